This is an optimization exercise on Yosys and OpenROAD, whose aim is small area, not a production implementation.
In this exercise RTL edits were held to simulation tests only and were not proved equivalent to the original.
Runs are listed by start time; runs that overlapped did not see each other's results, and the first one shown may already differ from the original design.
Not every run is shown, and edits may drop behaviour that the tests do not exercise.
No activity file was given, so power comes from the tool's default toggle rates.

===== flow/config.mk =====
export PLATFORM = sky130hd
export DESIGN_NAME = swpd
export DESIGN_NICKNAME = swpd
export VERILOG_FILES = /design/flow/design.v
export SDC_FILE = /design/flow/constraint.sdc
export NUM_CORES = 4
export LEC_CHECK = 0
export CAP_MARGIN = 20
export CORE_MARGIN = 2
export CORE_UTILIZATION = 40
export PLACE_DENSITY = 0.6
export SLEW_MARGIN = 20

===== flow/constraint.sdc =====
create_clock -name core_clock -period 12.0 [get_ports {clk}]
set_input_delay 2.4000 -clock core_clock [delete_from_list [all_inputs] [get_ports {clk}]]
set_output_delay 2.4000 -clock core_clock [all_outputs]
set_load 0.01 [all_outputs]

===== flow/design.v =====
module swpd (
    input  wire        clk,
    input  wire        rst,
    input  wire [31:0] now_us,
    input  wire        line_i,
    output wire        line_oe,
    output wire        line_o,
    input  wire [5:0]  bus_addr,
    input  wire        bus_we,
    input  wire [31:0] bus_wdata,
    output reg  [31:0] bus_rdata,
    output wire        done_o,
    output wire        busy_o
);
    localparam [2:0] S_IDLE          = 3'd0;
    localparam [2:0] S_START_LOW     = 3'd1;
    localparam [2:0] S_START_REL     = 3'd2;
    localparam [2:0] S_HS_WAIT_LOW   = 3'd3;
    localparam [2:0] S_HS_WAIT_HIGH  = 3'd4;
    localparam [2:0] S_HS_WAIT_DATA  = 3'd5;
    localparam [2:0] S_BIT_WAIT_HIGH = 3'd6;
    localparam [2:0] S_BIT_MEASURE   = 3'd7;
    localparam [3:0] R_NONE          = 4'd0;
    localparam [3:0] R_OK            = 4'd1;
    localparam [3:0] R_CHECKSUM_ERR  = 4'd2;
    localparam [3:0] R_NO_RESPONSE   = 4'd3;
    localparam [3:0] R_TIMEOUT       = 4'd4;
    localparam [3:0] R_INVALID_PULSE = 4'd5;
    localparam [3:0] A_CTRL      = 4'd0;
    localparam [3:0] A_STATUS    = 4'd1;
    localparam [3:0] A_DATA      = 4'd2;
    localparam [3:0] A_CHECK     = 4'd3;
    localparam [3:0] A_ERR_INFO  = 4'd4;
    localparam [3:0] A_ERR_DUR   = 4'd5;
    localparam [3:0] A_TIMEOUT   = 4'd6;
    localparam [3:0] A_START_LOW = 4'd7;
    localparam [3:0] A_RELEASE   = 4'd8;
    localparam [3:0] A_BIT0_MIN  = 4'd9;
    localparam [3:0] A_BIT0_MAX  = 4'd10;
    localparam [3:0] A_BIT1_MIN  = 4'd11;
    localparam [3:0] A_BIT1_MAX  = 4'd12;
    reg [2:0]  state;
    reg [31:0] t_mark;
    reg [39:0] shift;
    reg [39:0] frame;
    reg        frame_valid;
    reg [5:0]  bit_cnt;
    reg        done;
    reg [3:0]  result;
    reg [5:0]  err_bit;
    reg [2:0]  err_state;
    reg [31:0] err_dur;
    reg [31:0] cfg_timeout;
    reg [31:0] cfg_start_low;
    reg [31:0] cfg_release;
    reg [31:0] cfg_bit0_min;
    reg [31:0] cfg_bit0_max;
    reg [31:0] cfg_bit1_min;
    reg [31:0] cfg_bit1_max;
    wire [3:0] slot    = bus_addr[5:2];
    wire       idle    = (state == S_IDLE);
    wire       op_ctrl = bus_we && (slot == A_CTRL);
    wire       op_start = op_ctrl && bus_wdata[0];
    wire       op_clear = op_ctrl && (bus_wdata[1:0] == 2'b10);
    wire [31:0] elapsed     = now_us - t_mark;
    wire        timed_out   = (elapsed >= cfg_timeout);
    wire        is_zero     = (cfg_bit0_min <= elapsed) && (elapsed <= cfg_bit0_max);
    wire        is_one      = (cfg_bit1_min <= elapsed) && (elapsed <= cfg_bit1_max);
    wire        malformed   = !is_zero && !is_one;
    wire [39:0] shifted     = {shift[38:0], is_zero ? 1'b0 : 1'b1};
    wire [7:0] frame_sum   = frame[39:32] + frame[31:24] + frame[23:16] + frame[15:8];
    wire [7:0] shifted_sum = shifted[39:32] + shifted[31:24] + shifted[23:16] + shifted[15:8];
    wire       chk_ok    = frame_valid && (frame_sum == frame[7:0]);
    assign line_oe = (state == S_START_LOW);
    assign line_o  = 1'b0;
    assign done_o  = done;
    assign busy_o  = !idle;
    always @(*) begin
        case (slot)
            A_STATUS:    bus_rdata = {10'd0, bit_cnt, result, 1'b0, state, 3'b000,
                                      line_oe, chk_ok, frame_valid, done, busy_o};
            A_DATA:      bus_rdata = frame[39:8];
            A_CHECK:     bus_rdata = {16'd0, frame_sum, frame[7:0]};
            A_ERR_INFO:  bus_rdata = {21'd0, err_state, 2'b00, err_bit};
            A_ERR_DUR:   bus_rdata = err_dur;
            A_TIMEOUT:   bus_rdata = cfg_timeout;
            A_START_LOW: bus_rdata = cfg_start_low;
            A_RELEASE:   bus_rdata = cfg_release;
            A_BIT0_MIN:  bus_rdata = cfg_bit0_min;
            A_BIT0_MAX:  bus_rdata = cfg_bit0_max;
            A_BIT1_MIN:  bus_rdata = cfg_bit1_min;
            A_BIT1_MAX:  bus_rdata = cfg_bit1_max;
            default:     bus_rdata = 32'd0;
        endcase
    end
    always @(posedge clk) begin
        if (rst) begin
            state         <= S_IDLE;
            t_mark        <= 32'd0;
            shift         <= 40'd0;
            frame         <= 40'd0;
            frame_valid   <= 1'b0;
            bit_cnt       <= 6'd0;
            done          <= 1'b0;
            result        <= R_NONE;
            err_bit       <= 6'd0;
            err_state     <= 3'd0;
            err_dur       <= 32'd0;
            cfg_timeout   <= 32'd1000;
            cfg_start_low <= 32'd18000;
            cfg_release   <= 32'd30;
            cfg_bit0_min  <= 32'd40;
            cfg_bit0_max  <= 32'd50;
            cfg_bit1_min  <= 32'd65;
            cfg_bit1_max  <= 32'd75;
        end else begin
            if (op_clear)
                done <= 1'b0;
            if (bus_we && idle) begin
                case (slot)
                    A_TIMEOUT:   cfg_timeout   <= bus_wdata;
                    A_START_LOW: cfg_start_low <= bus_wdata;
                    A_RELEASE:   cfg_release   <= bus_wdata;
                    A_BIT0_MIN:  cfg_bit0_min  <= bus_wdata;
                    A_BIT0_MAX:  cfg_bit0_max  <= bus_wdata;
                    A_BIT1_MIN:  cfg_bit1_min  <= bus_wdata;
                    A_BIT1_MAX:  cfg_bit1_max  <= bus_wdata;
                    default: ;
                endcase
            end
            case (state)
                S_IDLE: begin
                    if (op_start) begin
                        state       <= S_START_LOW;
                        t_mark      <= now_us;
                        bit_cnt     <= 6'd0;
                        shift       <= 40'd0;
                        frame       <= 40'd0;
                        frame_valid <= 1'b0;
                        done        <= 1'b0;
                        result      <= R_NONE;
                        err_bit     <= 6'd0;
                        err_state   <= 3'd0;
                        err_dur     <= 32'd0;
                    end
                end
                S_START_LOW: begin
                    if (elapsed >= cfg_start_low) begin
                        state  <= S_START_REL;
                        t_mark <= now_us;
                    end
                end
                S_START_REL: begin
                    if (elapsed >= cfg_release) begin
                        state  <= S_HS_WAIT_LOW;
                        t_mark <= now_us;
                    end
                end
                S_HS_WAIT_LOW, S_HS_WAIT_HIGH, S_HS_WAIT_DATA: begin
                    if (line_i == (state == S_HS_WAIT_HIGH)) begin
                        state  <= state + 3'd1;
                        t_mark <= now_us;
                    end else if (timed_out) begin
                        state     <= S_IDLE;
                        result    <= R_NO_RESPONSE;
                        err_bit   <= 6'd0;
                        err_state <= state;
                        err_dur   <= 32'd0;
                        done      <= 1'b1;
                    end
                end
                S_BIT_WAIT_HIGH: begin
                    if (line_i) begin
                        state  <= S_BIT_MEASURE;
                        t_mark <= now_us;
                    end else if (timed_out) begin
                        state     <= S_IDLE;
                        result    <= R_TIMEOUT;
                        err_bit   <= bit_cnt;
                        err_state <= state;
                        err_dur   <= 32'd0;
                        done      <= 1'b1;
                    end
                end
                S_BIT_MEASURE: begin
                    if (!line_i) begin
                        if (malformed) begin
                            state     <= S_IDLE;
                            result    <= R_INVALID_PULSE;
                            err_bit   <= bit_cnt;
                            err_state <= state;
                            err_dur   <= elapsed;
                            done      <= 1'b1;
                        end else if (bit_cnt == 6'd39) begin
                            shift       <= shifted;
                            frame       <= shifted;
                            frame_valid <= 1'b1;
                            bit_cnt     <= 6'd40;
                            result      <= (shifted_sum == shifted[7:0]) ? R_OK
                                                                           : R_CHECKSUM_ERR;
                            done        <= 1'b1;
                            state       <= S_IDLE;
                        end else begin
                            shift   <= shifted;
                            bit_cnt <= bit_cnt + 6'd1;
                            state   <= S_BIT_WAIT_HIGH;
                            t_mark  <= now_us;
                        end
                    end else if (timed_out) begin
                        state     <= S_IDLE;
                        result    <= R_TIMEOUT;
                        err_bit   <= bit_cnt;
                        err_state <= state;
                        err_dur   <= 32'd0;
                        done      <= 1'b1;
                    end
                end
                default: ;
            endcase
        end
    end
endmodule

===== flow/run.sh =====
#!/bin/bash
# synth_recipe.tcl (not shown) runs the flow's synth.tcl, then flattens the netlist and writes it again
# the make line also repeats each setting of config.mk as NAME=value (left out here)
make -C /OpenROAD-flow-scripts/flow DESIGN_CONFIG=/design/flow/config.mk WORK_HOME=/design/flow/orfs CLKGATE_MAP_FILE= SYNTH_SCRIPT=/design/flow/synth_recipe.tcl finish

==> flow_metrics.py, run 1 <==
metrics = {
    "status": {
        "outcome": "complete, no violations",
    },
    "layout": {
        "largest_reg_flops": 40,
        "largest_register": "frame",
        "finalNonFillerCells": 3923,
        "nets": 3476,
        "synthToLayoutAreaGrowth_pct": 14.3,
        "fin_area_um2": 28100,
        "layout-drive-gt1-share_pct": 6.15,
        "reg_top3": "frame x40, shift x39",
    },
    "timing": {
        "final.setup.tns_ns": 0,
        "hold_ws_ns": 0.458,
        "worst_slew_pin_slew_ns": 1.18,
        "fmax_ghz": 0.104,
        "setup_viol": 0,
        "drv_slew": 0,
        "rsz0062_at_grt": "no",
        "fin_skew_ns": 0.0297,
        "period_needed_ns": 9.64,
        "finalWorstSetupSlack_ns": 2.36,
        "hold_viol": 0,
        "fin_crit_sh_pct": 80.4,
        "relSlewSlack_pct": 21.1,
    },
    "worst_setup_path": {
        "crit_slowest_cell": "a21oi_4",
        "startpoint_type": "primary input",
        "r2r_cells": 26,
        "r2r-end": "frame[14]$_SDFFE_PP0P_",
        "required_ns": 12.53,
        "path_class": "in2reg",
        "reg2reg_from": "t_mark[1]$_SDFFE_PP0P_",
        "path_max_fanout": 47,
        "reg2reg_setup_slack_ns": 4.31,
        "cpPeakStageDelay_ns": 0.91,
        "end_kind": "flip-flop",
        "arrival_ns": 10.17,
    },
    "clock_network": {
        "cts_sinks": 391,
        "cts_max_level": 2,
        "tritoncts": "built",
        "holdBufCountCts": 0,
        "root_buffer": "clkbuf_16",
        "cts_buffer_depth": 3,
        "cts_buffers": 47,
        "post_cts_resized": 0,
        "post_cts_buffers": 0,
        "clk_latency_ns": 0.61,
        "clk_pin_slew_ns": 0.06,
    },
    "yosys": {
        "ys.flop_type": "dfxtp_1",
        "yosysMostFrequentCell": "nand2_1",
        "seq_area_frac_synth_pct": 31.8,
        "synth_edf_count": 0,
        "syn_inst": 3057,
        "synth_top_area_share_pct": 31.8,
        "syn-num-nets": 3431,
        "synth_area_um2": 24600,
        "yosysUniqueCellTypes": 79,
        "yosys_register_bits": 391,
        "synth.area.top_cells": "dfxtp_1 32%, ha_1 14%, nand2_1 9.3%, a21oi_1 7.0%, a22o_1 3.8%",
        "yosys.area.top_type": "dfxtp_1",
        "synthArstFlopShare_pct": 0,
        "syn_avg_cell_area_um2": 8.05,
        "yosysWarnings": 1,
        "yosys-top-cells-count": "610 x nand2_1, 391 x dfxtp_1, 345 x a21oi_1, 271 x ha_1, 246 x inv_1",
    },
    "floorplan": {
        "fp.dieH_um": 252,
        "rows": 90,
        "core_um2": 60600,
        "initial_core_util_pct": 40.6,
        "fp.dieW_um": 252,
        "dieArea_um2": 63500,
        "ioPinCount": 110,
    },
    "grt": {
        "first_global_vias": 23006,
        "overflow": 0,
        "grt_max_degree": 102,
        "track_usage_pct": 29.5,
        "antenna_found_initial": 3,
        "grt_pass1_wl_um": 142000,
    },
    "detailed_routing": {
        "drt_iter0_drc": 2819,
        "vias": 23785,
        "drc": 0,
        "detail_route.wl_per_cell_um": 24.4,
        "totalWireLength_um": 95900,
        "antenna_left": 0,
        "firstDrtPassIters": 6,
        "via_per_inst": 6.06,
    },
    "placement": {
        "gp_congestion": 0.952,
        "dp_cells": 3834,
        "dp_slack_ns": 1.91,
        "portBuffers": 106,
        "hpwl_um": 65600,
        "place_area_um2": 26400,
    },
    "flow_run": {
        "cap_viol_max_count": 0,
    },
    "power_and_ir_drop": {
        "leakagePower_nw": 10.8,
        "ir_drop_mv": 0.0852,
        "power_density_nw_per_um2": 143,
    },
    "min_path": {
        "hold_start": "t_mark[28]$_SDFFE_PP0P_",
        "hold_class": "reg2reg",
        "worstHoldEndpoint": "t_mark[28]$_SDFFE_PP0P_",
        "holdPathStages": 2,
    },
}
worst max-delay path: cells and delay by family:
kind,cells,cell delay (ns)
AOI/OAI and AO/OA,14,3.78
xor gates and xnor gates,1,0.70
adders and majority gates,2,0.72
buffers and inverters,3,1.12
and+or+nand+nor,6,1.41
cell families (layout without fill, tap and decap cells):
| group | count (synthesis) | after routing | share of synthesized area, % |
|---|---|---|---|
| muxes | 34 | 34 | 1.38 |
| DFF | 391 | 391 | 31.8 |
| buffers and inverters | 414 | 497 | 6.80 |
| and+or+nand+nor | 969 | 969 | 17.3 |
| other | 1 | 2 | 0.0152 |
| AOI/OAI and AO/OA | 886 | 886 | 24.3 |
| xor gates and xnor gates | 60 | 60 | 2.17 |
| adders and majority gates | 302 | 302 | 16.2 |
metal layers:
layer	up-vias	GRT usage [%]	share of wire, %
li1	10967	-	-
met1	11399	39.5	42
met2	1186	46.0	43
met3	229	6.89	10
met4	4	11.6	4.1
met5	-	0	0.026
through the flow:
step                      power, mW  utilization, %
after detailed placement       2.47            43.6
after floorplan                2.08               -
final                          4.02            46.4
after CTS                      4.01            46.4
after global placement         2.45            43.6
after global routing           4.20            46.4
layout make-up:
type	instances	area, um^2
Tap cell	782	978
Inverter	249	938
Fill cell	5880	32500
Clock buffer	67	1410
Timing Repair Buffer	161	1500
Clock inverter	20	253
Antenna cell	1	2.50
Multi-Input combinational cell	2252	15200
Sequential cell	391	7830
placed cells by master, fill, tap and decap left out, types with 54 or more instances in the layout:
cell type	netlist	routed
nand2_1	610	605
dfxtp_1	391	391
a21oi_1	345	345
ha_1	271	270
inv_1	246	245
a22o_1	107	107
clkdlybuf4s50_1	0	105
nand3_1	94	94
o21ai_0	69	69
nor2_1	73	67
a21o_1	62	62
a22oi_1	62	62
nand4_1	54	54
buf_4	2	54
how the worst max path moves through the flow:
stage	depth (start not counted)	from	endpoint
after floorplan	29	now_us[0]	frame[19]$_SDFFE_PP0P_
after global placement	31	now_us[0]	frame[5]$_SDFFE_PP0P_
after detailed placement	26	now_us[1]	frame[38]$_SDFFE_PP0P_
after CTS	26	now_us[1]	frame[14]$_SDFFE_PP0P_
after global routing	26	now_us[1]	frame[38]$_SDFFE_PP0P_
final	26	now_us[1]	frame[14]$_SDFFE_PP0P_
power breakdown:
group / leakage (nW) / internal, mW / switching, mW / total [mW]
registers: 3.16 / 1.33 / 0.0228 / 1.35
clock network: 0.824 / 0.927 / 0.621 / 1.55
logic: 6.79 / 0.411 / 0.712 / 1.12
==> run 2: changes to the inputs <==
==> flow/design.v (replaced) <==
module swpd (
    input  wire        clk,
    input  wire        rst,
    input  wire [31:0] now_us,
    input  wire        line_i,
    output wire        line_oe,
    output wire        line_o,
    input  wire [5:0]  bus_addr,
    input  wire        bus_we,
    input  wire [31:0] bus_wdata,
    output reg  [31:0] bus_rdata,
    output wire        done_o,
    output wire        busy_o
);
    reg        busy;
    reg [2:0]  code;
    reg [31:0] t_mark;
    reg [39:0] shift;
    reg [5:0]  bit_cnt;
    reg        done;
    reg [31:0] cfg_timeout;
    reg [31:0] cfg_start_low;
    reg [31:0] cfg_release;
    reg [31:0] cfg_bit0_min;
    reg [31:0] cfg_bit0_max;
    reg [31:0] cfg_bit1_min;
    reg [31:0] cfg_bit1_max;
    wire [3:0] slot     = bus_addr[5:2];
    wire       op_ctrl  = bus_we && (slot == 4'd0);
    wire       op_start = op_ctrl && bus_wdata[0];
    wire       op_clear = op_ctrl && (bus_wdata[1:0] == 2'b10);
    wire [31:0] elapsed   = now_us - t_mark;
    wire [31:0] lim       = (code == 3'd1) ? cfg_start_low :
                            (code == 3'd2) ? cfg_release : cfg_timeout;
    wire        lim_hit   = (elapsed >= lim);
    wire        timed_out = lim_hit;
    wire        is_zero   = (elapsed >= cfg_bit0_min) && (cfg_bit0_max >= elapsed);
    wire        is_one    = (elapsed >= cfg_bit1_min) && (cfg_bit1_max >= elapsed);
    wire        malformed = !is_zero && !is_one;
    wire        last_bit  = bit_cnt[5] & bit_cnt[2] & bit_cnt[1] & bit_cnt[0];
    wire        frame_valid = !busy && (code == 3'd1);
    wire [7:0]  sum4        = shift[39:32] + shift[31:24] + shift[23:16] + shift[15:8];
    wire        sum_ok      = (sum4 == shift[7:0]);
    wire        chk_ok      = frame_valid && sum_ok;
    wire [2:0]  state       = busy ? code : 3'd0;
    reg  [3:0]  result;
    reg  [2:0]  err_state;
    always @(*) begin
        result    = 4'd0;
        err_state = 3'd0;
        if (!busy) begin
            case (code)
                3'd1:       result = sum_ok ? 4'd1 : 4'd2;
                3'd2:       begin result = 4'd5; err_state = 3'd7; end
                3'd3, 3'd4, 3'd5: begin result = 4'd3; err_state = code; end
                3'd6, 3'd7: begin result = 4'd4; err_state = code; end
                default: ;
            endcase
        end
    end
    wire        err_any = !busy && (code[2] | code[1]);
    wire [5:0]  err_bit = err_any ? bit_cnt : 6'd0;
    wire        inv     = !busy && (code == 3'd2);
    assign line_oe = busy && (code == 3'd1);
    assign line_o  = 1'b0;
    assign done_o  = done;
    assign busy_o  = busy;
    always @(*) begin
        case (slot)
            4'd1:  bus_rdata = {10'd0, bit_cnt, result, 1'b0, state, 3'b000,
                               line_oe, chk_ok, frame_valid, done, busy};
            4'd2:  bus_rdata = frame_valid ? shift[39:8] : 32'd0;
            4'd3:  bus_rdata = frame_valid ? {16'd0, sum4, shift[7:0]} : 32'd0;
            4'd4:  bus_rdata = {21'd0, err_state, 2'b00, err_bit};
            4'd5:  bus_rdata = inv ? t_mark : 32'd0;
            4'd6:  bus_rdata = cfg_timeout;
            4'd7:  bus_rdata = cfg_start_low;
            4'd8:  bus_rdata = cfg_release;
            4'd9:  bus_rdata = cfg_bit0_min;
            4'd10: bus_rdata = cfg_bit0_max;
            4'd11: bus_rdata = cfg_bit1_min;
            4'd12: bus_rdata = cfg_bit1_max;
            default: bus_rdata = 32'd0;
        endcase
    end
    wire        cfg_wr = bus_we && !busy;
    wire [31:0] w_lo   = bus_wdata & {32{~rst}};
    wire [31:0] w_hi   = bus_wdata | {32{rst}};
    function [31:0] rv(input [31:0] r);
        integer i;
        for (i = 0; i < 32; i = i + 1)
            rv[i] = r[i] ? w_hi[i] : w_lo[i];
    endfunction
    always @(posedge clk) begin
        if (rst || (cfg_wr && slot == 4'd6))  cfg_timeout   <= rv(32'd1000);
        if (rst || (cfg_wr && slot == 4'd7))  cfg_start_low <= rv(32'd18000);
        if (rst || (cfg_wr && slot == 4'd8))  cfg_release   <= rv(32'd30);
        if (rst || (cfg_wr && slot == 4'd9))  cfg_bit0_min  <= rv(32'd40);
        if (rst || (cfg_wr && slot == 4'd10)) cfg_bit0_max  <= rv(32'd50);
        if (rst || (cfg_wr && slot == 4'd11)) cfg_bit1_min  <= rv(32'd65);
        if (rst || (cfg_wr && slot == 4'd12)) cfg_bit1_max  <= rv(32'd75);
    end
    always @(posedge clk) begin
        if (!busy) begin
            if (op_start)
                t_mark <= now_us;
        end else begin
            case (code)
                3'd1: if (lim_hit) t_mark <= now_us;
                3'd2: if (lim_hit) t_mark <= now_us;
                3'd3, 3'd4, 3'd5:
                      if (line_i == (code == 3'd4)) t_mark <= now_us;
                3'd6: if (line_i) t_mark <= now_us;
                3'd7: if (!line_i) t_mark <= malformed ? elapsed : now_us;
                default: ;
            endcase
        end
        if (busy && code == 3'd7 && !line_i && !malformed)
            shift <= {shift[38:0], !is_zero};
    end
    always @(posedge clk) begin
        if (rst) begin
            busy          <= 1'b0;
            code          <= 3'd0;
            bit_cnt       <= 6'd0;
            done          <= 1'b0;
        end else begin
            if (op_clear)
                done <= 1'b0;
            if (!busy) begin
                if (op_start) begin
                    busy    <= 1'b1;
                    code    <= 3'd1;
                    bit_cnt <= 6'd0;
                    done    <= 1'b0;
                end
            end else begin
                case (code)
                    3'd1: if (lim_hit) code <= 3'd2;
                    3'd2: if (lim_hit) code <= 3'd3;
                    3'd3, 3'd4, 3'd5, 3'd6: begin
                        if (line_i == (code == 3'd4 || code == 3'd6))
                            code <= code + 3'd1;
                        else if (timed_out) begin
                            busy <= 1'b0;
                            done <= 1'b1;
                        end
                    end
                    default: begin  
                        if (!line_i) begin
                            if (malformed) begin
                                busy <= 1'b0;
                                code <= 3'd2;
                                done <= 1'b1;
                            end else begin
                                bit_cnt <= bit_cnt + 6'd1;
                                if (last_bit) begin
                                    busy <= 1'b0;
                                    code <= 3'd1;
                                    done <= 1'b1;
                                end else
                                    code <= 3'd6;
                            end
                        end else if (timed_out) begin
                            busy <= 1'b0;
                            done <= 1'b1;
                        end
                    end
                endcase
            end
        end
    end
endmodule
--- a/flow/config.mk
+++ b/flow/config.mk
@@ -5,6 +5,7 @@
 export SDC_FILE = /design/flow/constraint.sdc
 export NUM_CORES = 4
 export LEC_CHECK = 0
+export ABC_AREA = 1
 export CAP_MARGIN = 20
 export CORE_MARGIN = 2
 export CORE_UTILIZATION = 40
==> flow_metrics.py, run 2 <==
metrics = {
    "layout": {
        "layout_commonest_cell": "nand2_1",
        "largest_reg_flops": 40,
        "num_antenna_cells": 0,
        "nets": 2557,
        "finalNonFillerCells": 2967,
        "synthToLayoutAreaGrowth_pct": 16.4,
        "largest_register": "shift",
        "layout-drive-gt1-share_pct": 7.99,
        "layout_common_cells": "434 x nand2_1, 375 x inv_1, 296 x edfxtp_1, 191 x ha_1, 133 x nor2_1",
    },
    "yosys": {
        "ys.flop_type": "edfxtp_1",
        "seq_area_frac_synth_pct": 46.1,
        "synth_top_area_share_pct": 45.0,
        "yosysWarnings": 1,
        "synth_edf_count": 296,
        "syn_avg_cell_area_um2": 9.18,
        "yosys.area.top_type": "edfxtp_1",
        "yosys-top-cells-count": "434 x nand2_1, 377 x inv_1, 296 x edfxtp_1, 191 x ha_1, 138 x nor2_1",
        "syn_inst": 2154,
        "yosysMostFrequentCell": "nand2_1",
        "synth_area_um2": 19800,
        "synthArstFlopShare_pct": 0,
        "yosysUniqueCellTypes": 56,
        "syn-num-nets": 2434,
        "synth.area.top_cells": "edfxtp_1 45%, ha_1 12%, nand2_1 8.2%, inv_1 7.2%, nor2_1 2.6%",
        "yosys_register_bits": 307,
    },
    "detailed_routing": {
        "firstDrtPassIters": 5,
        "vias": 16750,
        "drc": 0,
        "totalWireLength_um": 71200,
        "drt_iter0_drc": 1683,
        "detail_route.wl_per_cell_um": 24.0,
        "via_per_inst": 5.65,
        "antenna_left": 0,
    },
    "power_and_ir_drop": {
        "ir_drop_mv": 0.0802,
        "power_density_nw_per_um2": 129,
        "leakagePower_nw": 9.99,
    },
    "timing": {
        "hold_viol": 0,
        "fin_crit_sh_pct": 73.8,
        "final.setup.tns_ns": 0,
        "fmax_ghz": 0.113,
        "fin_skew_ns": 0.0338,
        "setup_viol": 0,
        "rsz0062_at_grt": "no",
        "drv_slew": 0,
        "worst_slew_pin_slew_ns": 1.15,
        "relSlewSlack_pct": 21.5,
        "period_needed_ns": 8.86,
    },
    "placement": {
        "dp_cells": 2902,
        "portBuffers": 106,
        "hpwl_um": 52700,
        "gp_congestion": 1.00,
    },
    "grt": {
        "first_global_vias": 16422,
        "track_usage_pct": 28.1,
        "overflow": 0,
        "grt_pass1_wl_um": 104000,
        "antenna_found_initial": 1,
        "grt_max_degree": 66,
    },
    "worst_setup_path": {
        "required_ns": 9.60,
        "arrival_ns": 6.46,
        "path_class": "in2out",
        "startpoint_type": "primary input",
        "end_kind": "output port",
        "path_max_fanout": 16,
    },
    "status": {
        "outcome": "complete, no violations",
    },
    "clock_network": {
        "root_buffer": "clkbuf_16",
        "cts_buffers": 37,
        "cts_max_level": 2,
        "clk_latency_ns": 0.58,
        "post_cts_resized": 0,
        "holdBufCountCts": 0,
        "tritoncts": "built",
        "clk_pin_slew_ns": 0.06,
        "post_cts_buffers": 0,
        "cts_sinks": 307,
        "cts_buffer_depth": 3,
    },
    "floorplan": {
        "dieArea_um2": 51200,
        "fp.dieW_um": 226,
        "initial_core_util_pct": 40.5,
        "fp.dieH_um": 226,
        "ioPinCount": 110,
        "rows": 81,
        "core_um2": 48800,
    },
    "flow_run": {
        "cap_viol_max_count": 0,
    },
    "min_path": {
        "hold_class": "reg2reg",
    },
}
run 2: cell types whose count changed after synthesis, moves of 31 or more:
cell / before / now
clkbuf_1: 129 / 38
nor2_1: 73 / 138
mux2i_1: 34 / 0
inv_1: 246 / 377
a21o_1: 62 / 5
a22o_1: 107 / 2
dfxtp_1: 391 / 11
a21oi_1: 345 / 99
edfxtp_1: 0 / 296
a22oi_1: 62 / 11
ha_1: 271 / 191
nand4_1: 54 / 23
nand2_1: 610 / 434
run 2: cell families after synthesis:
logic type	synth area share, %
compound gates	13.8
fa+ha+maj	13.6
xor+xnor	1.95
flops	46.1
other cells	0.0190
buf+inv	8.60
simple gates	16.0
run 2: worst max-delay path, stage by stage:
cell and delay (ns):
clkdlybuf4s50_1 0.61, inv_1 0.11, nor2_1 0.26, inv_1 0.18
nor2_2 0.87, buf_4 0.48, inv_1 0.32, o22ai_1 0.25
a2111oi_0 0.10, o211ai_1 0.23, clkdlybuf4s50_1 0.63
run 2: through the flow:
step | instance area, um^2 | power [mW] | util, % | hold WS (ns) | setup WS, ns
finish | 23000 | 2.97 | 47.1 | 0.449 | 3.14
global route | 23000 | 3.09 | 47.1 | 0.459 | 2.74
CTS | 23000 | 2.98 | 47.1 | 0.448 | 3.27
detailed placement | 21700 | 1.79 | 44.5 | 0.432 | 2.71
global placement | 21700 | 1.78 | 44.5 | 0.430 | 2.90
floorplan | 19800 | 1.58 | - | 0.426 | 4.75
run 2: power by group:
part	internal (mW)	switching [mW]
combinational	0.183	0.342
sequential	1.23	0.0223
clock	0.728	0.469
total	2.14	0.833
run 2: per-layer routing:
metal | part of all wire, % | global-route usage [%]
met5 | 0 | 0
met4 | 4.9 | 13.1
met3 | 8.6 | 5.34
met2 | 46 | 45.3
met1 | 41 | 36.4
run 2: cell type report:
cell class,instances,area [um^2]
flip-flops and latches,307,9110
repair buffers,135,1270
fillers,4646,25800
clock inverters,22,278
inverters,386,1460
well taps,664,831
clock buffers,43,1000
multi-input cells,1410,9060
run 2: final timing paths:
kind	startpoint	to	slack [ns]	depth (start not counted)
setup / recovery	bus_addr[5]	bus_rdata[1]	3.14	11
hold / removal	shift[10]$_DFFE_PP_	shift[11]$_DFFE_PP_	0.45	0
setup reg to reg	t_mark[0]$_DFFE_PP_	t_mark[20]$_DFFE_PP_	5.20	31
hold reg to reg	shift[10]$_DFFE_PP_	shift[11]$_DFFE_PP_	0.45	0
==> run 3: changes to the inputs <==
--- a/flow/design.v
+++ b/flow/design.v
@@ -29,13 +29,43 @@
     wire       op_ctrl  = bus_we && (slot == 4'd0);
     wire       op_start = op_ctrl && bus_wdata[0];
     wire       op_clear = op_ctrl && (bus_wdata[1:0] == 2'b10);
-    wire [31:0] elapsed   = now_us - t_mark;
+    function [31:0] sub32(input [31:0] a, input [31:0] b);
+        integer j;
+        reg [31:0] p, g;
+        reg c, r;
+        begin
+            p = ~(a ^ b);
+            g = a & ~b;
+            c = 1'b1;
+            for (j = 0; j < 32; j = j + 2) begin
+                sub32[j]   = p[j] ^ c;
+                r          = g[j] | (p[j] & c);
+                sub32[j+1] = p[j+1] ^ r;
+                c = (g[j+1] | (p[j+1] & g[j])) | (p[j+1] & p[j] & c);
+            end
+        end
+    endfunction
+    function cmp32(input [31:0] a, input [31:0] b, input ci);
+        integer j;
+        reg [31:0] p, g;
+        reg c;
+        begin
+            g = a & ~b;
+            p = a | ~b;
+            c = ci;
+            for (j = 0; j < 32; j = j + 4)
+                c = (g[j+3] | (p[j+3] & (g[j+2] | (p[j+2] & (g[j+1] | (p[j+1] & g[j]))))))
+                  | (p[j+3] & p[j+2] & p[j+1] & p[j] & c);
+            cmp32 = c;
+        end
+    endfunction
+    wire [31:0] elapsed   = sub32(now_us, t_mark);
     wire [31:0] lim       = (code == 3'd1) ? cfg_start_low :
                             (code == 3'd2) ? cfg_release : cfg_timeout;
-    wire        lim_hit   = (elapsed >= lim);
+    wire        lim_hit   = !cmp32(lim, elapsed, 1'b0);
     wire        timed_out = lim_hit;
-    wire        is_zero   = (elapsed >= cfg_bit0_min) && (cfg_bit0_max >= elapsed);
-    wire        is_one    = (elapsed >= cfg_bit1_min) && (cfg_bit1_max >= elapsed);
+    wire        is_zero   = !cmp32(cfg_bit0_min, elapsed, 1'b0) && cmp32(cfg_bit0_max, elapsed, 1'b1);
+    wire        is_one    = !cmp32(cfg_bit1_min, elapsed, 1'b0) && cmp32(cfg_bit1_max, elapsed, 1'b1);
     wire        malformed = !is_zero && !is_one;
     wire        last_bit  = bit_cnt[5] & bit_cnt[2] & bit_cnt[1] & bit_cnt[0];
     wire        frame_valid = !busy && (code == 3'd1);
==> flow_metrics.py, run 3 <==
metrics = {
    "clock_network": {
        "post_cts_resized": 0,
        "post_cts_buffers": 0,
        "clk_latency_ns": 0.56,
        "holdBufCountCts": 0,
        "cts_buffer_depth": 3,
        "cts_sinks": 307,
        "cts_buffers": 35,
        "clk_pin_slew_ns": 0.06,
        "tritoncts": "built",
        "cts_max_level": 2,
        "root_buffer": "clkbuf_16",
    },
    "grt": {
        "track_usage_pct": 25.5,
        "overflow": 0,
        "grt_pass1_wl_um": 88700,
        "grt_max_degree": 57,
        "first_global_vias": 14469,
        "antenna_found_initial": 0,
    },
    "timing": {
        "hold_viol": 0,
        "fin_crit_sh_pct": 71.6,
        "drv_slew": 0,
        "setup_viol": 0,
        "relSlewSlack_pct": 29.5,
        "finalWorstSetupSlack_ns": 3.41,
        "fin_skew_ns": 0.0339,
        "fmax_ghz": 0.116,
        "hold_ws_ns": 0.508,
        "worst_slew_pin_slew_ns": 1.06,
        "final.setup.tns_ns": 0,
        "rsz0062_at_grt": "no",
        "period_needed_ns": 8.59,
    },
    "yosys": {
        "syn_inst": 1962,
        "yosysWarnings": 1,
        "syn_avg_cell_area_um2": 9.13,
        "seq_area_frac_synth_pct": 50.9,
        "yosys_register_bits": 307,
        "yosys.area.top_type": "edfxtp_1",
        "synth_edf_count": 296,
        "synth_area_um2": 17900,
        "yosysMostFrequentCell": "nand2_1",
        "yosys-top-cells-count": "459 x nand2_1, 296 x edfxtp_1, 264 x inv_1, 160 x nor2_1, 102 x nand3_1",
        "syn-num-nets": 2109,
        "synthArstFlopShare_pct": 0,
        "synth_top_area_share_pct": 49.6,
        "synth.area.top_cells": "edfxtp_1 50%, nand2_1 9.6%, inv_1 5.5%, nor2_1 3.4%, fa_1 3.2%",
        "ys.flop_type": "edfxtp_1",
        "yosysUniqueCellTypes": 60,
    },
    "detailed_routing": {
        "via_per_inst": 5.64,
        "drt_iter0_drc": 1518,
        "vias": 15156,
        "antenna_left": 0,
        "drc": 0,
        "firstDrtPassIters": 6,
        "totalWireLength_um": 59900,
        "detail_route.wl_per_cell_um": 22.3,
    },
    "layout": {
        "layout_commonest_cell": "nand2_1",
        "largest_register": "shift",
        "multi_input_area_um2": 7460,
        "n_fill_cell": 4128,
        "nets": 2217,
        "synthToLayoutAreaGrowth_pct": 16.5,
        "largest_reg_flops": 40,
        "layout-drive-gt1-share_pct": 8.15,
        "layout_common_cells": "459 x nand2_1, 296 x edfxtp_1, 264 x inv_1, 155 x nor2_1, 105 x clkdlybuf4s50_1",
        "num_antenna_cells": 0,
        "seqCellArea_um2": 9110,
    },
    "floorplan": {
        "dieArea_um2": 46500,
        "fp.dieW_um": 216,
        "ioPinCount": 110,
        "initial_core_util_pct": 40.5,
        "fp.dieH_um": 216,
        "rows": 77,
        "core_um2": 44200,
    },
    "worst_setup_path": {
        "crit_start": "bus_addr[5]",
        "reg2reg_from": "t_mark[1]$_DFFE_PP_",
        "end_kind": "output port",
        "startpoint_type": "primary input",
        "path_class": "in2out",
        "required_ns": 9.60,
        "arrival_ns": 6.19,
        "path_max_fanout": 14,
    },
    "flow_run": {
        "cap_viol_max_count": 0,
    },
    "placement": {
        "dp_slack_ns": 2.86,
        "hpwl_um": 41900,
        "gp_congestion": 0.936,
        "portBuffers": 106,
    },
    "power_and_ir_drop": {
        "power_mw": 2.82,
        "power_density_nw_per_um2": 135,
        "ir_drop_mv": 0.0824,
        "leakagePower_nw": 8.53,
    },
    "status": {
        "outcome": "complete, no violations",
    },
    "min_path": {
        "hold_start": "bit_cnt[4]$_SDFFE_PP0P_",
        "hold_class": "reg2reg",
    },
}
[run 3: area by class of cell]
cell class / instances / share of cell area [%]
Sequential cell: 307 / 43.7
Multi-Input combinational cell: 1310 / 35.7
Tap cell: 592 / 3.55
Clock inverter: 22 / 1.41
Timing Repair Buffer: 134 / 6.07
Inverter: 282 / 5.10
Clock buffer: 42 / 4.47
[run 3: path summary, 6_finish.rpt]
path                                  end  slack [ns]  cells past startpoint
setup / recovery             bus_rdata[1]        3.41                     14
hold / removal    bit_cnt[4]$_SDFFE_PP0P_        0.51                      2
setup reg to reg     t_mark[11]$_DFFE_PP_        5.62                     39
hold reg to reg   bit_cnt[4]$_SDFFE_PP0P_        0.51                      2
[run 3: stage by stage]
step	utilization (%)	cells	instance area, um^2
after floorplan	-	1962	17900
after global placement	44.4	2625	19600
after detailed placement	44.4	2625	19600
after CTS	47.2	2689	20900
after global routing	47.2	2689	20900
final	47.2	2689	20900
[run 3: kinds of logic after synthesis]
group / Yosys count / share of synthesized area (%)
buffers and inverters: 345 / 8.17
flip-flops: 307 / 50.9
AND/OR/NAND/NOR: 802 / 18.8
adder cells (fa/ha/maj): 73 / 6.32
AO/OA/AOI/OAI: 411 / 14.7
other: 1 / 0.0209
XOR/XNOR: 23 / 1.12
[run 3: routing by layer]
layer,vias up,wire length [um],track usage [%],part of all wire (%)
met5,-,0,0,0
met2,781,26800,39.9,45
met1,7229,25500,35.4,43
met3,138,5340,4.23,8.9
met4,0,2290,10.3,3.8
li1,7008,-,-,-
[run 3: where the power goes]
part | switching, mW | leakage [nW] | total [mW] | internal, mW
Clock | 0.460 | 0.587 | 1.15 | 0.691
Combinational | 0.270 | 4.91 | 0.414 | 0.144
Sequential | 0.0281 | 3.02 | 1.26 | 1.23
[run 3: worst max-delay path, stage by stage]
cell	delay, ns
clkdlybuf4s50_1	0.51
inv_1	0.08
nor2_1	0.23
inv_1	0.16
nor2_2	0.69
buf_4	0.41
clkinv_1	0.18
buf_4	0.26
o22ai_1	0.18
a221oi_1	0.08
nand2_1	0.13
a221oi_1	0.06
o221ai_1	0.16
clkdlybuf4s50_1	0.62
==> run 4: changes to the inputs <==
--- a/flow/config.mk
+++ b/flow/config.mk
@@ -8,6 +8,7 @@
 export ABC_AREA = 1
 export CAP_MARGIN = 20
 export CORE_MARGIN = 2
-export CORE_UTILIZATION = 40
-export PLACE_DENSITY = 0.6
+export CORE_UTILIZATION = 60
+export CTS_BUF_LIST = sky130_fd_sc_hd__clkbuf_4
+export PLACE_DENSITY = 0.7
 export SLEW_MARGIN = 20
==> flow_metrics.py, run 4 <==
metrics = {
    "yosys": {
        "yosys_register_bits": 307,
        "syn_inst": 1962,
        "synth.area.top_cells": "edfxtp_1 50%, nand2_1 9.6%, inv_1 5.5%, nor2_1 3.4%, fa_1 3.2%",
        "yosys-top-cells-count": "459 x nand2_1, 296 x edfxtp_1, 264 x inv_1, 160 x nor2_1, 102 x nand3_1",
        "synth_edf_count": 296,
        "syn-num-nets": 2109,
        "yosysMostFrequentCell": "nand2_1",
        "yosysWarnings": 1,
        "synth_area_um2": 17900,
        "yosysUniqueCellTypes": 60,
        "seq_area_frac_synth_pct": 50.9,
        "yosys.area.top_type": "edfxtp_1",
        "ys.flop_type": "edfxtp_1",
        "synthArstFlopShare_pct": 0,
        "syn_avg_cell_area_um2": 9.13,
        "synth_top_area_share_pct": 49.6,
    },
    "floorplan": {
        "fp.dieW_um": 177,
        "rows": 63,
        "ioPinCount": 110,
        "core_um2": 29500,
        "dieArea_um2": 31200,
        "initial_core_util_pct": 60.8,
        "fp.dieH_um": 177,
    },
    "min_path": {
        "hold_class": "reg2reg",
        "hold_start": "shift[16]$_DFFE_PP_",
    },
    "grt": {
        "overflow": 0,
        "track_usage_pct": 37.0,
        "grt_max_degree": 64,
        "grt_pass1_wl_um": 85600,
        "first_global_vias": 14828,
        "antenna_found_initial": 1,
    },
    "timing": {
        "fmax_ghz": 0.114,
        "setup_viol": 0,
        "relSlewSlack_pct": 34.5,
        "period_needed_ns": 8.75,
        "final.setup.tns_ns": 0,
        "rsz0062_at_grt": "no",
        "fin_crit_sh_pct": 72.9,
        "drv_slew": 0,
        "worst_slew_pin_slew_ns": 0.981,
        "fin_skew_ns": 0.0629,
        "hold_viol": 0,
    },
    "worst_setup_path": {
        "startpoint_type": "primary input",
        "cp.buffers_inverters": 6,
        "cpPeakStageDelay_ns": 0.67,
        "reg2reg_from": "t_mark[0]$_DFFE_PP_",
        "path_max_fanout": 13,
        "r2r-end": "t_mark[22]$_DFFE_PP_",
        "cp_cell_sequence": "clkdlybuf4s50_1 -> inv_1 -> nor2_1 -> inv_1 -> nor2_2 -> buf_4 -> inv_1 -> o22ai_1 -> a221oi_1 -> o2111ai_1 -> a31oi_1 -> o31ai_1 -> clkdlybuf4s50_1",
        "cp_num_cells": 13,
        "end_kind": "output port",
        "critPathMostFrequentCell": "inv_1",
        "path_delay_family": "buffers and inverters",
        "worstSetupEndpoint": "bus_rdata[13]",
        "crit_start": "bus_addr[5]",
        "required_ns": 9.60,
        "arrival_ns": 6.35,
        "reg2reg_setup_slack_ns": 5.62,
        "r2r_cells": 41,
        "crit_slowest_cell": "nor2_2",
        "path_class": "in2out",
    },
    "layout": {
        "largest_reg_flops": 40,
        "layout_common_cells": "458 x nand2_1, 296 x edfxtp_1, 264 x inv_1, 155 x nor2_1, 116 x clkbuf_4",
        "finalNonFillerCells": 2566,
        "nets": 2262,
        "synthToLayoutAreaGrowth_pct": 14.0,
        "layout_commonest_cell": "nand2_1",
        "largest_register": "shift",
        "layout-drive-gt1-share_pct": 10.9,
    },
    "power_and_ir_drop": {
        "leakagePower_nw": 8.54,
        "power_density_nw_per_um2": 128,
        "ir_drop_mv": 0.0827,
    },
    "placement": {
        "gp_congestion": 0.968,
        "dp_cells": 2421,
        "hpwl_um": 39300,
        "portBuffers": 106,
    },
    "clock_network": {
        "cts_buffer_depth": 3,
        "post_cts_resized": 0,
        "root_buffer": "clkbuf_4",
        "cts_buffers": 82,
        "cts_sinks": 307,
        "cts_max_level": 3,
        "holdBufCountCts": 0,
        "clk_latency_ns": 0.74,
        "post_cts_buffers": 0,
        "tritoncts": "built",
        "clk_pin_slew_ns": 0.06,
    },
    "detailed_routing": {
        "vias": 15759,
        "totalWireLength_um": 57600,
        "via_per_inst": 6.14,
        "drt_iter0_drc": 1968,
        "firstDrtPassIters": 6,
        "detail_route.wl_per_cell_um": 22.4,
        "antenna_left": 0,
        "drc": 0,
    },
    "flow_run": {
        "cap_viol_max_count": 0,
    },
    "status": {
        "outcome": "complete, no violations",
    },
}
## run 4: cell type report
cell class              count  area [um^2]
well taps                 390          488
diodes                      1         2.50
flip-flops and latches    307         9110
inverters                 282         1060
repair buffers            132         1250
multi-input cells        1310         7460
fillers                  2364         9060
clock buffers             116          871
clock inverters            28          173
## run 4: how the worst min path moves through the flow
stage,endpoint,slack [ns],cells past startpoint
finish,shift[17]$_DFFE_PP_,0.50,0
global route,shift[24]$_DFFE_PP_,0.52,0
CTS,shift[17]$_DFFE_PP_,0.50,0
detailed placement,bit_cnt[0]$_SDFFE_PP0P_,0.49,1
global placement,bit_cnt[0]$_SDFFE_PP0P_,0.47,1
floorplan,bit_cnt[0]$_SDFFE_PP0P_,0.45,1
## run 4: metrics by stage
step	instance area [um^2]	power, mW	worst slack, ns	hold WS [ns]	utilization (%)
after detailed placement	19400	1.68	3.12	0.485	65.7
after global placement	19400	1.67	3.19	0.473	65.7
after CTS	20400	2.61	3.36	0.502	69.2
after floorplan	17900	1.53	2.60	0.450	-
final	20400	2.62	3.25	0.498	69.3
after global routing	20400	2.71	3.24	0.519	69.3
## run 4: routing by layer
metal | vias up | part of all wire (%) | GRT usage (%)
li1 | 7156 | - | -
met1 | 7391 | 40 | 52.7
met2 | 1043 | 44 | 56.0
met3 | 169 | 13 | 8.20
met4 | 0 | 3.5 | 13.6
met5 | - | 0 | 0
## run 4: cells by family (layout without fill, tap and decap cells)
family | count (synthesis) | after routing | share of synthesized area, %
buffers and inverters | 345 | 558 | 8.17
DFF | 307 | 307 | 50.9
xor gates and xnor gates | 23 | 23 | 1.12
other | 1 | 2 | 0.0209
adders and majority gates | 73 | 73 | 6.32
and+or+nand+nor | 802 | 802 | 18.8
AOI/OAI and AO/OA | 411 | 411 | 14.7
## run 4: where the power goes
group          internal [mW]  switching [mW]  total, mW
combinational          0.144           0.268      0.412
clock                  0.489           0.458      0.947
sequential              1.23          0.0285       1.26
==> run 5: changes to the inputs <==
--- a/flow/design.v
+++ b/flow/design.v
@@ -14,7 +14,7 @@
 );
     reg        busy;
     reg [2:0]  code;
-    reg [31:0] t_mark;
+    reg [31:0] nt_mark;
     reg [39:0] shift;
     reg [5:0]  bit_cnt;
     reg        done;
@@ -29,13 +29,13 @@
     wire       op_ctrl  = bus_we && (slot == 4'd0);
     wire       op_start = op_ctrl && bus_wdata[0];
     wire       op_clear = op_ctrl && (bus_wdata[1:0] == 2'b10);
-    function [31:0] sub32(input [31:0] a, input [31:0] b);
+    function [31:0] sub32(input [31:0] a, input [31:0] nb);
         integer j;
         reg [31:0] p, g;
         reg c, r;
         begin
-            p = ~(a ^ b);
-            g = a & ~b;
+            p = a ^ nb;
+            g = a & nb;
             c = 1'b1;
             for (j = 0; j < 32; j = j + 2) begin
                 sub32[j]   = p[j] ^ c;
@@ -59,17 +59,35 @@
             cmp32 = c;
         end
     endfunction
-    wire [31:0] elapsed   = sub32(now_us, t_mark);
+    wire [31:0] elapsed   = sub32(now_us, nt_mark);
+    wire        meas_low  = (code == 3'd7) && !line_i;
     wire [31:0] lim       = (code == 3'd1) ? cfg_start_low :
-                            (code == 3'd2) ? cfg_release : cfg_timeout;
+                            (code == 3'd2) ? cfg_release :
+                            meas_low ? cfg_bit0_min : cfg_timeout;
     wire        lim_hit   = !cmp32(lim, elapsed, 1'b0);
     wire        timed_out = lim_hit;
-    wire        is_zero   = !cmp32(cfg_bit0_min, elapsed, 1'b0) && cmp32(cfg_bit0_max, elapsed, 1'b1);
+    wire        is_zero   = lim_hit && cmp32(cfg_bit0_max, elapsed, 1'b1);
     wire        is_one    = !cmp32(cfg_bit1_min, elapsed, 1'b0) && cmp32(cfg_bit1_max, elapsed, 1'b1);
     wire        malformed = !is_zero && !is_one;
     wire        last_bit  = bit_cnt[5] & bit_cnt[2] & bit_cnt[1] & bit_cnt[0];
     wire        frame_valid = !busy && (code == 3'd1);
-    wire [7:0]  sum4        = shift[39:32] + shift[31:24] + shift[23:16] + shift[15:8];
+    function [7:0] add4(input [7:0] a, input [7:0] b, input [7:0] c, input [7:0] d);
+        integer i;
+        reg [7:0] s1, c1, s2, c2;
+        reg cy;
+        begin
+            s1 = a ^ b ^ c;
+            c1 = {(a[6:0] & b[6:0]) | (a[6:0] & c[6:0]) | (b[6:0] & c[6:0]), 1'b0};
+            s2 = s1 ^ c1 ^ d;
+            c2 = {(s1[6:0] & c1[6:0]) | (s1[6:0] & d[6:0]) | (c1[6:0] & d[6:0]), 1'b0};
+            cy = 1'b0;
+            for (i = 0; i < 8; i = i + 1) begin
+                add4[i] = s2[i] ^ c2[i] ^ cy;
+                cy = (s2[i] & c2[i]) | (s2[i] & cy) | (c2[i] & cy);
+            end
+        end
+    endfunction
+    wire [7:0]  sum4        = add4(shift[39:32], shift[31:24], shift[23:16], shift[15:8]);
     wire        sum_ok      = (sum4 == shift[7:0]);
     wire        chk_ok      = frame_valid && sum_ok;
     wire [2:0]  state       = busy ? code : 3'd0;
@@ -102,7 +120,7 @@
             4'd2:  bus_rdata = frame_valid ? shift[39:8] : 32'd0;
             4'd3:  bus_rdata = frame_valid ? {16'd0, sum4, shift[7:0]} : 32'd0;
             4'd4:  bus_rdata = {21'd0, err_state, 2'b00, err_bit};
-            4'd5:  bus_rdata = inv ? t_mark : 32'd0;
+            4'd5:  bus_rdata = inv ? ~nt_mark : 32'd0;
             4'd6:  bus_rdata = cfg_timeout;
             4'd7:  bus_rdata = cfg_start_low;
             4'd8:  bus_rdata = cfg_release;
@@ -133,15 +151,15 @@
     always @(posedge clk) begin
         if (!busy) begin
             if (op_start)
-                t_mark <= now_us;
+                nt_mark <= ~now_us;
         end else begin
             case (code)
-                3'd1: if (lim_hit) t_mark <= now_us;
-                3'd2: if (lim_hit) t_mark <= now_us;
+                3'd1: if (lim_hit) nt_mark <= ~now_us;
+                3'd2: if (lim_hit) nt_mark <= ~now_us;
                 3'd3, 3'd4, 3'd5:
-                      if (line_i == (code == 3'd4)) t_mark <= now_us;
-                3'd6: if (line_i) t_mark <= now_us;
-                3'd7: if (!line_i) t_mark <= malformed ? elapsed : now_us;
+                      if (line_i == (code == 3'd4)) nt_mark <= ~now_us;
+                3'd6: if (line_i) nt_mark <= ~now_us;
+                3'd7: if (!line_i) nt_mark <= ~(malformed ? elapsed : now_us);
                 default: ;
             endcase
         end
==> flow/flow/run.sh (new file) <==
#!/bin/bash
# Own layout flow: the standard flow (standard.sh, unchanged synthesis
# script and register mapping) with two changes to how the layout is made:
#   * the ABC technology-mapping script is area-oriented (flow/abc_area.script)
#   * the port buffers are the smallest buffer cell.
# Every tool's output stays in ORFS's own logs under orfs/logs; make's output
# goes to make.log here.
set -euo pipefail
W=$(pwd)
rm -rf "$W/scripts_own"
cp -r "$FLOW_HOME/scripts" "$W/scripts_own"
cp "$W/flow/abc_area.script" "$W/scripts_own/abc_area.script"
bash "$W/standard.sh" \
  SCRIPTS_DIR="$W/scripts_own" \
  BUFFER_PORTS_ARGS="-buffer_cell sky130_fd_sc_hd__buf_1" \
  finish > "$W/make.log" 2>&1
==> flow/flow/abc_area.script (new file) <==
&get -n
&st
&dch
&nf
&put
topo
stime -c
==> flow/standard.sh (new file) <==
#!/bin/bash
# synth_recipe.tcl (not shown) runs the flow's synth.tcl, then flattens the netlist and writes it again
# the make line also repeats each setting of config.mk as NAME=value (left out here)
make -C /OpenROAD-flow-scripts/flow DESIGN_CONFIG=/design/flow/config.mk WORK_HOME=/design/flow/orfs CLKGATE_MAP_FILE= SYNTH_SCRIPT=/design/flow/synth_recipe.tcl "${@:-finish}"
--- a/flow/config.mk
+++ b/flow/config.mk
@@ -8,7 +8,6 @@
 export ABC_AREA = 1
 export CAP_MARGIN = 20
 export CORE_MARGIN = 2
-export CORE_UTILIZATION = 60
-export CTS_BUF_LIST = sky130_fd_sc_hd__clkbuf_4
-export PLACE_DENSITY = 0.7
+export CORE_UTILIZATION = 40
+export PLACE_DENSITY = 0.6
 export SLEW_MARGIN = 20
removed: flow/run.sh
==> flow_metrics.py, run 5 <==
metrics = {
    "floorplan": {
        "fp.dieH_um": 204,
        "initial_core_util_pct": 40.5,
        "rows": 73,
        "dieArea_um2": 41800,
        "core_um2": 39600,
        "ioPinCount": 110,
        "fp.dieW_um": 204,
    },
    "clock_network": {
        "cts_buffer_depth": 3,
        "clk_pin_slew_ns": 0.06,
        "cts_max_level": 2,
        "post_cts_buffers": 0,
        "clk_latency_ns": 0.51,
        "post_cts_resized": 0,
        "holdBufCountCts": 0,
        "root_buffer": "clkbuf_16",
        "cts_sinks": 307,
        "cts_buffers": 35,
        "tritoncts": "built",
    },
    "worst_setup_path": {
        "required_ns": 12.23,
        "crit_slowest_cell": "and3_2",
        "r2r-end": "nt_mark[14]$_DFFE_PP_",
        "path_class": "in2reg",
        "cpPeakStageDelay_ns": 0.60,
        "startpoint_type": "primary input",
        "reg2reg_from": "nt_mark[0]$_DFFE_PP_",
        "r2r_cells": 30,
        "arrival_ns": 10.32,
        "crit_start": "now_us[0]",
        "worstSetupEndpoint": "nt_mark[14]$_DFFE_PP_",
        "path_max_fanout": 37,
        "critPathMostFrequentCell": "o21a_1",
        "end_kind": "flip-flop",
        "reg2reg_setup_slack_ns": 3.54,
    },
    "layout": {
        "layout-drive-gt1-share_pct": 6.59,
        "largest_register": "shift",
        "finalNonFillerCells": 2058,
        "n_fill_cell": 3677,
        "largest_reg_flops": 40,
        "multi_input_area_um2": 6800,
        "layout_commonest_cell": "edfxtp_1",
        "synthToLayoutAreaGrowth_pct": 16.0,
        "num_antenna_cells": 0,
        "seqCellArea_um2": 9110,
        "layout_common_cells": "296 x edfxtp_1, 108 x nand2_1, 105 x buf_1, 103 x o21ai_0, 95 x nor2_1",
        "nets": 1654,
        "fin_area_um2": 18600,
    },
    "yosys": {
        "syn_inst": 1333,
        "ys.flop_type": "edfxtp_1",
        "synth_edf_count": 296,
        "yosysUniqueCellTypes": 57,
        "syn-num-nets": 1479,
        "yosys-top-cells-count": "296 x edfxtp_1, 108 x nand2_1, 103 x o21ai_0, 100 x nor2_1, 67 x a21oi_1",
        "synth_area_um2": 16100,
        "synthArstFlopShare_pct": 0,
        "seq_area_frac_synth_pct": 56.7,
        "syn_avg_cell_area_um2": 12.0,
        "yosysWarnings": 1,
        "synth_top_area_share_pct": 55.4,
        "yosysMostFrequentCell": "edfxtp_1",
        "synth.area.top_cells": "edfxtp_1 55%, fa_1 4.1%, o21ai_0 3.2%, ha_1 3.0%, a222oi_1 2.9%",
        "yosys_register_bits": 307,
        "yosys.area.top_type": "edfxtp_1",
    },
    "power_and_ir_drop": {
        "leakagePower_nw": 6.21,
        "p_comb_share_pct": 12.6,
        "power_density_nw_per_um2": 148,
        "p_clk_share_pct": 40.3,
        "ir_drop_mv": 0.0845,
        "power.internal_mw": 2.07,
        "seq_power_share_pct": 47.1,
        "switching_share_pct": 25.2,
        "switching_power_mw": 0.696,
    },
    "detailed_routing": {
        "via_per_inst": 6.28,
        "drc": 0,
        "firstDrtPassIters": 10,
        "antenna_left": 0,
        "totalWireLength_um": 51900,
        "vias": 12932,
        "detail_route.wl_per_cell_um": 25.2,
        "drt_iter0_drc": 1863,
    },
    "timing": {
        "hold_ws_ns": 0.502,
        "hold_viol": 0,
        "period_needed_ns": 10.08,
        "rsz0062_at_grt": "no",
        "relSlewSlack_pct": 31.6,
        "fin_skew_ns": 0.0195,
        "setup_viol": 0,
        "finalWorstSetupSlack_ns": 1.92,
        "drv_slew": 0,
        "worst_slew_pin_slew_ns": 1.02,
        "fmax_ghz": 0.0992,
        "final.setup.tns_ns": 0,
        "fin_crit_sh_pct": 84.0,
    },
    "min_path": {
        "hold_class": "reg2reg",
        "holdPathStages": 0,
        "hold_start": "shift[5]$_DFFE_PP_",
    },
    "grt": {
        "antenna_found_initial": 0,
        "first_global_vias": 12580,
        "overflow": 0,
        "track_usage_pct": 24.5,
        "grt_pass1_wl_um": 76800,
        "grt_max_degree": 63,
    },
    "flow_run": {
        "cap_viol_max_count": 0,
    },
    "placement": {
        "dp_slack_ns": 1.31,
        "portBuffers": 106,
        "gp_congestion": 0.895,
        "place_area_um2": 17400,
        "dp_cells": 1996,
        "hpwl_um": 35500,
    },
    "status": {
        "outcome": "complete, no violations",
    },
}
## run 5: changes by cell type after synthesis, sizes merged, moves of 38 or more
cell,before,now
nor2b,0,38
nand2,494,108
clkinv,7,61
nand3,103,24
a22oi,9,59
inv,275,0
nor2,163,100
a222oi,0,47
## run 5: stage by stage
stage               power [mW]  utilization (%)
floorplan                 1.53                -
global route              2.85             47.0
finish                    2.76             47.0
detailed placement        1.67             44.0
CTS                       2.77             47.0
global placement          1.66             44.0
## run 5: final cells by class
type                       instances  area share, %
timing repair buffer             139           3.47
clock inverter                    17           1.26
clock buffer                      45           5.13
multi-input combinational        964           36.5
inverter                          61           1.23
tap                              525           3.53
sequential                       307           48.9
## run 5: power groups by stage
stage          Clock (mW)  Sequential [mW]  Combinational, mW
2_1_floorplan           0             1.31              0.223
3_3_place_gp            0             1.32              0.339
3_5_place_dp            0             1.32              0.345
4_1_cts              1.12             1.30              0.347
5_1_grt              1.16             1.31              0.381
6_report             1.11             1.30              0.350
## run 5: logic make-up after synthesis
group           share of synthesized area, %
mux                                    0.312
fa+ha+maj                               7.90
buf+inv                                 1.47
simple gates                            9.94
flops                                   56.7
xor+xnor                                1.80
other cells                           0.0234
compound gates                          21.8
## run 5: worst max-delay path: cells and delay by family
kind                     cells  cell delay [ns]
AO/OA/AOI/OAI               19             4.49
AND/OR/NAND/NOR              4             0.99
buffers and inverters        4             0.87
adder cells (fa/ha/maj)      2             0.83
XOR/XNOR                     2             0.72
## run 5: how the worst min path moves through the flow
stage                                to
floorplan            shift[9]$_DFFE_PP_
global placement    shift[11]$_DFFE_PP_
detailed placement  shift[11]$_DFFE_PP_
CTS                  shift[6]$_DFFE_PP_
global route         shift[6]$_DFFE_PP_
finish               shift[6]$_DFFE_PP_
## run 5: layer usage
layer,vias up,wire (um),global-route usage (%)
met5,-,0,0
met4,0,1170,6.55
met3,92,4420,3.22
met2,676,23800,39.2
met1,6411,22600,35.1
li1,5753,-,-
==> run 6: changes to the inputs <==
--- a/flow/design.v
+++ b/flow/design.v
@@ -120,7 +120,7 @@
             4'd2:  bus_rdata = frame_valid ? shift[39:8] : 32'd0;
             4'd3:  bus_rdata = frame_valid ? {16'd0, sum4, shift[7:0]} : 32'd0;
             4'd4:  bus_rdata = {21'd0, err_state, 2'b00, err_bit};
-            4'd5:  bus_rdata = inv ? ~nt_mark : 32'd0;
+            4'd5:  bus_rdata = inv ? shift[39:8] : 32'd0;
             4'd6:  bus_rdata = cfg_timeout;
             4'd7:  bus_rdata = cfg_start_low;
             4'd8:  bus_rdata = cfg_release;
@@ -148,23 +148,22 @@
         if (rst || (cfg_wr && slot == 4'd11)) cfg_bit1_min  <= rv(32'd65);
         if (rst || (cfg_wr && slot == 4'd12)) cfg_bit1_max  <= rv(32'd75);
     end
+    wire meas_edge = busy && (code == 3'd7) && !line_i;
     always @(posedge clk) begin
         if (!busy) begin
-            if (op_start)
-                nt_mark <= ~now_us;
+            nt_mark <= ~now_us;
         end else begin
             case (code)
-                3'd1: if (lim_hit) nt_mark <= ~now_us;
-                3'd2: if (lim_hit) nt_mark <= ~now_us;
-                3'd3, 3'd4, 3'd5:
-                      if (line_i == (code == 3'd4)) nt_mark <= ~now_us;
-                3'd6: if (line_i) nt_mark <= ~now_us;
-                3'd7: if (!line_i) nt_mark <= ~(malformed ? elapsed : now_us);
-                default: ;
+                3'd1, 3'd2: if (lim_hit) nt_mark <= ~now_us;
+                3'd3, 3'd5: if (!line_i) nt_mark <= ~now_us;
+                3'd4, 3'd6: if (line_i)  nt_mark <= ~now_us;
+                default:    if (!line_i) nt_mark <= ~now_us;
             endcase
         end
-        if (busy && code == 3'd7 && !line_i && !malformed)
-            shift <= {shift[38:0], !is_zero};
+        if (meas_edge) begin
+            shift[7:0]  <= {shift[6:0], !is_zero};
+            shift[39:8] <= malformed ? elapsed : shift[38:7];
+        end
     end
     always @(posedge clk) begin
         if (rst) begin
==> flow/flow/run.sh (replaced) <==
#!/bin/bash
# Own layout flow: the standard flow (standard.sh, unchanged synthesis
# script and register mapping) with these changes to how the layout is made:
#   * the ABC technology-mapping script is area-oriented (flow/abc_area.script)
#   * the port buffers are the smallest buffer cell
#   * clock tree: larger sink clusters, no dummy loads.
# Every tool's output stays in ORFS's own logs under orfs/logs; make's output
# goes to make.log here.
set -euo pipefail
W=$(pwd)
rm -rf "$W/scripts_own"
cp -r "$FLOW_HOME/scripts" "$W/scripts_own"
cp "$W/flow/abc_area.script" "$W/scripts_own/abc_area.script"
bash "$W/standard.sh" \
  SCRIPTS_DIR="$W/scripts_own" \
  BUFFER_PORTS_ARGS="-buffer_cell sky130_fd_sc_hd__buf_1" \
  CTS_ARGS="-sink_clustering_enable -repair_clock_nets -sink_clustering_size 15 -sink_clustering_max_diameter 150 -buf_list sky130_fd_sc_hd__clkbuf_8 -dont_use_dummy_load" \
  finish > "$W/make.log" 2>&1
==> flow/flow/abc_area.script (replaced) <==
&get -n
&st
&dch
&nf
&st
&syn2
&dch
&nf
&st
&syn2
&dch
&nf
&put
topo
stime -c
--- a/flow/config.mk
+++ b/flow/config.mk
@@ -8,6 +8,6 @@
 export ABC_AREA = 1
 export CAP_MARGIN = 20
 export CORE_MARGIN = 2
-export CORE_UTILIZATION = 40
-export PLACE_DENSITY = 0.6
+export CORE_UTILIZATION = 60
+export PLACE_DENSITY = 0.7
 export SLEW_MARGIN = 20
==> flow_metrics.py, run 6 <==
metrics = {
    "yosys": {
        "synth.area.top_cells": "edfxtp_1 56%, fa_1 4.2%, nor2_1 3.3%, a222oi_1 3.2%, a21oi_1 3.1%",
        "yosysMostFrequentCell": "edfxtp_1",
        "syn-num-nets": 1463,
        "synth_top_area_share_pct": 56.2,
        "yosys.area.top_type": "edfxtp_1",
        "yosysUniqueCellTypes": 52,
        "synth_area_um2": 15800,
        "synthArstFlopShare_pct": 0,
        "seq_area_frac_synth_pct": 57.6,
        "yosys_register_bits": 307,
        "synth_edf_count": 296,
        "yosys-top-cells-count": "296 x edfxtp_1, 137 x nor2_1, 98 x a21oi_1, 86 x clkinv_1, 83 x nand2_1",
        "yosysWarnings": 1,
        "syn_inst": 1317,
        "syn_avg_cell_area_um2": 12.0,
        "ys.flop_type": "edfxtp_1",
    },
    "layout": {
        "finalNonFillerCells": 1811,
        "nets": 1624,
        "num_antenna_cells": 0,
        "utilization_pct": 66.4,
        "fin_area_um2": 17200,
        "largest_reg_flops": 40,
        "layout_commonest_cell": "edfxtp_1",
        "synthToLayoutAreaGrowth_pct": 9.11,
        "layout_common_cells": "296 x edfxtp_1, 132 x nor2_1, 105 x buf_1, 98 x a21oi_1, 86 x clkinv_1",
        "layout-drive-gt1-share_pct": 4.67,
        "largest_register": "shift",
    },
    "floorplan": {
        "rows": 59,
        "core_um2": 26000,
        "fp.dieW_um": 166,
        "fp.dieH_um": 166,
        "dieArea_um2": 27700,
        "initial_core_util_pct": 60.8,
        "ioPinCount": 110,
    },
    "clock_network": {
        "tritoncts": "built",
        "clk_pin_slew_ns": 0.10,
        "clk_latency_ns": 0.59,
        "cts_buffer_depth": 3,
        "holdBufCountCts": 0,
        "cts_buffers": 24,
        "root_buffer": "clkbuf_8",
        "post_cts_resized": 0,
        "cts_max_level": 1,
        "cts_sinks": 307,
        "post_cts_buffers": 0,
    },
    "grt": {
        "first_global_vias": 11894,
        "overflow": 0,
        "antenna_found_initial": 0,
        "grt_pass1_wl_um": 72500,
        "grt_max_degree": 66,
        "track_usage_pct": 34.8,
    },
    "detailed_routing": {
        "drc": 0,
        "via_per_inst": 6.94,
        "drt_iter0_drc": 2199,
        "firstDrtPassIters": 10,
        "vias": 12573,
        "totalWireLength_um": 49000,
        "antenna_left": 0,
        "detail_route.wl_per_cell_um": 27.1,
    },
    "timing": {
        "hold_ws_ns": 0.547,
        "worst_slew_pin_slew_ns": 1.11,
        "final.setup.tns_ns": 0,
        "fmax_ghz": 0.0940,
        "drv_slew": 0,
        "relSlewSlack_pct": 25.8,
        "period_needed_ns": 10.64,
        "fin_skew_ns": 0.0414,
        "finalWorstSetupSlack_ns": 1.36,
        "setup_viol": 0,
        "rsz0062_at_grt": "no",
        "hold_viol": 0,
        "fin_crit_sh_pct": 88.7,
    },
    "power_and_ir_drop": {
        "leakagePower_nw": 5.88,
        "power_density_nw_per_um2": 133,
        "ir_drop_mv": 0.0988,
        "power_mw": 2.30,
    },
    "worst_setup_path": {
        "startpoint_type": "primary input",
        "end_kind": "flip-flop",
        "crit_start": "now_us[0]",
        "r2r-end": "bit_cnt[5]$_SDFFE_PP0P_",
        "path_class": "in2reg",
        "cpPeakStageDelay_ns": 0.71,
        "r2r_cells": 40,
        "path_max_fanout": 9,
        "critPathMostFrequentCell": "o21a_1",
        "arrival_ns": 11.16,
        "crit_slowest_cell": "nor4b_1",
        "required_ns": 12.52,
        "reg2reg_setup_slack_ns": 2.94,
        "reg2reg_from": "nt_mark[0]$_DFFE_PP_",
    },
    "min_path": {
        "hold_start": "done$_SDFF_PP0_",
        "hold_class": "reg2reg",
        "holdPathStages": 2,
        "worstHoldEndpoint": "done$_SDFF_PP0_",
    },
    "placement": {
        "place_area_um2": 16900,
        "gp_congestion": 0.969,
        "dp_slack_ns": 0.820,
        "dp_cells": 1787,
        "hpwl_um": 33100,
        "portBuffers": 106,
    },
    "flow_run": {
        "cap_viol_max_count": 0,
    },
    "status": {
        "outcome": "complete, no violations",
    },
}
## run 6: logic make-up after synthesis
logic type / Yosys count / synth area share, %
buffers and inverters: 87 / 2.09
AND/OR/NAND/NOR: 345 / 10.0
AO/OA/AOI/OAI: 459 / 20.4
flip-flops: 307 / 57.6
multiplexers: 1 / 0.0712
adder cells (fa/ha/maj): 75 / 7.46
other: 1 / 0.0237
XOR/XNOR: 42 / 2.33
## run 6: layer usage
layer | up-vias | routed length, um | track usage, %
met1 | 6032 | 19200 | 49.3
met4 | 0 | 2110 | 13.2
li1 | 5511 | - | -
met3 | 144 | 5640 | 5.84
met2 | 886 | 22100 | 54.8
met5 | - | 0 | 0
## run 6: critical path: cells and delay by family
family / cells / cell delay [ns]
AO/OA/AOI/OAI: 27 / 5.38
XOR/XNOR: 3 / 0.90
adder cells (fa/ha/maj): 2 / 0.64
buffers and inverters: 2 / 0.19
AND/OR/NAND/NOR: 7 / 1.64
## run 6: worst max-delay path by stage
stage | end | slack (ns) | depth (start not counted)
final | bit_cnt[5]$_SDFFE_PP0P_ | 1.36 | 41
after global placement | done$_SDFF_PP0_ | 1.05 | 35
after global routing | bit_cnt[5]$_SDFFE_PP0P_ | 0.67 | 41
after CTS | done$_SDFF_PP0_ | 1.44 | 35
after floorplan | bit_cnt[5]$_SDFFE_PP0P_ | 0.76 | 38
after detailed placement | done$_SDFF_PP0_ | 0.82 | 35
## run 6: power breakdown
| part | leakage [nW] | internal (mW) | total (mW) | switching, mW |
|---|---|---|---|---|
| Sequential | 3.04 | 1.26 | 1.29 | 0.0385 |
| Combinational | 2.67 | 0.171 | 0.500 | 0.328 |
| Clock | 0.173 | 0.179 | 0.507 | 0.328 |
## run 6: area by class of cell
class                           count  area, um^2
Sequential cell                   307        9110
Fill cell                        2055        8740
Multi-Input combinational cell    923        6440
Timing Repair Buffer              136         624
Tap cell                          335         419
Clock buffer                       24         330
Inverter                           86         323
==> run 7: changes to the inputs <==
--- a/flow/design.v
+++ b/flow/design.v
@@ -61,9 +61,13 @@
     endfunction
     wire [31:0] elapsed   = sub32(now_us, nt_mark);
     wire        meas_low  = (code == 3'd7) && !line_i;
-    wire [31:0] lim       = (code == 3'd1) ? cfg_start_low :
-                            (code == 3'd2) ? cfg_release :
-                            meas_low ? cfg_bit0_min : cfg_timeout;
+    wire        sel_sl    = (code == 3'd1);
+    wire        sel_rel   = (code == 3'd2);
+    wire        sel_tmo   = !(sel_sl | sel_rel | meas_low);
+    wire [31:0] lim       = ({32{sel_sl}}   & cfg_start_low)
+                          | ({32{sel_rel}}  & cfg_release)
+                          | ({32{meas_low}} & cfg_bit0_min)
+                          | ({32{sel_tmo}}  & cfg_timeout);
     wire        lim_hit   = !cmp32(lim, elapsed, 1'b0);
     wire        timed_out = lim_hit;
     wire        is_zero   = lim_hit && cmp32(cfg_bit0_max, elapsed, 1'b1);
@@ -113,23 +117,26 @@
     assign line_o  = 1'b0;
     assign done_o  = done;
     assign busy_o  = busy;
+    wire [15:0] sel;
+    genvar gk;
+    generate for (gk = 0; gk < 16; gk = gk + 1) begin : g_sel
+        assign sel[gk] = (slot == gk);
+    end endgenerate
+    wire        sel_sh = (sel[2] & frame_valid) | (sel[5] & inv);
+    wire [31:0] status = {10'd0, bit_cnt, result, 1'b0, state, 3'b000,
+                          line_oe, chk_ok, frame_valid, done, busy};
     always @(*) begin
-        case (slot)
-            4'd1:  bus_rdata = {10'd0, bit_cnt, result, 1'b0, state, 3'b000,
-                               line_oe, chk_ok, frame_valid, done, busy};
-            4'd2:  bus_rdata = frame_valid ? shift[39:8] : 32'd0;
-            4'd3:  bus_rdata = frame_valid ? {16'd0, sum4, shift[7:0]} : 32'd0;
-            4'd4:  bus_rdata = {21'd0, err_state, 2'b00, err_bit};
-            4'd5:  bus_rdata = inv ? shift[39:8] : 32'd0;
-            4'd6:  bus_rdata = cfg_timeout;
-            4'd7:  bus_rdata = cfg_start_low;
-            4'd8:  bus_rdata = cfg_release;
-            4'd9:  bus_rdata = cfg_bit0_min;
-            4'd10: bus_rdata = cfg_bit0_max;
-            4'd11: bus_rdata = cfg_bit1_min;
-            4'd12: bus_rdata = cfg_bit1_max;
-            default: bus_rdata = 32'd0;
-        endcase
+        bus_rdata = ({32{sel[1]}}  & status)
+                  | ({32{sel_sh}}  & shift[39:8])
+                  | ({32{sel[3] & frame_valid}} & {16'd0, sum4, shift[7:0]})
+                  | ({32{sel[4]}}  & {21'd0, err_state, 2'b00, err_bit})
+                  | ({32{sel[6]}}  & cfg_timeout)
+                  | ({32{sel[7]}}  & cfg_start_low)
+                  | ({32{sel[8]}}  & cfg_release)
+                  | ({32{sel[9]}}  & cfg_bit0_min)
+                  | ({32{sel[10]}} & cfg_bit0_max)
+                  | ({32{sel[11]}} & cfg_bit1_min)
+                  | ({32{sel[12]}} & cfg_bit1_max);
     end
     wire        cfg_wr = bus_we && !busy;
     wire [31:0] w_lo   = bus_wdata & {32{~rst}};
==> flow_metrics.py, run 7 <==
metrics = {
    "timing": {
        "fmax_ghz": 0.0985,
        "worst_slew_pin_slew_ns": 1.16,
        "hold_viol": 0,
        "relSlewSlack_pct": 22.5,
        "final.setup.tns_ns": 0,
        "setup_viol": 0,
        "fin_skew_ns": 0.0526,
        "fin_crit_sh_pct": 84.6,
        "rsz0062_at_grt": "no",
        "period_needed_ns": 10.15,
        "finalWorstSetupSlack_ns": 1.85,
        "drv_slew": 0,
    },
    "clock_network": {
        "post_cts_resized": 0,
        "cts_buffer_depth": 3,
        "clk_pin_slew_ns": 0.10,
        "tritoncts": "built",
        "post_cts_buffers": 0,
        "cts_buffers": 24,
        "holdBufCountCts": 0,
        "clk_latency_ns": 0.61,
        "cts_sinks": 307,
        "cts_max_level": 1,
        "root_buffer": "clkbuf_8",
    },
    "power_and_ir_drop": {
        "leakagePower_nw": 5.66,
        "power_density_nw_per_um2": 138,
        "ir_drop_mv": 0.109,
    },
    "floorplan": {
        "fp.dieH_um": 165,
        "core_um2": 25300,
        "ioPinCount": 110,
        "fp.dieW_um": 165,
        "initial_core_util_pct": 61.4,
        "dieArea_um2": 27100,
        "rows": 58,
    },
    "status": {
        "outcome": "complete, no violations",
    },
    "worst_setup_path": {
        "path_max_fanout": 69,
        "path_class": "in2reg",
        "reg2reg_from": "nt_mark[0]$_DFFE_PP_",
        "cpPeakStageDelay_ns": 0.64,
        "crit_slowest_cell": "xnor2_1",
        "critPathMostFrequentCell": "o21a_1",
        "required_ns": 12.45,
        "arrival_ns": 10.61,
        "reg2reg_setup_slack_ns": 3.41,
        "r2r-end": "bit_cnt[5]$_SDFFE_PP0P_",
        "end_kind": "flip-flop",
        "r2r_cells": 37,
        "startpoint_type": "primary input",
    },
    "yosys": {
        "yosysUniqueCellTypes": 51,
        "synth_edf_count": 296,
        "yosys-top-cells-count": "296 x edfxtp_1, 154 x nand2_1, 83 x clkinv_1, 76 x a222oi_1, 70 x o21ai_0",
        "syn-num-nets": 1395,
        "seq_area_frac_synth_pct": 58.8,
        "synthArstFlopShare_pct": 0,
        "syn_avg_cell_area_um2": 12.4,
        "synth_area_um2": 15500,
        "yosys_register_bits": 307,
        "synth_top_area_share_pct": 57.4,
        "syn_inst": 1249,
        "yosysWarnings": 1,
        "yosys.area.top_type": "edfxtp_1",
        "synth.area.top_cells": "edfxtp_1 57%, a222oi_1 4.9%, fa_1 4.3%, nand2_1 3.7%, ha_1 3.1%",
        "yosysMostFrequentCell": "edfxtp_1",
        "ys.flop_type": "edfxtp_1",
    },
    "detailed_routing": {
        "vias": 12323,
        "firstDrtPassIters": 9,
        "antenna_left": 0,
        "totalWireLength_um": 47700,
        "drc": 0,
        "detail_route.wl_per_cell_um": 27.5,
        "drt_iter0_drc": 2348,
        "via_per_inst": 7.11,
    },
    "flow_run": {
        "cap_viol_max_count": 0,
    },
    "layout": {
        "largest_register": "shift",
        "layout-drive-gt1-share_pct": 4.77,
        "synthToLayoutAreaGrowth_pct": 9.11,
        "nets": 1552,
        "num_antenna_cells": 0,
        "layout_commonest_cell": "edfxtp_1",
        "largest_reg_flops": 40,
        "layout_common_cells": "296 x edfxtp_1, 154 x nand2_1, 105 x buf_1, 83 x clkinv_1, 76 x a222oi_1",
        "utilization_pct": 67.0,
    },
    "grt": {
        "track_usage_pct": 35.3,
        "grt_pass1_wl_um": 70100,
        "first_global_vias": 11645,
        "overflow": 0,
        "antenna_found_initial": 0,
        "grt_max_degree": 70,
    },
    "min_path": {
        "hold_class": "reg2reg",
        "worstHoldEndpoint": "shift[6]$_DFFE_PP_",
        "hold_start": "shift[5]$_DFFE_PP_",
        "holdPathStages": 0,
    },
    "placement": {
        "hpwl_um": 31000,
        "portBuffers": 106,
        "dp_slack_ns": 1.26,
        "gp_congestion": 0.902,
    },
}
[run 7: cell types whose count changed after synthesis, sizes merged, moves of 8 or more]
cell    before  now
a222oi      51   76
a221oi      36   26
o22ai       30   43
a22o         7   15
nor2       137   48
nand3       19   27
nand2       83  154
a21oi       98   48
[run 7: how the worst max path moves through the flow]
| stage | start | to | slack [ns] | cells after the start |
|---|---|---|---|---|
| 2_1_floorplan | now_us[0] | nt_mark[0]$_DFFE_PP_ | 1.45 | 32 |
| 3_3_place_gp | now_us[0] | bit_cnt[5]$_SDFFE_PP0P_ | 1.39 | 38 |
| 3_5_place_dp | now_us[0] | bit_cnt[5]$_SDFFE_PP0P_ | 1.26 | 38 |
| 4_1_cts | now_us[0] | nt_mark[12]$_DFFE_PP_ | 1.79 | 34 |
| 5_1_grt | now_us[0] | bit_cnt[5]$_SDFFE_PP0P_ | 1.09 | 38 |
| 6_report | now_us[0] | bit_cnt[5]$_SDFFE_PP0P_ | 1.85 | 38 |
[run 7: power breakdown]
group / leakage, nW / switching [mW] / internal (mW)
registers: 2.97 / 0.0521 / 1.28
clock network: 0.173 / 0.325 / 0.179
logic: 2.53 / 0.322 / 0.175
total: 5.66 / 0.700 / 1.63
[run 7: per-layer routing]
layer	vias to the layer above	wire length [um]	track usage, %
met5	-	0	0
met4	0	1730	12.6
met3	133	6370	7.36
met2	958	21000	53.2
met1	5935	18600	51.3
li1	5297	-	-
[run 7: area by class of cell]
cell class	instances	area (um^2)
Timing Repair Buffer	132	594
Tap cell	330	413
Sequential cell	307	9110
Fill cell	1926	8340
Clock buffer	24	330
Inverter	83	312
Multi-Input combinational cell	858	6150
[run 7: cell families after synthesis]
kind of cell    Yosys count  synth area share (%)
xor+xnor                 35                  1.98
flops                   307                  58.8
simple gates            330                  9.76
buf+inv                  84                  2.06
mux                       1                0.0727
fa+ha+maj                75                  7.60
other cells               1                0.0242
compound gates          416                  19.7
[run 7: critical path, delay by kind of cell]
family	cells	cell delay, ns
buffers and inverters	3	0.54
AO/OA/AOI/OAI	27	5.85
adder cells (fa/ha/maj)	2	0.65
XOR/XNOR	3	0.88
AND/OR/NAND/NOR	3	0.28
[run 7: through the flow]
step,cells,hold WS [ns],instance area (um^2),power [mW]
2_1_floorplan,1249,0.471,15500,1.66
3_3_place_gp,1710,0.492,16600,1.82
3_5_place_dp,1710,0.499,16600,1.83
4_1_cts,1734,0.519,16900,2.32
5_1_grt,1734,0.541,16900,2.42
6_report,1734,0.533,16900,2.33
==> run 8: changes to the inputs <==
--- a/flow/config.mk
+++ b/flow/config.mk
@@ -8,6 +8,6 @@
 export ABC_AREA = 1
 export CAP_MARGIN = 20
 export CORE_MARGIN = 2
-export CORE_UTILIZATION = 60
-export PLACE_DENSITY = 0.7
+export CORE_UTILIZATION = 70
+export PLACE_DENSITY = 0.8
 export SLEW_MARGIN = 20
==> flow_metrics.py, run 8 <==
metrics = {
    "yosys": {
        "synthAdderAreaFrac_pct": 7.60,
        "muxShareOfSynthArea_pct": 0.0727,
        "synth_top_area_share_pct": 57.4,
        "yosysWarnings": 1,
        "synthXorXnorAreaFrac_pct": 1.98,
        "ys.flop_type": "edfxtp_1",
        "synthArstFlopShare_pct": 0,
        "yosysUniqueCellTypes": 51,
        "yosysMostFrequentCell": "edfxtp_1",
        "synth_edf_count": 296,
        "synth_compound_area_share_pct": 19.7,
        "yosys-top-cells-count": "296 x edfxtp_1, 154 x nand2_1, 83 x clkinv_1, 76 x a222oi_1, 70 x o21ai_0",
        "syn-num-nets": 1395,
        "seq_area_frac_synth_pct": 58.8,
        "synth_comb_area_leader": "compound AO/OA/AOI/OAI gates",
        "yosys.area.top_type": "edfxtp_1",
        "synth-simple-area-share_pct": 9.76,
        "synth_area_um2": 15500,
        "yosys_register_bits": 307,
        "synth.area.top_cells": "edfxtp_1 57%, a222oi_1 4.9%, fa_1 4.3%, nand2_1 3.7%, ha_1 3.1%",
        "syn_avg_cell_area_um2": 12.4,
        "syn_inst": 1249,
    },
    "worst_setup_path": {
        "r2r-end": "nt_mark[15]$_DFFE_PP_",
        "critPathMostFrequentCell": "o21a_1",
        "r2r_cells": 33,
        "required_ns": 12.22,
        "arrival_ns": 10.27,
        "end_kind": "flip-flop",
        "worstSetupEndpoint": "nt_mark[15]$_DFFE_PP_",
        "reg2reg_setup_slack_ns": 3.53,
        "path_max_fanout": 17,
        "reg2reg_from": "nt_mark[0]$_DFFE_PP_",
        "startpoint_type": "primary input",
        "path_class": "in2reg",
        "crit_slowest_cell": "o21ai_4",
        "cpPeakStageDelay_ns": 0.60,
        "crit_start": "now_us[0]",
    },
    "detailed_routing": {
        "firstDrtPassIters": 9,
        "detail_route.wl_per_cell_um": 27.2,
        "drc": 0,
        "vias": 12512,
        "route.top_layer_used": "met4",
        "dr_wl_met2_um": 20800,
        "via_per_inst": 7.43,
        "wl_met1_um": 16700,
        "totalWireLength_um": 45800,
        "antenna_left": 0,
        "drt_iter0_drc": 2288,
        "met3_length_um": 6660,
    },
    "grt": {
        "overflow": 0,
        "grt_max_degree": 60,
        "grt_pass1_wl_um": 70100,
        "track_usage_pct": 39.1,
        "first_global_vias": 12225,
        "antenna_found_initial": 1,
    },
    "timing": {
        "hold_ws_ns": 0.529,
        "setup_viol": 0,
        "worst_slew_pin_slew_ns": 1.13,
        "fmax_ghz": 0.0994,
        "relSlewSlack_pct": 24.1,
        "hold_viol": 0,
        "period_needed_ns": 10.06,
        "final.setup.tns_ns": 0,
        "fin_crit_sh_pct": 83.8,
        "drv_slew": 0,
        "rsz0062_at_grt": "no",
        "fin_skew_ns": 0.0379,
        "finalWorstSetupSlack_ns": 1.94,
    },
    "clock_network": {
        "post_cts_resized": 0,
        "clk_pin_slew_ns": 0.10,
        "holdBufCountCts": 0,
        "clk_latency_ns": 0.58,
        "cts_buffer_depth": 3,
        "tritoncts": "built",
        "cts_buffers": 24,
        "cts_sinks": 307,
        "cts_max_level": 1,
        "root_buffer": "clkbuf_8",
        "post_cts_buffers": 0,
    },
    "floorplan": {
        "rows": 54,
        "core_um2": 21800,
        "dieArea_um2": 23300,
        "ioPinCount": 110,
        "initial_core_util_pct": 71.2,
        "fp.dieW_um": 153,
        "fp.dieH_um": 153,
    },
    "power_and_ir_drop": {
        "leakagePower_nw": 5.67,
        "power_density_nw_per_um2": 138,
        "ir_drop_mv": 0.106,
    },
    "layout": {
        "utilization_pct": 77.5,
        "synthToLayoutAreaGrowth_pct": 8.78,
        "layout-drive-gt1-share_pct": 4.84,
        "largest_register": "shift",
        "nets": 1552,
        "layout_commonest_cell": "edfxtp_1",
        "largest_reg_flops": 40,
        "layout_common_cells": "296 x edfxtp_1, 154 x nand2_1, 105 x buf_1, 83 x clkinv_1, 76 x a222oi_1",
    },
    "status": {
        "outcome": "complete, no violations",
    },
    "placement": {
        "hpwl_um": 30800,
        "gp_congestion": 0.977,
        "portBuffers": 106,
        "dp_slack_ns": 1.28,
    },
    "flow_run": {
        "cap_viol_max_count": 0,
    },
    "min_path": {
        "hold_class": "reg2reg",
    },
}
[run 8: cell counts after synthesis]
No cell type changed its count.
[run 8: kinds of logic after synthesis]
group	count (synthesis)
xor gates and xnor gates	35
other	1
AOI/OAI and AO/OA	416
DFF	307
and+or+nand+nor	330
muxes	1
adders and majority gates	75
buffers and inverters	84
[run 8: final cells by class]
cell class | instances | area [um^2]
timing repair buffer | 132 | 602
multi-input combinational | 858 | 6150
fill | 1412 | 4900
clock buffer | 24 | 330
antenna | 1 | 2.50
sequential | 307 | 9110
tap | 280 | 350
inverter | 83 | 312
[run 8: worst min path at each step]
stage / start / end / slack [ns] / cells past startpoint
floorplan: shift[2]$_DFFE_PP_ / shift[3]$_DFFE_PP_ / 0.47 / 0
detailed placement: shift[1]$_DFFE_PP_ / shift[2]$_DFFE_PP_ / 0.51 / 0
global placement: shift[5]$_DFFE_PP_ / shift[6]$_DFFE_PP_ / 0.49 / 0
CTS: shift[1]$_DFFE_PP_ / shift[2]$_DFFE_PP_ / 0.53 / 0
global route: shift[2]$_DFFE_PP_ / shift[3]$_DFFE_PP_ / 0.55 / 0
finish: shift[1]$_DFFE_PP_ / shift[2]$_DFFE_PP_ / 0.53 / 0
[run 8: through the flow]
stage	cell area [um^2]	total power [mW]	cells
finish	16900	2.33	1685
global route	16900	2.42	1684
CTS	16800	2.31	1683
detailed placement	16500	1.83	1659
global placement	16500	1.81	1659
floorplan	15500	1.66	1249
[run 8: power breakdown]
group	total, mW	switching (mW)	internal [mW]
sequential	1.33	0.0536	1.28
combinational	0.505	0.325	0.180
clock	0.501	0.322	0.179
total	2.33	0.701	1.63
[run 8: routing by layer]
layer  global-route usage (%)  vias up
li1                         -     5315
met1                     55.9     5964
met2                     60.7     1081
met3                     8.79      152
met4                     13.0        0
met5                        0        -
[run 8: worst max-delay path: cells and delay by family]
kind            cells  cell delay, ns
simple gates        2            0.33
compound gates     26            5.52
buf+inv             3            0.61
fa+ha+maj           3            1.37
==> run 9: changes to the inputs <==
--- a/flow/config.mk
+++ b/flow/config.mk
@@ -6,8 +6,8 @@
 export NUM_CORES = 4
 export LEC_CHECK = 0
 export ABC_AREA = 1
-export CAP_MARGIN = 20
+export CAP_MARGIN = 5
 export CORE_MARGIN = 2
-export CORE_UTILIZATION = 70
-export PLACE_DENSITY = 0.8
-export SLEW_MARGIN = 20
+export CORE_UTILIZATION = 60
+export PLACE_DENSITY = 0.7
+export SLEW_MARGIN = 5
==> flow_metrics.py, run 9 <==
metrics = {
    "worst_setup_path": {
        "path_max_fanout": 69,
        "required_ns": 12.46,
        "path_class": "in2reg",
        "startpoint_type": "primary input",
        "critPathMostFrequentCell": "o21a_1",
        "cpPeakStageDelay_ns": 0.65,
        "end_kind": "flip-flop",
        "crit_slowest_cell": "xnor2_1",
        "arrival_ns": 10.67,
    },
    "layout": {
        "layout-drive-gt1-share_pct": 4.70,
        "largest_reg_flops": 40,
        "layout_commonest_cell": "edfxtp_1",
        "synthToLayoutAreaGrowth_pct": 9.13,
        "layout_common_cells": "296 x edfxtp_1, 154 x nand2_1, 105 x buf_1, 83 x clkinv_1, 76 x a222oi_1",
        "nets": 1552,
        "largest_register": "shift",
    },
    "grt": {
        "track_usage_pct": 35.3,
        "first_global_vias": 11645,
        "grt_pass1_wl_um": 70100,
        "overflow": 0,
        "grt_max_degree": 70,
        "antenna_found_initial": 0,
    },
    "floorplan": {
        "fp.dieW_um": 165,
        "initial_core_util_pct": 61.4,
        "rows": 58,
        "ioPinCount": 110,
        "dieArea_um2": 27100,
        "fp.dieH_um": 165,
        "core_um2": 25300,
    },
    "power_and_ir_drop": {
        "power_density_nw_per_um2": 138,
        "power_mw": 2.33,
        "ir_drop_mv": 0.110,
        "leakagePower_nw": 5.66,
    },
    "clock_network": {
        "cts_sinks": 307,
        "post_cts_buffers": 0,
        "root_buffer": "clkbuf_8",
        "post_cts_resized": 0,
        "cts_buffers": 24,
        "tritoncts": "built",
        "cts_buffer_depth": 3,
        "clk_pin_slew_ns": 0.10,
        "cts_max_level": 1,
        "clk_latency_ns": 0.60,
        "holdBufCountCts": 0,
    },
    "placement": {
        "portBuffers": 106,
        "gp_congestion": 0.902,
        "hpwl_um": 31000,
    },
    "detailed_routing": {
        "drt_iter0_drc": 2239,
        "totalWireLength_um": 47600,
        "firstDrtPassIters": 7,
        "antenna_left": 0,
        "detail_route.wl_per_cell_um": 27.4,
        "via_per_inst": 7.12,
        "drc": 0,
        "vias": 12363,
    },
    "yosys": {
        "syn-num-nets": 1395,
        "ys.flop_type": "edfxtp_1",
        "yosys_register_bits": 307,
        "yosys.area.top_type": "edfxtp_1",
        "synth_top_area_share_pct": 57.4,
        "yosysMostFrequentCell": "edfxtp_1",
        "synthArstFlopShare_pct": 0,
        "yosys-top-cells-count": "296 x edfxtp_1, 154 x nand2_1, 83 x clkinv_1, 76 x a222oi_1, 70 x o21ai_0",
        "synth_area_um2": 15500,
        "seq_area_frac_synth_pct": 58.8,
        "synth_edf_count": 296,
        "synth.area.top_cells": "edfxtp_1 57%, a222oi_1 4.9%, fa_1 4.3%, nand2_1 3.7%, ha_1 3.1%",
        "yosysUniqueCellTypes": 51,
        "syn_avg_cell_area_um2": 12.4,
        "yosysWarnings": 1,
        "syn_inst": 1249,
    },
    "timing": {
        "drv_slew": 0,
        "period_needed_ns": 10.21,
        "fin_skew_ns": 0.0478,
        "setup_viol": 0,
        "rsz0062_at_grt": "no",
        "fin_crit_sh_pct": 85.1,
        "hold_viol": 0,
        "relSlewSlack_pct": 21.5,
        "final.setup.tns_ns": 0,
        "fmax_ghz": 0.0980,
        "worst_slew_pin_slew_ns": 1.18,
    },
    "status": {
        "outcome": "complete, no violations",
    },
    "min_path": {
        "hold_class": "reg2reg",
    },
    "flow_run": {
        "cap_viol_max_count": 0,
    },
}
[run 9: cell counts after synthesis]
No cell type changed its count.
[run 9: worst max-delay path: cells and delay by family]
family	cells	cell delay, ns
adder cells (fa/ha/maj)	2	0.65
AND/OR/NAND/NOR	3	0.28
AO/OA/AOI/OAI	27	5.87
XOR/XNOR	3	0.89
buffers and inverters	3	0.54
[run 9: final timing paths]
kind                         from                 endpoint  slack [ns]  cells past startpoint
min reg2reg    shift[2]$_DFFE_PP_       shift[3]$_DFFE_PP_        0.54                      0
max                     now_us[0]  bit_cnt[5]$_SDFFE_PP0P_        1.79                     38
min            shift[2]$_DFFE_PP_       shift[3]$_DFFE_PP_        0.54                      0
max reg2reg  nt_mark[0]$_DFFE_PP_  bit_cnt[5]$_SDFFE_PP0P_        3.37                     37
[run 9: metrics by stage]
step           worst slack (ns)  cell area [um^2]  util (%)  hold WS, ns  std cells
4_1_cts                    1.79             16900      67.0        0.519       1734
2_1_floorplan              1.45             15500         -        0.471       1249
3_5_place_dp               1.26             16600      65.6        0.499       1710
6_report                   1.79             16900      67.0        0.535       1736
5_1_grt                    1.09             16900      67.0        0.541       1734
3_3_place_gp               1.39             16600      65.6        0.492       1710
[run 9: power breakdown]
group / internal (mW) / switching, mW
Sequential: 1.28 / 0.0522
Clock: 0.179 / 0.325
Combinational: 0.175 / 0.322
Total: 1.63 / 0.700
[run 9: cell families after synthesis]
kind of cell,Yosys count,synth area share [%]
AOI/OAI and AO/OA,416,19.7
other,1,0.0242
adders and majority gates,75,7.60
muxes,1,0.0727
buffers and inverters,84,2.06
DFF,307,58.8
and+or+nand+nor,330,9.76
xor gates and xnor gates,35,1.98
[run 9: per-layer routing]
| metal | GRT usage, % | vias to the layer above | wire, um |
|---|---|---|---|
| met5 | 0 | - | 0 |
| met4 | 12.6 | 0 | 1690 |
| met3 | 7.36 | 142 | 6390 |
| met2 | 53.2 | 924 | 20900 |
| met1 | 51.3 | 5992 | 18600 |
| li1 | - | 5305 | - |
[run 9: area by class of cell]
cell class	instances	area [um^2]
Sequential cell	307	9110
Fill cell	1928	8340
Multi-Input combinational cell	858	6150
Timing Repair Buffer	132	594
Tap cell	330	413
Clock buffer	24	330
Inverter	83	312
Antenna cell	2	5.00
==> run 10: changes to the inputs <==
--- a/flow/design.v
+++ b/flow/design.v
@@ -45,6 +45,22 @@
             end
         end
     endfunction
+    function [31:0] add32(input [31:0] a, input [31:0] nb);
+        integer j;
+        reg [31:0] p, g;
+        reg c, r;
+        begin
+            p = a ^ nb;
+            g = a & nb;
+            c = 1'b0;
+            for (j = 0; j < 32; j = j + 2) begin
+                add32[j]   = p[j] ^ c;
+                r          = g[j] | (p[j] & c);
+                add32[j+1] = p[j+1] ^ r;
+                c = (g[j+1] | (p[j+1] & g[j])) | (p[j+1] & p[j] & c);
+            end
+        end
+    endfunction
     function cmp32(input [31:0] a, input [31:0] b, input ci);
         integer j;
         reg [31:0] p, g;
@@ -59,7 +75,8 @@
             cmp32 = c;
         end
     endfunction
-    wire [31:0] elapsed   = sub32(now_us, nt_mark);
+    wire [31:0] n_elapsed = add32(nt_mark, ~now_us);
+    wire [31:0] elapsed   = ~n_elapsed;
     wire        meas_low  = (code == 3'd7) && !line_i;
     wire        sel_sl    = (code == 3'd1);
     wire        sel_rel   = (code == 3'd2);
@@ -158,13 +175,13 @@
     wire meas_edge = busy && (code == 3'd7) && !line_i;
     always @(posedge clk) begin
         if (!busy) begin
-            nt_mark <= ~now_us;
+            nt_mark <= now_us;
         end else begin
             case (code)
-                3'd1, 3'd2: if (lim_hit) nt_mark <= ~now_us;
-                3'd3, 3'd5: if (!line_i) nt_mark <= ~now_us;
-                3'd4, 3'd6: if (line_i)  nt_mark <= ~now_us;
-                default:    if (!line_i) nt_mark <= ~now_us;
+                3'd1, 3'd2: if (lim_hit) nt_mark <= now_us;
+                3'd3, 3'd5: if (!line_i) nt_mark <= now_us;
+                3'd4, 3'd6: if (line_i)  nt_mark <= now_us;
+                default:    if (!line_i) nt_mark <= now_us;
             endcase
         end
         if (meas_edge) begin
--- a/flow/config.mk
+++ b/flow/config.mk
@@ -6,8 +6,8 @@
 export NUM_CORES = 4
 export LEC_CHECK = 0
 export ABC_AREA = 1
-export CAP_MARGIN = 5
+export CAP_MARGIN = 20
 export CORE_MARGIN = 2
 export CORE_UTILIZATION = 60
 export PLACE_DENSITY = 0.7
-export SLEW_MARGIN = 5
+export SLEW_MARGIN = 20
==> flow_metrics.py, run 10 <==
metrics = {
    "clock_network": {
        "tritoncts": "built",
        "root_buffer": "clkbuf_8",
        "clk_pin_slew_ns": 0.10,
        "cts_buffers": 24,
        "cts_max_level": 1,
        "post_cts_resized": 0,
        "clk_latency_ns": 0.59,
        "cts_sinks": 307,
        "cts_buffer_depth": 3,
        "post_cts_buffers": 0,
        "holdBufCountCts": 0,
    },
    "detailed_routing": {
        "drt_iter0_drc": 2486,
        "firstDrtPassIters": 9,
        "drc": 0,
        "detail_route.wl_per_cell_um": 27.8,
        "vias": 12086,
        "via_per_inst": 7.08,
        "totalWireLength_um": 47500,
        "antenna_left": 0,
    },
    "worst_setup_path": {
        "arrival_ns": 10.84,
        "cp.buffers_inverters": 3,
        "startpoint_type": "primary input",
        "required_ns": 12.44,
        "path_max_fanout": 35,
        "path_delay_family": "compound AO/OA/AOI/OAI gates",
        "cpPeakStageDelay_ns": 0.65,
        "path_class": "in2reg",
        "critPathMostFrequentCell": "a21o_1",
        "end_kind": "flip-flop",
        "crit_slowest_cell": "o32a_2",
    },
    "yosys": {
        "synth_edf_count": 296,
        "yosys_register_bits": 307,
        "syn_avg_cell_area_um2": 12.7,
        "syn-num-nets": 1366,
        "synth_comb_area_leader": "compound AO/OA/AOI/OAI gates",
        "syn_inst": 1221,
        "synthXorXnorAreaFrac_pct": 2.10,
        "synth.area.top_cells": "edfxtp_1 58%, a222oi_1 4.8%, fa_1 4.4%, ha_1 3.0%, a22oi_1 2.9%",
        "yosys-top-cells-count": "296 x edfxtp_1, 113 x nand2_1, 74 x a222oi_1, 72 x nor2_1, 71 x clkinv_1",
        "yosysWarnings": 1,
        "yosys.area.top_type": "edfxtp_1",
        "yosysMostFrequentCell": "edfxtp_1",
        "seq_area_frac_synth_pct": 59.0,
        "synth_area_um2": 15500,
        "synthAdderAreaFrac_pct": 7.60,
        "synth-simple-area-share_pct": 9.06,
        "yosysUniqueCellTypes": 51,
        "ys.flop_type": "edfxtp_1",
        "synthArstFlopShare_pct": 0,
        "muxShareOfSynthArea_pct": 0,
        "synth_compound_area_share_pct": 20.5,
        "synth_top_area_share_pct": 57.5,
    },
    "power_and_ir_drop": {
        "power_mw": 2.34,
        "leakagePower_nw": 5.78,
        "ir_drop_mv": 0.101,
        "power_density_nw_per_um2": 139,
    },
    "timing": {
        "fin_skew_ns": 0.0397,
        "relSlewSlack_pct": 29.4,
        "fmax_ghz": 0.0961,
        "hold_ws_ns": 0.517,
        "period_needed_ns": 10.40,
        "worst_slew_pin_slew_ns": 1.06,
        "fin_crit_sh_pct": 86.7,
        "final.setup.tns_ns": 0,
        "hold_viol": 0,
        "setup_viol": 0,
        "drv_slew": 0,
        "rsz0062_at_grt": "no",
    },
    "placement": {
        "gp_congestion": 0.961,
        "hpwl_um": 31400,
        "portBuffers": 106,
    },
    "grt": {
        "grt_max_degree": 60,
        "antenna_found_initial": 0,
        "overflow": 0,
        "grt_pass1_wl_um": 70000,
        "first_global_vias": 11517,
        "track_usage_pct": 35.4,
    },
    "layout": {
        "layout-drive-gt1-share_pct": 4.79,
        "nets": 1524,
        "layout_commonest_cell": "edfxtp_1",
        "synthToLayoutAreaGrowth_pct": 9.10,
        "largest_reg_flops": 40,
        "largest_register": "shift",
        "layout_common_cells": "296 x edfxtp_1, 113 x nand2_1, 105 x buf_1, 74 x a222oi_1, 71 x clkinv_1",
    },
    "floorplan": {
        "rows": 58,
        "fp.dieH_um": 164,
        "core_um2": 25300,
        "ioPinCount": 110,
        "fp.dieW_um": 164,
        "dieArea_um2": 27100,
        "initial_core_util_pct": 61.2,
    },
    "min_path": {
        "hold_class": "reg2reg",
    },
    "status": {
        "outcome": "complete, no violations",
    },
    "flow_run": {
        "cap_viol_max_count": 0,
    },
}
run 10: cell types whose count changed after synthesis, sizes merged, moves of 6 or more:
cell / before / now
a21oi: 48 / 67
nor2: 48 / 72
clkinv: 83 / 71
o22ai: 43 / 49
xnor2: 17 / 10
a21o: 12 / 26
o21ai: 70 / 37
xor2: 18 / 27
nand2: 154 / 113
run 10: cell type report:
type,count,area [um^2]
clock buffer,24,330
multi-input combinational,842,6120
inverter,71,267
timing repair buffer,133,614
tap,330,413
sequential,307,9110
antenna,1,2.50
fill,1989,8400
run 10: final timing paths:
path                   startpoint                 endpoint  slack (ns)  cells past startpoint
max                     now_us[0]  bit_cnt[1]$_SDFFE_PP0P_        1.60                     35
min               done$_SDFF_PP0_          done$_SDFF_PP0_        0.52                      2
max reg2reg  nt_mark[0]$_DFFE_PP_  bit_cnt[1]$_SDFFE_PP0P_        3.20                     33
min reg2reg       done$_SDFF_PP0_          done$_SDFF_PP0_        0.52                      2
run 10: report_power, final:
group | internal, mW | switching, mW
registers | 1.28 | 0.0520
clock network | 0.179 | 0.326
logic | 0.179 | 0.329
total | 1.63 | 0.707
run 10: cells by family after synthesis:
kind of cell | after synthesis
buf+inv | 72
fa+ha+maj | 74
other cells | 1
flops | 307
compound gates | 426
simple gates | 304
xor+xnor | 37
run 10: layer usage:
metal,part of all wire (%),vias up,GRT usage [%]
met4,3.1,0,10.2
met2,46,876,56.2
met3,13,117,6.71
met5,0,-,0
met1,38,5844,50.2
li1,-,5249,-
run 10: worst register-to-register path: cells and delay by family, from the launching register on:
family	cells	cell delay, ns
AND/OR/NAND/NOR	2	0.19
flip-flops	1	0.38
adder cells (fa/ha/maj)	3	1.01
XOR/XNOR	1	0.56
buffers and inverters	1	0.47
AO/OA/AOI/OAI	26	6.03
run 10: metrics by stage:
stage               cell area [um^2]  util, %  worst slack, ns  cells
global placement               16500     65.4             1.04   1683
floorplan                      15500        -             1.59   1221
finish                         16900     66.8             1.60   1708
CTS                            16900     66.7             1.54   1707
global route                   16900     66.7             1.03   1707
detailed placement             16500     65.4            0.958   1683

-- afterwards: timing with drivers on the ports --
No port has a modelled driver above. Below, the same layouts with a new extraction and two added sets of constraints. Step 1 assumes that a clkbuf_16 drives the clock port and a buf_2 every other input. Step 2 adds t to the input delays and takes it off the output delays; t is the mean of the earliest and latest rising clock arrival at the registers after step 1. Input paths then give back, and output paths get back, about the clock's delay inside the block. a / b / c = ideal ports / drivers / drivers and shift; a / b = the first two.
run | t (ns) | slack for setup (ns) | slew at the worst register clock pin (ns)
run 1 | 0.660 | 2.356 / 2.400 / 1.740 | 0.07 / 0.07
run 2 | 0.617 | 3.140 / 3.076 / 2.604 | 0.07 / 0.07
run 3 | 0.599 | 3.407 / 3.377 / 3.011 | 0.07 / 0.07
run 4 | 0.762 | 3.251 / 3.217 / 3.066 | 0.08 / 0.08
run 5 | 0.555 | 1.915 / 1.942 / 1.386 | 0.06 / 0.06
run 6 | 0.619 | 1.362 / 1.378 / 0.760 | 0.10 / 0.10
run 7 | 0.627 | 1.846 / 1.870 / 1.244 | 0.10 / 0.10
run 8 | 0.599 | 1.944 / 1.960 / 1.361 | 0.11 / 0.11
run 9 | 0.627 | 1.794 / 1.816 / 1.189 | 0.11 / 0.11
run 10 | 0.616 | 1.597 / 1.619 / 1.003 | 0.11 / 0.11
After both steps every run listed still meets setup and hold. For run 1, which loses most, drivers alone change the setup slack by +0.044 ns; drivers and shift together by -0.616 ns.
